This is an optimization exercise on Yosys and OpenROAD, whose aim is small area, a short achievable clock period and few clock cycles, not a production implementation. Only simulation tests tie the RTL to the original design; equivalence was not proved. Runs are listed by start time; runs that overlapped did not see each other's results, and the first one shown may already differ from the original design. Not every run is shown, and edits may drop behaviour that the tests do not exercise.

## design/flow/design.v

```verilog
module mgm_core (
    input  wire         clk,
    input  wire         rst,           
    input  wire         cmd_valid,
    output wire         cmd_ready,
    input  wire [7:0]   cmd_word,
    input  wire [127:0] cmd_data,
    input  wire [255:0] cmd_key,
    output wire         rsp_valid,
    input  wire         rsp_ready,
    output wire [15:0]  rsp_word,
    output reg  [127:0] rsp_data,
    output wire         creq_valid,
    input  wire         creq_ready,
    output reg  [127:0] creq_data,
    input  wire         crsp_valid,
    input  wire [127:0] crsp_data,
    output wire         ckey_valid,
    output wire [255:0] ckey_data
);
    localparam [2:0] OP_NOP     = 3'd0,
                     OP_SET_KEY = 3'd1,
                     OP_SET_IV  = 3'd2,
                     OP_UPDATE  = 3'd3,
                     OP_ENCRYPT = 3'd4,
                     OP_DECRYPT = 3'd5,
                     OP_DIGEST  = 3'd6;
    localparam [3:0] ST_OK        = 4'd0,
                     ST_ERR_OP    = 4'd1,
                     ST_ERR_LEN   = 4'd2,
                     ST_ERR_NOKEY = 4'd3,
                     ST_ERR_PHASE = 4'd4,
                     ST_ERR_ALIGN = 4'd5;
    localparam [2:0] PH_UNINIT = 3'd0,
                     PH_IVSET  = 3'd1,
                     PH_AD     = 3'd2,
                     PH_ENC    = 3'd3,
                     PH_DEC    = 3'd4,
                     PH_DONE   = 3'd5;
    localparam [2:0] S_IDLE = 3'd0,
                     S_DEC  = 3'd1,
                     S_REQ  = 3'd2,
                     S_WAIT = 3'd3,
                     S_MUL  = 3'd4,
                     S_RSP  = 3'd5;
    localparam [2:0] C_IVY = 3'd0,    
                     C_IVZ = 3'd1,    
                     C_KS  = 3'd2,    
                     C_H   = 3'd3,    
                     C_TAG = 3'd4;    
    localparam [7:0] RED = 8'h87;
    reg [2:0]   state;
    reg [2:0]   call;
    reg [2:0]   phase;
    reg         key_valid;
    reg         err_sticky;
    reg [127:0] Y;
    reg [127:0] Z;
    reg [127:0] sum;
    reg [63:0]  auth_size;
    reg [63:0]  data_size;
    reg [7:0]   c_word;        
    reg [127:0] c_data;        
    reg [127:0] V;             
    reg [127:0] mul_y;         
    reg [6:0]   mul_cnt;
    reg [3:0]   rsp_status;
    reg [4:0]   rsp_len;
    wire [2:0]  op  = c_word[2:0];
    wire [4:0]  len = c_word[7:3];
    function [127:0] mulx;
        input [127:0] b;
        begin
            mulx = {b[126:0], 1'b0} ^ (b[127] ? {120'd0, RED} : 128'd0);
        end
    endfunction
    function [127:0] incr_r;
        input [127:0] b;
        begin
            incr_r = {b[127:64], b[63:0] + 64'd1};
        end
    endfunction
    function [127:0] incr_l;
        input [127:0] b;
        begin
            incr_l = {b[127:64] + 64'd1, b[63:0]};
        end
    endfunction
    function [127:0] prefix_mask;
        input [4:0] n;
        integer i;
        begin
            for (i = 0; i < 16; i = i + 1)
                prefix_mask[127 - 8*i -: 8] = (i < n) ? 8'hff : 8'h00;
        end
    endfunction
    wire [127:0] len_mask = prefix_mask(len);
    wire [127:0] pad_data = c_data & len_mask;
    wire [127:0] trailer  = {auth_size[60:0], 3'b000, data_size[60:0], 3'b000};
    reg [3:0] chk_status;
    always @(*) begin
        chk_status = ST_OK;
        if (op == 3'd7)
            chk_status = ST_ERR_OP;
        else if (op == OP_NOP)
            chk_status = ST_OK;
        else if ((op == OP_SET_KEY && len != 5'd0) ||
                 (op == OP_SET_IV  && len != 5'd16) ||
                 (op >= OP_UPDATE  && len > 5'd16))
            chk_status = ST_ERR_LEN;
        else if (op == OP_SET_KEY)
            chk_status = ST_OK;
        else if (op == OP_SET_IV)
            chk_status = key_valid ? ST_OK : ST_ERR_NOKEY;
        else if ((op == OP_UPDATE  && !(phase == PH_IVSET || phase == PH_AD)) ||
                 (op == OP_ENCRYPT && !(phase == PH_IVSET || phase == PH_AD || phase == PH_ENC)) ||
                 (op == OP_DECRYPT && !(phase == PH_IVSET || phase == PH_AD || phase == PH_DEC)) ||
                 (op == OP_DIGEST  && !(phase == PH_IVSET || phase == PH_AD || phase == PH_ENC || phase == PH_DEC)))
            chk_status = ST_ERR_PHASE;
        else if ((op == OP_UPDATE && auth_size[3:0] != 4'd0) ||
                 ((op == OP_ENCRYPT || op == OP_DECRYPT) && data_size[3:0] != 4'd0))
            chk_status = ST_ERR_ALIGN;
    end
    assign cmd_ready  = (state == S_IDLE) && !rst;
    assign rsp_valid  = (state == S_RSP);
    assign rsp_word   = {2'b00, err_sticky, key_valid, phase, rsp_len, rsp_status};
    assign creq_valid = (state == S_REQ);
    assign ckey_valid = cmd_valid && cmd_ready && (cmd_word == {5'd0, OP_SET_KEY});
    assign ckey_data  = cmd_key;
    always @(*) begin
        case (call)
            C_IVY:   creq_data = {1'b0, c_data[126:0]};
            C_IVZ:   creq_data = {1'b1, c_data[126:0]};
            C_KS:    creq_data = Y;
            C_H:     creq_data = Z;
            default: creq_data = sum;
        endcase
    end
    always @(posedge clk) begin
        if (rst) begin
            state      <= S_IDLE;
            phase      <= PH_UNINIT;
            key_valid  <= 1'b0;
            err_sticky <= 1'b0;
        end else begin
            case (state)
                S_IDLE: begin
                    if (cmd_valid) begin
                        c_word <= cmd_word;
                        c_data <= cmd_data;
                        state  <= S_DEC;
                    end
                end
                S_DEC: begin
                    rsp_status <= chk_status;
                    rsp_len    <= 5'd0;
                    rsp_data   <= 128'd0;
                    if (chk_status != ST_OK) begin
                        err_sticky <= 1'b1;
                        state      <= S_RSP;
                    end else begin
                        case (op)
                            OP_SET_KEY: begin
                                key_valid <= 1'b1;
                                phase     <= PH_UNINIT;
                                state     <= S_RSP;
                            end
                            OP_SET_IV: begin
                                call  <= C_IVY;
                                state <= S_REQ;
                            end
                            OP_UPDATE, OP_DECRYPT: begin
                                if (len == 5'd0) begin
                                    state <= S_RSP;
                                end else begin
                                    call  <= C_H;
                                    state <= S_REQ;
                                end
                            end
                            OP_ENCRYPT: begin
                                if (len == 5'd0) begin
                                    state <= S_RSP;
                                end else begin
                                    call  <= C_KS;
                                    state <= S_REQ;
                                end
                            end
                            OP_DIGEST: begin
                                call  <= C_H;
                                state <= S_REQ;
                            end
                            default: begin    
                                state <= S_RSP;
                            end
                        endcase
                    end
                end
                S_REQ: begin
                    if (creq_ready)
                        state <= S_WAIT;
                end
                S_WAIT: begin
                    if (crsp_valid) begin
                        case (call)
                            C_IVY: begin
                                Y     <= crsp_data;
                                call  <= C_IVZ;
                                state <= S_REQ;
                            end
                            C_IVZ: begin
                                Z          <= crsp_data;
                                sum        <= 128'd0;
                                auth_size  <= 64'd0;
                                data_size  <= 64'd0;
                                phase      <= PH_IVSET;
                                err_sticky <= 1'b0;
                                state      <= S_RSP;
                            end
                            C_KS: begin
                                rsp_len  <= len;
                                rsp_data <= (c_data ^ crsp_data) & len_mask;
                                if (len == 5'd16)
                                    Y <= incr_r(Y);
                                if (op == OP_ENCRYPT) begin
                                    mul_y <= (c_data ^ crsp_data) & len_mask;
                                    call  <= C_H;
                                    state <= S_REQ;
                                end else begin
                                    data_size <= data_size + {59'd0, len};
                                    phase     <= PH_DEC;
                                    state     <= S_RSP;
                                end
                            end
                            C_H: begin
                                V       <= crsp_data;
                                Z       <= incr_l(Z);
                                mul_cnt <= 7'd0;
                                if (op == OP_DIGEST)
                                    mul_y <= trailer;
                                else if (op != OP_ENCRYPT)
                                    mul_y <= pad_data;
                                state <= S_MUL;
                            end
                            default: begin    
                                sum      <= crsp_data;
                                rsp_len  <= len;
                                rsp_data <= crsp_data & len_mask;
                                phase    <= PH_DONE;
                                state    <= S_RSP;
                            end
                        endcase
                    end
                end
                S_MUL: begin
                    if (mul_y[0])
                        sum <= sum ^ V;
                    V       <= mulx(V);
                    mul_y   <= {1'b0, mul_y[127:1]};
                    mul_cnt <= mul_cnt + 7'd1;
                    if (mul_cnt == 7'd127) begin
                        case (op)
                            OP_UPDATE: begin
                                auth_size <= auth_size + {59'd0, len};
                                phase     <= PH_AD;
                                state     <= S_RSP;
                            end
                            OP_ENCRYPT: begin
                                data_size <= data_size + {59'd0, len};
                                phase     <= PH_ENC;
                                state     <= S_RSP;
                            end
                            OP_DECRYPT: begin
                                call  <= C_KS;
                                state <= S_REQ;
                            end
                            default: begin    
                                call  <= C_TAG;
                                state <= S_REQ;
                            end
                        endcase
                    end
                end
                S_RSP: begin
                    if (rsp_ready)
                        state <= S_IDLE;
                end
                default: state <= S_IDLE;
            endcase
        end
    end
endmodule
```

## design/flow/run.sh

```bash
#!/bin/bash
# synth_recipe.tcl (not shown) runs the flow's synth.tcl, then flattens the netlist and writes it again
# the make line also repeats each setting of config.mk as NAME=value (left out here)
make -C /OpenROAD-flow-scripts/flow DESIGN_CONFIG=/design/flow/config.mk WORK_HOME=/design/flow/orfs CLKGATE_MAP_FILE= SYNTH_SCRIPT=/design/flow/synth_recipe.tcl finish
```

## design/flow/config.mk

```make
export PLATFORM = sky130hd
export DESIGN_NAME = mgm_core
export DESIGN_NICKNAME = mgm_core
export VERILOG_FILES = /design/flow/design.v
export SDC_FILE = /design/flow/constraint.sdc
export NUM_CORES = 4
export LEC_CHECK = 0
export CAP_MARGIN = 20
export CORE_MARGIN = 2
export CORE_UTILIZATION = 40
export SLEW_MARGIN = 20
```

## design/flow/constraint.sdc

```tcl
create_clock -name core_clock -period 6.0 [get_ports {clk}]
set_input_delay 1.2000 -clock core_clock [delete_from_list [all_inputs] [get_ports {clk}]]
set_output_delay 1.2000 -clock core_clock [all_outputs]
set_load 0.01 [all_outputs]
```

==> results by group, run 1 <==
Layout
  • Final instance area: 66500 sq um
  • P&R area growth vs syn: 15.8%
  • Share of cells above drive strength 1: 5.27%
  • Fin nets: 6402
  • Non-filler cells, final: 7862

Worst setup path
  • Worst Reg-to-Reg Cells: 4
  • Startpoint types: flop
  • Crit-path max FO: 121
  • R2R Path Start: state[1]
  • CP Capture Type: output port
  • Critical path type: reg2out
  • Reg-to-reg slack, setup: 2.34 ns
  • Reg2Reg Capture Point: Y[61]
  • Critical Path AT: 3.76 ns
  • WP data required: 4.80 ns

Yosys
  • Largest family of logic cells by synthesized area: simple AND/OR/NAND/NOR gates
  • Synth top area share: 54.6%
  • Sequential area share after synthesis: 54.9%
  • Simple-Gate Fraction of Synth Area: 18.3%
  • Most instantiated cells after synthesis: nand2_1, edfxtp_1, o21ai_0
  • Synth Area per Inst: 10.0 sq um
  • Most common cell in the netlist: nand2_1
  • Flops & latches, synth: 1052
  • Area contributors post-synth: edfxtp_1, nand2_1, o21ai_0, xor2_1, buf_4
  • Cell taking the most area after synthesis: edfxtp_1
  • EDFF count, synth: 1044
  • Synth cell types: 84
  • Post-synthesis mux area share: 2.08%
  • Synth async-reset ratio: 0%
  • Main synth FF type: edfxtp_1
  • Post-synthesis compound-gate area fraction: 11.9%
  • Yosys warns: 1
  • XOR/XNOR Fraction of Synth Area: 6.47%
  • Cell area after synthesis: 57400 sq um
  • Post-Synthesis Cells: 5725
  • Post-synthesis adder-cell area fraction: 0.353%

GRT
  • Global-route usage over all layers: 25.1%
  • Pin count of the biggest net entering global routing: 165
  • Vias in the first global route: 42400
  • Met2 usage: 38.7%
  • GRT overflow: 0
  • Initial antenna violation count: 9
  • Routing usage on met3: 5.42%
  • GR peak layer: met2
  • Met1 Usage GRT: 34.9%
  • First-pass GRT wire length: 279 mm

Hold path
  • Worst Hold Class: reg2reg
  • WHS Endpoint: mul_y[90]
  • Hold Crit Depth: 2
  • Worst hold start: mul_y[91]

STA
  • Sum Neg Setup Slack: 0 ns
  • Final number of setup-violating endpoints: 0
  • Clock Skews: 0.0318 ns
  • Worst-margin pin slew: 1.07 ns
  • Max Clock Freq: 202 MHz
  • Max Slew Vio Count: 0
  • Final period demand of the worst path: 4.96 ns
  • RSZ-0062 raised after global routing: no
  • Final period utilization: 82.6%
  • Max-slew headroom: 28.4%
  • Fin. Hold Viols: 0

Die
  • DIE AREA: 147000 sq um
  • Core ar.: 143000 sq um
  • Die height: 383 um
  • Starting density of the core: 40.2%
  • Row count: 139
  • I/O pins: 1058
  • DIE WIDTH: 383 um

Clock tree
  • Inserted Clock Buffers: 119
  • Deepest clock path buffer count: 3
  • Root Buffer: clkbuf_16
  • Setup Buffers After CTS: 0
  • PostCTS Resize Cnt: 0
  • # hold bufs at CTS: 0
  • CTS H-tree depth: 3
  • Clk pin slew, worst setup/hold paths: 0.06 ns
  • # clock sinks: 1052
  • Clock latency on the worst-skew pair: 0.76 ns
  • CTS tree: built

Run
  • Max-cap viol count: 0

Placed design
  • Placed instance area: 62900 sq um
  • Placed Cells: 7643
  • Port Buffer Count: 542
  • Routability congestion estimate: 0.905
  • HPWL Detailed: 127 mm

Route
  • Vias per inst: 5.65
  • Wire per inst: 24.0 um
  • Routed vias: 44500
  • DRC Markers: 0
  • Post-route ant nets: 0
  • Routed wire length: 189 mm
  • Drt first pass iters: 6
  • Starting DRT DRC Count: 4735

Run status
  • Status: timing/DRC/antenna clean
## metal layers
metal,vias up,part of all wire [%]
li1,20400,-
met1,21600,43
met2,1984,45
met3,372,8.4
met4,10,3.4
met5,-,0.061
## worst max-delay path by stage
stage	startpoint	end	slack [ns]	cells past startpoint
finish	call[1]	creq_data[61]	1.04	7
CTS	call[0]	creq_data[29]	0.78	5
global placement	rst	ckey_valid	1.38	5
detailed placement	rst	ckey_valid	1.32	5
floorplan	rst	rsp_data[0]	-1.31	2
global route	call[1]	creq_data[61]	0.76	7
## logic make-up (layout without fill, tap and decap cells)
group	count (synthesis)	in the layout
muxes	119	119
and+or+nand+nor	2306	2306
other	1	4
adders and majority gates	15	15
DFF	1052	1052
buffers and inverters	643	874
xor gates and xnor gates	424	424
AOI/OAI and AO/OA	1165	1165
## layout make-up
cell class,count,area (sq um)
Clock buffer,148,3110
Antenna cell,1,2.50
Timing Repair Buffer,619,6270
Sequential cell,1052,31500
Tap cell,1903,2380
Multi-Input combinational cell,4032,22600
Fill cell,13400,76500
Inverter,37,139
Clock inverter,70,474
## state kept, by name, indices dropped and copies added, names as in the netlist, 3 cells and up
register	count
data_size	61
Y	128
rsp_status	3
state	3
sum	128
phase	3
Z	128
V	128
auth_size	61
c_word	8
rsp_data	128
mul_cnt	7
call	3
rsp_len	5
mul_y	128
c_data	128
## stage by stage
step           worst slack [ns]  hold slack [ns]  util (%)
2_1_floorplan             -1.31            0.455         -
3_3_place_gp               1.38            0.497      44.0
3_5_place_dp               1.32            0.514      44.0
4_1_cts                   0.777            0.516      46.5
5_1_grt                   0.762            0.548      46.5
6_report                   1.04            0.517      46.5
## worst max-delay path: stages, from the launching register on
cell,delay [ns]
edfxtp_1,0.45
buf_12,0.35
nor3b_2,0.44
buf_12,0.48
and2_1,0.26
a21oi_1,0.05
o21ai_0,0.24
clkdlybuf4s50_1,0.65
## placed cells by master, fill, tap and decap left out, types with 48 or more instances in the layout
| cell | Yosys | final |
|---|---|---|
| xnor2_1 | 199 | 199 |
| clkdlybuf4s50_1 | 0 | 542 |
| and2_1 | 98 | 96 |
| o211ai_1 | 94 | 94 |
| a221oi_1 | 48 | 48 |
| xor2_1 | 225 | 225 |
| nand4_1 | 63 | 63 |
| a21oi_1 | 256 | 253 |
| nor2b_1 | 90 | 90 |
| edfxtp_1 | 1044 | 1044 |
| nand2_1 | 1161 | 1160 |
| nand3_1 | 102 | 102 |
| nor2_1 | 465 | 458 |
| mux2i_1 | 118 | 118 |
| o21ai_0 | 536 | 535 |
| clkbuf_16 | 0 | 120 |
| buf_4 | 262 | 56 |
Testbench counts, summed over its fixed seeds: cycles 432,163.
Power of run 1 is not shown: the default activity estimate is doubtful for this run.
==> run 2: changes to the inputs <==
==> design/flow/design.v (replaced) <==
module mgm_core (
    input  wire         clk,
    input  wire         rst,           
    input  wire         cmd_valid,
    output wire         cmd_ready,
    input  wire [7:0]   cmd_word,
    input  wire [127:0] cmd_data,
    input  wire [255:0] cmd_key,
    output wire         rsp_valid,
    input  wire         rsp_ready,
    output wire [15:0]  rsp_word,
    output wire [127:0] rsp_data,
    output wire         creq_valid,
    input  wire         creq_ready,
    output wire [127:0] creq_data,
    input  wire         crsp_valid,
    input  wire [127:0] crsp_data,
    output wire         ckey_valid,
    output wire [255:0] ckey_data
);
    localparam integer D  = 16;           
    localparam integer M  = 128 / D;      
    localparam integer CW = 3;             
    localparam integer KEYREG = 1;   
    localparam [2:0] OP_NOP     = 3'd0,
                     OP_SET_KEY = 3'd1,
                     OP_SET_IV  = 3'd2,
                     OP_UPDATE  = 3'd3,
                     OP_ENCRYPT = 3'd4,
                     OP_DECRYPT = 3'd5,
                     OP_DIGEST  = 3'd6;
    localparam [3:0] ST_OK        = 4'd0,
                     ST_ERR_OP    = 4'd1,
                     ST_ERR_LEN   = 4'd2,
                     ST_ERR_NOKEY = 4'd3,
                     ST_ERR_PHASE = 4'd4,
                     ST_ERR_ALIGN = 4'd5;
    localparam [2:0] PH_UNINIT = 3'd0,
                     PH_IVSET  = 3'd1,
                     PH_AD     = 3'd2,
                     PH_ENC    = 3'd3,
                     PH_DEC    = 3'd4,
                     PH_DONE   = 3'd5;
    localparam [2:0] E_IDLE = 3'd0,    
                     E_REQ  = 3'd1,    
                     E_WAIT = 3'd2,    
                     E_HOLD = 3'd3,    
                     E_MULW = 3'd4,    
                     E_PROD = 3'd5;    
    localparam [2:0] K_IVY = 3'd0,     
                     K_IVZ = 3'd1,     
                     K_KS  = 3'd2,     
                     K_H   = 3'd3,     
                     K_TAG = 3'd4;     
    function [127:0] mulx;
        input [127:0] b;
        begin
            mulx = {b[126:0], 1'b0} ^ (b[127] ? 128'h87 : 128'd0);
        end
    endfunction
    function [127:0] prefix_mask;
        input [4:0] n;
        integer i;
        begin
            for (i = 0; i < 16; i = i + 1)
                prefix_mask[127 - 8*i -: 8] = (i < n) ? 8'hff : 8'h00;
        end
    endfunction
    function [127:0] digit_mul;
        input [127:0] v;
        input [D-1:0] d;
        integer i;
        reg [127:0] t, acc;
        begin
            acc = 128'd0;
            t   = v;
            for (i = 0; i < D; i = i + 1) begin
                if (d[i]) acc = acc ^ t;
                t = mulx(t);
            end
            digit_mul = acc;
        end
    endfunction
    function [127:0] mulxd;
        input [127:0] v;
        integer i;
        reg [127:0] t;
        begin
            t = v;
            for (i = 0; i < D; i = i + 1)
                t = mulx(t);
            mulxd = t;
        end
    endfunction
    reg [2:0]   phase;
    reg         key_valid;
    reg         err_sticky;
    reg [127:0] Y;
    reg [127:0] Z;
    reg [127:0] sum;
    reg [60:0]  auth_size;      
    reg [60:0]  data_size;
    reg         b_valid;        
    reg         b_pend;         
    reg [7:0]   b_word;
    reg [127:0] b_data;
    reg [2:0]   ex_state;
    reg [2:0]   kind;
    reg [2:0]   cur_op;
    reg [4:0]   cur_len;
    reg [3:0]   cur_status;
    reg [4:0]   cur_rlen;
    reg         din;            
    reg         creq_valid_r;
    reg         sel_y, sel_s, sel_iv, iv_bit;
    reg         rsp_valid_r;
    reg [13:0]  rsp_word_r;
    reg [127:0] rsp_data_r;
    reg         mbusy;
    reg [CW-1:0] mcnt;
    reg [127:0] V;
    reg [127:0] blk;
    wire [2:0] b_op  = b_word[2:0];
    wire [4:0] b_len = b_word[7:3];
    reg [3:0] chk_status;
    always @(*) begin
        chk_status = ST_OK;
        if (b_op == 3'd7)
            chk_status = ST_ERR_OP;
        else if (b_op == OP_NOP)
            chk_status = ST_OK;
        else if ((b_op == OP_SET_KEY && b_len != 5'd0) ||
                 (b_op == OP_SET_IV  && b_len != 5'd16) ||
                 (b_op >= OP_UPDATE  && b_len > 5'd16))
            chk_status = ST_ERR_LEN;
        else if (b_op == OP_SET_KEY)
            chk_status = ST_OK;
        else if (b_op == OP_SET_IV)
            chk_status = key_valid ? ST_OK : ST_ERR_NOKEY;
        else if ((b_op == OP_UPDATE  && !(phase == PH_IVSET || phase == PH_AD)) ||
                 (b_op == OP_ENCRYPT && !(phase == PH_IVSET || phase == PH_AD || phase == PH_ENC)) ||
                 (b_op == OP_DECRYPT && !(phase == PH_IVSET || phase == PH_AD || phase == PH_DEC)) ||
                 (b_op == OP_DIGEST  && !(phase == PH_IVSET || phase == PH_AD || phase == PH_ENC || phase == PH_DEC)))
            chk_status = ST_ERR_PHASE;
        else if ((b_op == OP_UPDATE && auth_size[3:0] != 4'd0) ||
                 ((b_op == OP_ENCRYPT || b_op == OP_DECRYPT) && data_size[3:0] != 4'd0))
            chk_status = ST_ERR_ALIGN;
    end
    wire [127:0] len_mask = prefix_mask(cur_len);
    wire [127:0] trailer  = {auth_size, 3'b000, data_size, 3'b000};
    wire         slot_free = !rsp_valid_r || rsp_ready;
    wire         cur_in_b  = b_valid && !b_pend;      
    wire         cur_dat   = (cur_op == OP_ENCRYPT) || (cur_op == OP_DECRYPT);
    wire         mlast     = mbusy && (mcnt == M - 1);
    reg          fin;           
    reg          prod;          
    reg          rsp_we;        
    reg          src_b, src_r, src_c, src_m;
    reg          b_cons;        
    reg          b_inpl;        
    reg          set_din, clr_din;
    reg          mload;         
    reg [1:0]    blk_src;       
    reg          issue;         
    reg [2:0]    nkind;
    reg [2:0]    nstate;
    reg          y_ld, y_inc, z_ld, z_inc;
    reg          gate_h;
    always @(*) begin
        fin = 1'b0; prod = 1'b0; rsp_we = 1'b0;
        src_b = 1'b0; src_r = 1'b0; src_c = 1'b0; src_m = 1'b0;
        b_cons = 1'b0; b_inpl = 1'b0; set_din = 1'b0; clr_din = 1'b0;
        mload = 1'b0; blk_src = 2'd0;
        issue = 1'b0; nkind = kind; nstate = ex_state;
        y_ld = 1'b0; y_inc = 1'b0; z_ld = 1'b0; z_inc = 1'b0;
        case (ex_state)
            E_REQ: begin
                if (creq_ready) begin
                    nstate = E_WAIT;
                    if (kind == K_KS && cur_len == 5'd16) y_inc = 1'b1;
                    if (kind == K_H) z_inc = 1'b1;
                end
            end
            E_WAIT: begin
                if (crsp_valid) begin
                    case (kind)
                        K_IVY: begin
                            y_ld = 1'b1;
                            issue = 1'b1; nkind = K_IVZ;
                        end
                        K_IVZ: begin
                            z_ld = 1'b1;
                            if (slot_free) begin
                                prod = 1'b1; rsp_we = 1'b1; fin = 1'b1;
                            end else
                                nstate = E_PROD;
                        end
                        K_KS: begin
                            if (din) begin
                                rsp_we = 1'b1; src_r = 1'b1; src_c = 1'b1; src_m = 1'b1;
                            end else if (slot_free) begin
                                rsp_we = 1'b1; src_b = 1'b1; src_c = 1'b1; src_m = 1'b1;
                                b_cons = 1'b1; set_din = 1'b1;
                            end else
                                b_inpl = 1'b1;
                            if (cur_op == OP_ENCRYPT) begin
                                nkind = K_H;
                                if (gate_h) issue = 1'b1;
                                else nstate = E_HOLD;
                            end else begin
                                if (din || slot_free) begin
                                    prod = 1'b1; fin = 1'b1;
                                end else
                                    nstate = E_PROD;
                            end
                        end
                        K_H: begin
                            mload = 1'b1;
                            blk_src = din ? 2'd1 : (cur_op == OP_DIGEST) ? 2'd2 : 2'd0;
                            case (cur_op)
                                OP_UPDATE: begin
                                    if (cur_in_b) b_cons = 1'b1;
                                    if (slot_free) begin
                                        prod = 1'b1; rsp_we = 1'b1; fin = 1'b1;
                                    end else
                                        nstate = E_PROD;
                                end
                                OP_ENCRYPT: begin
                                    if (din) begin
                                        prod = 1'b1; fin = 1'b1;
                                    end else if (slot_free) begin
                                        rsp_we = 1'b1; src_b = 1'b1; src_m = 1'b1;
                                        b_cons = 1'b1; prod = 1'b1; fin = 1'b1;
                                    end else
                                        nstate = E_PROD;
                                end
                                OP_DECRYPT: begin
                                    issue = 1'b1; nkind = K_KS;
                                end
                                default: begin    
                                    nstate = E_MULW;
                                end
                            endcase
                        end
                        default: begin    
                            rsp_we = 1'b1; src_c = 1'b1; src_m = 1'b1;
                            prod = 1'b1; fin = 1'b1;
                        end
                    endcase
                end else if (cur_in_b && !din && slot_free) begin
                    rsp_we = 1'b1; src_b = 1'b1; src_m = 1'b1;
                    b_cons = 1'b1; set_din = 1'b1;
                end
            end
            E_HOLD: begin
                if (gate_h) begin
                    issue = 1'b1; nkind = K_H;
                end
            end
            E_MULW: begin
                if ((!mbusy || mlast) && slot_free) begin
                    issue = 1'b1; nkind = K_TAG;
                end
            end
            E_PROD: begin
                if (slot_free) begin
                    prod = 1'b1; rsp_we = 1'b1; fin = 1'b1;
                    if (cur_in_b) begin
                        b_cons = 1'b1;
                        if (cur_dat) begin
                            src_b = 1'b1; src_m = 1'b1;
                        end
                    end
                end
            end
            default: ;
        endcase
        if ((ex_state == E_REQ || ex_state == E_HOLD) && cur_in_b && !din && slot_free) begin
            rsp_we = 1'b1; src_b = 1'b1; src_m = 1'b1;
            b_cons = 1'b1; set_din = 1'b1;
        end
        if (issue) nstate = E_REQ;
        if (fin) begin
            nstate = E_IDLE;
            clr_din = 1'b1;
        end
    end
    always @(*) begin
        gate_h = !mload && (!mbusy || (mcnt >= M - 3));
    end
    wire dispatch = b_pend && (ex_state == E_IDLE || fin);
    wire d_ok     = (chk_status == ST_OK);
    wire d_req    = d_ok && ((b_op == OP_SET_IV) || (b_op == OP_DIGEST) ||
                             ((b_op == OP_UPDATE || b_op == OP_ENCRYPT || b_op == OP_DECRYPT) && b_len != 5'd0));
    wire req_pend = creq_valid_r || (ex_state == E_HOLD) || (ex_state == E_MULW) ||
                    ((ex_state == E_WAIT) &&
                     ((kind == K_IVY) || (kind == K_KS && cur_op == OP_ENCRYPT) ||
                      (kind == K_H && (cur_op == OP_DECRYPT || cur_op == OP_DIGEST))));
    wire accept;
    assign rsp_valid  = rsp_valid_r;
    assign rsp_word   = {2'b00, rsp_word_r};
    assign rsp_data   = rsp_data_r;
    assign creq_valid = creq_valid_r;
    wire [127:0] creq_mux = sel_y ? Y : (sel_s ? sum : Z);
    assign creq_data  = {sel_iv ? iv_bit : creq_mux[127], creq_mux[126:0]};
    generate
        if (KEYREG) begin : g_keyreg
            reg         ckey_valid_r;
            reg [255:0] ckey_r;
            assign cmd_ready  = !b_valid;
            assign accept     = cmd_valid && !b_valid;
            assign ckey_valid = ckey_valid_r;
            assign ckey_data  = ckey_r;
            always @(posedge clk) begin
                if (accept && cmd_word == {5'd0, OP_SET_KEY})
                    ckey_r <= cmd_key;
                if (rst)
                    ckey_valid_r <= 1'b0;
                else
                    ckey_valid_r <= dispatch && d_ok && (b_op == OP_SET_KEY);
            end
        end else begin : g_keythru
            wire is_key = (cmd_word == {5'd0, OP_SET_KEY});
            assign cmd_ready  = !b_valid && !(is_key && req_pend);
            assign accept     = cmd_valid && cmd_ready;
            assign ckey_valid = accept && is_key;
            assign ckey_data  = cmd_key;
        end
    endgenerate
    always @(posedge clk) begin
        if (accept) begin
            b_word <= cmd_word;
            b_data <= cmd_data;
        end else if (b_inpl)
            b_data <= (b_data ^ crsp_data) & len_mask;
        if (y_ld)
            Y <= crsp_data;
        else if (y_inc)
            Y <= {Y[127:64], Y[63:0] + 64'd1};
        if (dispatch && d_ok && b_op == OP_SET_IV)
            Z <= b_data;
        else if (z_ld)
            Z <= crsp_data;
        else if (z_inc)
            Z <= {Z[127:64] + 64'd1, Z[63:0]};
        if (prod) begin
            rsp_word_r <= {err_sticky, key_valid, phase, cur_rlen, cur_status};
        end
        if (rsp_we)
            rsp_data_r <= (({128{src_b}} & b_data) ^ ({128{src_r}} & rsp_data_r) ^
                           ({128{src_c}} & crsp_data)) & ({128{src_m}} & len_mask);
        if (issue) begin
            sel_y  <= (nkind == K_KS);
            sel_s  <= (nkind == K_TAG);
            sel_iv <= (nkind == K_IVY) || (nkind == K_IVZ);
            iv_bit <= (nkind == K_IVZ);
        end
        if (dispatch && d_req) begin
            sel_y  <= (b_op == OP_ENCRYPT);
            sel_s  <= 1'b0;
            sel_iv <= (b_op == OP_SET_IV);
            iv_bit <= 1'b0;
        end
        if (mload) begin
            V <= crsp_data;
            case (blk_src)
                2'd0:    blk <= b_data & len_mask;
                2'd1:    blk <= rsp_data_r;
                default: blk <= trailer;
            endcase
        end else if (mbusy) begin
            V   <= mulxd(V);
            blk <= blk >> D;
        end
        if (dispatch && d_ok && b_op == OP_SET_IV)
            sum <= 128'd0;
        else if (mbusy)
            sum <= sum ^ digit_mul(V, blk[D-1:0]);
        if (dispatch) begin
            cur_op     <= b_op;
            cur_len    <= b_len;
            cur_status <= chk_status;
            cur_rlen   <= (d_ok && (b_op == OP_ENCRYPT || b_op == OP_DECRYPT || b_op == OP_DIGEST)) ? b_len : 5'd0;
            kind       <= (b_op == OP_SET_IV) ? K_IVY : (b_op == OP_ENCRYPT) ? K_KS : K_H;
        end else if (issue)
            kind <= nkind;
        if (dispatch && d_ok) begin
            case (b_op)
                OP_SET_IV: begin
                    auth_size <= 61'd0;
                    data_size <= 61'd0;
                end
                OP_UPDATE:  auth_size <= auth_size + {56'd0, b_len};
                OP_ENCRYPT, OP_DECRYPT: data_size <= data_size + {56'd0, b_len};
                default: ;
            endcase
        end
        if (rst) begin
            phase        <= PH_UNINIT;
            key_valid    <= 1'b0;
            err_sticky   <= 1'b0;
            b_valid      <= 1'b0;
            b_pend       <= 1'b0;
            ex_state     <= E_IDLE;
            din          <= 1'b0;
            creq_valid_r <= 1'b0;
            rsp_valid_r  <= 1'b0;
            mbusy        <= 1'b0;
            mcnt         <= {CW{1'b0}};
        end else begin
            if (accept) begin
                b_valid <= 1'b1;
                b_pend  <= 1'b1;
            end else begin
                if (b_cons) b_valid <= 1'b0;
                if (dispatch) begin
                    b_pend <= 1'b0;
                    if (!d_req || b_op == OP_SET_IV || b_op == OP_DIGEST)
                        b_valid <= 1'b0;
                end
            end
            if (prod)
                rsp_valid_r <= 1'b1;
            else if (rsp_ready)
                rsp_valid_r <= 1'b0;
            if (issue || (dispatch && d_req && !(b_op != OP_SET_IV && b_op != OP_ENCRYPT && !gate_h)))
                creq_valid_r <= 1'b1;
            else if (creq_ready)
                creq_valid_r <= 1'b0;
            if (set_din) din <= 1'b1;
            if (clr_din) din <= 1'b0;
            if (dispatch) begin
                din <= 1'b0;
                if (!d_req)
                    ex_state <= E_PROD;
                else if (b_op == OP_SET_IV || b_op == OP_ENCRYPT || gate_h)
                    ex_state <= E_REQ;
                else
                    ex_state <= E_HOLD;
            end else
                ex_state <= nstate;
            if (dispatch && d_ok && b_op == OP_SET_IV) begin
                mbusy <= 1'b0;
            end else if (mload) begin
                mbusy <= 1'b1;
                mcnt  <= {CW{1'b0}};
            end else if (mbusy) begin
                mcnt <= mcnt + 1'b1;
                if (mcnt == M - 1) mbusy <= 1'b0;
            end
            if (dispatch) begin
                if (!d_ok)
                    err_sticky <= 1'b1;
                else begin
                    case (b_op)
                        OP_SET_KEY: begin
                            key_valid <= 1'b1;
                            phase     <= PH_UNINIT;
                        end
                        OP_SET_IV: begin
                            phase      <= PH_IVSET;
                            err_sticky <= 1'b0;
                        end
                        OP_UPDATE:  if (b_len != 5'd0) phase <= PH_AD;
                        OP_ENCRYPT: if (b_len != 5'd0) phase <= PH_ENC;
                        OP_DECRYPT: if (b_len != 5'd0) phase <= PH_DEC;
                        OP_DIGEST:  phase <= PH_DONE;
                        default: ;
                    endcase
                end
            end
        end
    end
endmodule
==> run 2 against run 1 <==
Against the previous run:
- die area increased by 61%
- global-route usage increased by 6.3 points
- setup slack got worse by 0.26 ns
- critical endpoint is now creq_data[13]
- synthesized cell count increased by 88%
- critical path type unchanged
- largest cell class is now multi-input gates
- hold slack got worse by 0.10 ns
- clock skew increased by 0.020 ns
- still clean on timing, DRC and antenna
- via count increased by 84%
- count of clock-buffer cells in the layout increased by 62
- register-to-register slack got worse by 0.49 ns
==> results by group, run 2 <==
Yosys
  • Main synth FF type: edfxtp_1 (unchanged)
  • Synth cell types: 82 (was 84)
  • Most common cell in the netlist: nand2_1 (unchanged)
  • Synth async-reset ratio: 0% (unchanged)
  • Most instantiated cells after synthesis: nand2_1, xnor2_1, edfxtp_1 (was nand2_1, edfxtp_1, o21ai_0)
  • Yosys warns: 1 (unchanged)
  • Flops & latches, synth: 1336 (was 1052)
  • Post-Synthesis Cells: 10800 (was 5725)
  • Synth Area per Inst: 8.61 sq um (was 10.0 sq um)
  • Synth top area share: 38.5% (was 54.6%)
  • Cell taking the most area after synthesis: edfxtp_1 (unchanged)
  • Cell area after synthesis: 92700 sq um (was 57400 sq um)
  • Area contributors post-synth: edfxtp_1, xnor2_1, nand2_1, xor2_1, dfxtp_1 (was edfxtp_1, nand2_1, o21ai_0, xor2_1, buf_4)
  • Sequential area share after synthesis: 41.7% (was 54.9%)
  • EDFF count, synth: 1188 (was 1044)

Worst setup path
  • WP depth: 4 (was 7)
  • Critical Path Slowest Stage Cell: dfxtp_4 (was clkdlybuf4s50_1)
  • Critical path's top delay family: buffers and inverters (unchanged)
  • Critical path type: reg2out (unchanged)
  • Start point of the critical path: sel_s (was call[1])
  • Crit-path max FO: 46 (was 121)
  • Startpoint types: flop (unchanged)
  • Worst path cell trace: buf_4, mux2i_1, o21ai_0, clkdlybuf4s50_1 (was buf_12, nor3b_2, buf_12, and2_1, a21oi_1, o21ai_0, clkdlybuf4s50_1)
  • CP Capture Type: output port (unchanged)
  • Critical Path AT: 4.01 ns (was 3.76 ns)
  • Worst Reg-to-Reg Cells: 9 (was 4)
  • Max incr delay on CP: 0.97 ns (was 0.65 ns)
  • WP data required: 4.80 ns (about the same)
  • R2R Path Start: b_word[0] (was state[1])
  • Critical path buffers and inverters: 2 (was 3)

Clock tree
  • Root Buffer: clkbuf_16 (unchanged)
  • Deepest clock path buffer count: 3 (unchanged)
  • PostCTS Resize Cnt: 0 (unchanged)
  • Inserted Clock Buffers: 155 (was 119)
  • Clock latency on the worst-skew pair: 0.87 ns (was 0.76 ns)
  • # clock sinks: 1336 (was 1052)
  • Setup Buffers After CTS: 0 (unchanged)
  • Clk pin slew, worst setup/hold paths: 0.07 ns (was 0.06 ns)
  • CTS tree: built (unchanged)
  • CTS H-tree depth: 4 (was 3)
  • # hold bufs at CTS: 0 (unchanged)

STA
  • Worst-margin pin slew: 1.21 ns (was 1.07 ns)
  • Max Clock Freq: 192 MHz (was 202 MHz)
  • Final period demand of the worst path: 5.21 ns (was 4.96 ns)
  • RSZ-0062 raised after global routing: no (unchanged)
  • Clock Skews: 0.0520 ns (was 0.0318 ns)
  • Final number of setup-violating endpoints: 0 (unchanged)
  • Final period utilization: 86.9% (was 82.6%)
  • Max Slew Vio Count: 0 (unchanged)
  • Max-slew headroom: 19.5% (was 28.4%)
  • Fin. Hold Viols: 0 (unchanged)

Run status
  • Status: timing/DRC/antenna clean (unchanged)

Layout
  • Filler cells: 21500 (was 13400)
  • Most flop-heavy register: g_keyreg.ckey_r
  • Max reg flops: 256
  • Share of cells above drive strength 1: 3.63% (was 5.27%)
  • Commonest non-fill, non-tap cell in the layout: nand2_1 (unchanged)
  • Fin nets: 11800 (was 6402)
  • P&R area growth vs syn: 19.2% (was 15.8%)
  • Final instance area: 111000 sq um (was 66500 sq um)
  • Most frequent cells in the layout: nand2_1, xnor2_1, edfxtp_1 (was nand2_1, edfxtp_1, clkdlybuf4s50_1)

GRT
  • Vias in the first global route: 76300 (was 42400)
  • Initial antenna violation count: 40 (was 9)
  • Pin count of the biggest net entering global routing: 197 (was 165)
  • First-pass GRT wire length: 549 mm (was 279 mm)
  • Global-route usage over all layers: 31.4% (was 25.1%)
  • GRT overflow: 0 (unchanged)

Route
  • Starting DRT DRC Count: 11500 (was 4735)
  • Post-route ant nets: 0 (unchanged)
  • Vias per inst: 5.68 (was 5.65)
  • Routed vias: 81900 (was 44500)
  • Wire per inst: 26.8 um (was 24.0 um)
  • Drt first pass iters: 6 (unchanged)
  • DRC Markers: 0 (unchanged)
  • Routed wire length: 386 mm (was 189 mm)

Hold path
  • Hold Crit Depth: 0 (was 2)
  • Worst hold start: cur_rlen[3] (was mul_y[91])
  • Worst Hold Class: reg2reg (unchanged)

Run
  • Max-cap viol count: 0 (unchanged)

Placed design
  • Routability congestion estimate: 0.983 (was 0.905)
  • Port Buffer Count: 1054 (was 542)
  • HPWL Detailed: 268 mm (was 127 mm)
  • Placed instance area: 105000 sq um (was 62900 sq um)

Die
  • DIE AREA: 236000 sq um (was 147000 sq um)
  • Starting density of the core: 40.3% (was 40.2%)
  • Row count: 176 (was 139)
  • DIE WIDTH: 485 um (was 383 um)
  • I/O pins: 1058 (unchanged)
  • Die height: 485 um (was 383 um)
  • Core ar.: 230000 sq um (was 143000 sq um)
==> run 2: final timing paths <==
path                            slack [ns]            end
worst min-delay path                  0.42  rsp_word_r[7]
worst max-delay path                  0.79  creq_data[13]
worst min register to register        0.42  rsp_word_r[7]
worst max register to register        1.85         Z[112]
==> run 2: metrics by stage <==
step / utilization [%] / setup TNS [ns] / setup WS [ns] / std cells / hold WS (ns)
after global placement: 45.7 / 0 / 1.27 / 14100 / 0.408
after floorplan: - / -215.50 / -1.68 / 10800 / 0.400
final: 48.0 / 0 / 0.787 / 14400 / 0.417
after CTS: 48.0 / 0 / 0.888 / 14400 / 0.414
after detailed placement: 45.7 / 0 / 1.12 / 14100 / 0.405
after global routing: 48.0 / 0 / 0.888 / 14400 / 0.431
==> run 2: final cells by class <==
type	instances	area, sq um	area share, %
diodes	17	42.5	0.0385
clock buffers	210	4280	3.87
clock inverters	74	945	0.855
inverters	55	223	0.201
multi-input cells	8518	50700	45.9
flip-flops and latches	1336	38600	35.0
well taps	3026	3790	3.42
repair buffers	1186	11900	10.8
==> run 2: cells by family (layout without fill, tap and decap cells) <==
group | count (synthesis) | in the layout | share of synthesized area, %
adder cells (fa/ha/maj) | 17 | 17 | 0.246
AND/OR/NAND/NOR | 4659 | 4659 | 20.3
AO/OA/AOI/OAI | 1120 | 1120 | 7.15
other | 1 | 20 | 0.00404
XOR/XNOR | 2569 | 2569 | 25.1
multiplexers | 150 | 150 | 1.62
buffers and inverters | 913 | 1525 | 3.86
flip-flops | 1336 | 1336 | 41.7
==> run 2: metal layers <==
metal | track usage, % | part of all wire (%)
met3 | 7.65 | 13
met5 | 0 | 0.022
met1 | 44.1 | 40
met4 | 12.8 | 4.3
met2 | 46.1 | 43
Testbench counts for the RTL of run 2, summed over its fixed seeds: cycles 41,393.
Power of run 2 is not shown: the default activity estimate is doubtful for this run.
==> run 3: changes to the inputs <==
==> design/flow/design.v (replaced) <==
module mgm_core (
    input  wire         clk,
    input  wire         rst,           
    input  wire         cmd_valid,
    output wire         cmd_ready,
    input  wire [7:0]   cmd_word,
    input  wire [127:0] cmd_data,
    input  wire [255:0] cmd_key,
    output wire         rsp_valid,
    input  wire         rsp_ready,
    output wire [15:0]  rsp_word,
    output wire [127:0] rsp_data,
    output wire         creq_valid,
    input  wire         creq_ready,
    output wire [127:0] creq_data,
    input  wire         crsp_valid,
    input  wire [127:0] crsp_data,
    output wire         ckey_valid,
    output wire [255:0] ckey_data
);
    localparam integer D  = 16;           
    localparam integer M  = 128 / D;      
    localparam integer KO = 1;           
    localparam [2:0] OP_NOP     = 3'd0,
                     OP_SET_KEY = 3'd1,
                     OP_SET_IV  = 3'd2,
                     OP_UPDATE  = 3'd3,
                     OP_ENCRYPT = 3'd4,
                     OP_DECRYPT = 3'd5,
                     OP_DIGEST  = 3'd6;
    localparam [3:0] ST_OK        = 4'd0,
                     ST_ERR_OP    = 4'd1,
                     ST_ERR_LEN   = 4'd2,
                     ST_ERR_NOKEY = 4'd3,
                     ST_ERR_PHASE = 4'd4,
                     ST_ERR_ALIGN = 4'd5;
    localparam [2:0] PH_UNINIT = 3'd0,
                     PH_IVSET  = 3'd1,
                     PH_AD     = 3'd2,
                     PH_ENC    = 3'd3,
                     PH_DEC    = 3'd4,
                     PH_DONE   = 3'd5;
    localparam [2:0] E_IDLE = 3'd0,    
                     E_REQ  = 3'd1,    
                     E_WAIT = 3'd2,    
                     E_HOLD = 3'd3,    
                     E_MULW = 3'd4,    
                     E_PROD = 3'd5;    
    localparam [2:0] K_IVY = 3'd0,     
                     K_IVZ = 3'd1,     
                     K_KS  = 3'd2,     
                     K_H   = 3'd3,     
                     K_TAG = 3'd4;     
    function [127:0] mulx;
        input [127:0] b;
        begin
            mulx = {b[126:0], 1'b0} ^ (b[127] ? 128'h87 : 128'd0);
        end
    endfunction
    function [127:0] prefix_mask;
        input [4:0] n;
        integer i;
        begin
            for (i = 0; i < 16; i = i + 1)
                prefix_mask[127 - 8*i -: 8] = (i < n) ? 8'hff : 8'h00;
        end
    endfunction
    function [6:0] clmul4;
        input [3:0] a;
        input [3:0] b;
        integer i;
        begin
            clmul4 = 7'd0;
            for (i = 0; i < 4; i = i + 1)
                if (b[i]) clmul4 = clmul4 ^ ({3'd0, a} << i);
        end
    endfunction
    function [14:0] clmul8;
        input [7:0] a;
        input [7:0] b;
        reg [6:0] l, h, m;
        begin
            l = clmul4(a[3:0], b[3:0]);
            h = clmul4(a[7:4], b[7:4]);
            m = clmul4(a[3:0] ^ a[7:4], b[3:0] ^ b[7:4]) ^ l ^ h;
            clmul8 = {8'd0, l} ^ ({8'd0, m} << 4) ^ ({8'd0, h} << 8);
        end
    endfunction
    function [30:0] clmul16;
        input [15:0] a;
        input [15:0] b;
        reg [14:0] l, h, m;
        begin
            l = clmul8(a[7:0], b[7:0]);
            h = clmul8(a[15:8], b[15:8]);
            m = clmul8(a[7:0] ^ a[15:8], b[7:0] ^ b[15:8]) ^ l ^ h;
            clmul16 = {16'd0, l} ^ ({16'd0, m} << 8) ^ ({16'd0, h} << 16);
        end
    endfunction
    function [62:0] clmul32;
        input [31:0] a;
        input [31:0] b;
        reg [30:0] l, h, m;
        begin
            l = clmul16(a[15:0], b[15:0]);
            h = clmul16(a[31:16], b[31:16]);
            m = clmul16(a[15:0] ^ a[31:16], b[15:0] ^ b[31:16]) ^ l ^ h;
            clmul32 = {32'd0, l} ^ ({32'd0, m} << 16) ^ ({32'd0, h} << 32);
        end
    endfunction
    function [127:0] digit_mul;
        input [127:0] v;
        input [D-1:0] d;
        integer i, k;
        reg [127:0] t, acc;
        reg [127+D:0] p;
        reg [D-1:0] o;
        begin
            if (KO) begin
                p = {(128+D){1'b0}};
                for (k = 0; k < 128 / D; k = k + 1)
                    if (D == 16)
                        p = p ^ ({{(128+D-31){1'b0}}, clmul16(v[D*k +: D], d)} << (D*k));
                    else
                        p = p ^ ({{(128+D-63){1'b0}}, clmul32(v[D*k +: D], d)} << (D*k));
                o = p[127+D:128];
                digit_mul = p[127:0] ^ {{(128-D){1'b0}}, o} ^ {{(127-D){1'b0}}, o, 1'b0} ^
                            {{(126-D){1'b0}}, o, 2'b0} ^ {{(121-D){1'b0}}, o, 7'b0};
            end else begin
                acc = 128'd0;
                t   = v;
                for (i = 0; i < D; i = i + 1) begin
                    if (d[i]) acc = acc ^ t;
                    t = mulx(t);
                end
                digit_mul = acc;
            end
        end
    endfunction
    function [127:0] mulxd;
        input [127:0] v;
        integer i;
        reg [127:0] t;
        begin
            t = v;
            for (i = 0; i < D; i = i + 1)
                t = mulx(t);
            mulxd = t;
        end
    endfunction
    reg [2:0]   phase;
    reg         key_valid;
    reg         err_sticky;
    reg [127:0] Y;
    reg [127:0] Z;
    reg [127:0] sum;
    reg [60:0]  auth_size;      
    reg [60:0]  data_size;
    reg         b_valid;        
    reg         b_pend;         
    reg [2:0]   b_op;
    reg [4:0]   b_len;
    reg [3:0]   b_st;           
    reg         b_req;          
    reg [127:0] b_data;
    reg         cmd_ready_r;
    reg         key_rdy;        
    reg         req_pend_r;     
    reg [2:0]   ex_state;
    reg [2:0]   kind;
    reg [2:0]   cur_op;
    reg [4:0]   cur_len;
    reg [3:0]   cur_status;
    reg [4:0]   cur_rlen;
    reg         din;            
    reg         creq_valid_r;
    reg [127:0] creq_r;
    reg         early_ok;       
    reg         rsp_valid_r;
    reg [13:0]  rsp_word_r;
    reg [127:0] rsp_data_r;
    reg         qv;
    reg [127:0] Hq;
    reg [127:0] Bq;
    reg [127:0] V;
    reg [127:0] blk;
    wire [2:0] c_op  = cmd_word[2:0];
    wire [4:0] c_len = cmd_word[7:3];
    reg [3:0] chk_status;
    always @(*) begin
        chk_status = ST_OK;
        if (c_op == 3'd7)
            chk_status = ST_ERR_OP;
        else if (c_op == OP_NOP)
            chk_status = ST_OK;
        else if ((c_op == OP_SET_KEY && c_len != 5'd0) ||
                 (c_op == OP_SET_IV  && c_len != 5'd16) ||
                 (c_op >= OP_UPDATE  && c_len > 5'd16))
            chk_status = ST_ERR_LEN;
        else if (c_op == OP_SET_KEY)
            chk_status = ST_OK;
        else if (c_op == OP_SET_IV)
            chk_status = key_valid ? ST_OK : ST_ERR_NOKEY;
        else if ((c_op == OP_UPDATE  && !(phase == PH_IVSET || phase == PH_AD)) ||
                 (c_op == OP_ENCRYPT && !(phase == PH_IVSET || phase == PH_AD || phase == PH_ENC)) ||
                 (c_op == OP_DECRYPT && !(phase == PH_IVSET || phase == PH_AD || phase == PH_DEC)) ||
                 (c_op == OP_DIGEST  && !(phase == PH_IVSET || phase == PH_AD || phase == PH_ENC || phase == PH_DEC)))
            chk_status = ST_ERR_PHASE;
        else if ((c_op == OP_UPDATE && auth_size[3:0] != 4'd0) ||
                 ((c_op == OP_ENCRYPT || c_op == OP_DECRYPT) && data_size[3:0] != 4'd0))
            chk_status = ST_ERR_ALIGN;
    end
    wire c_req = (chk_status == ST_OK) &&
                 ((c_op == OP_SET_IV) || (c_op == OP_DIGEST) ||
                  ((c_op == OP_UPDATE || c_op == OP_ENCRYPT || c_op == OP_DECRYPT) && c_len != 5'd0));
    wire [127:0] len_mask = prefix_mask(cur_len);
    wire [127:0] trailer  = {auth_size, 3'b000, data_size, 3'b000};
    wire         slot_free = !rsp_valid_r;                 
    wire         cur_in_b  = b_valid && !b_pend;      
    wire         cur_dat   = (cur_op == OP_ENCRYPT) || (cur_op == OP_DECRYPT);
    wire         arr       = (ex_state == E_WAIT) && crsp_valid;
    wire         early     = arr && early_ok;
    reg          fin;           
    reg          prod;          
    reg          rsp_we;        
    reg          src_b, src_r, src_c, src_m;
    reg          b_cons;        
    reg          b_inpl;        
    reg          set_din;
    reg          mload;         
    reg [1:0]    blk_src;       
    reg          issue;         
    reg          offer;         
    reg [2:0]    nkind;
    reg [2:0]    nstate;
    reg          y_ld, y_inc, z_ld, z_inc;
    wire mdone  = (blk == 128'd0);
    wire blk_z1 = (blk[127:D] == {(128-D){1'b0}});
    wire blk_z3 = (blk[127:3*D] == {(128-3*D){1'b0}});
    wire mstart = qv && blk_z1;
    wire gate_h = !mload && (!qv || blk_z3);
    always @(*) begin
        fin = 1'b0; prod = 1'b0; rsp_we = 1'b0;
        src_b = 1'b0; src_r = 1'b0; src_c = 1'b0; src_m = 1'b0;
        b_cons = 1'b0; b_inpl = 1'b0; set_din = 1'b0;
        mload = 1'b0; blk_src = 2'd0;
        issue = 1'b0; offer = 1'b0; nkind = kind; nstate = ex_state;
        y_ld = 1'b0; y_inc = 1'b0; z_ld = 1'b0; z_inc = 1'b0;
        case (ex_state)
            E_REQ: begin
                if (creq_ready) nstate = E_WAIT;
            end
            E_WAIT: begin
                if (crsp_valid) begin
                    case (kind)
                        K_IVY: begin
                            y_ld = 1'b1;
                            nkind = K_IVZ;
                            if (early) offer = 1'b1;
                            else issue = 1'b1;
                        end
                        K_IVZ: begin
                            z_ld = 1'b1;
                            if (slot_free) begin
                                prod = 1'b1; rsp_we = 1'b1; fin = 1'b1;
                            end else
                                nstate = E_PROD;
                        end
                        K_KS: begin
                            if (cur_len == 5'd16) y_inc = 1'b1;
                            if (din) begin
                                rsp_we = 1'b1; src_r = 1'b1; src_c = 1'b1; src_m = 1'b1;
                            end else if (slot_free) begin
                                rsp_we = 1'b1; src_b = 1'b1; src_c = 1'b1; src_m = 1'b1;
                                b_cons = 1'b1; set_din = 1'b1;
                            end else
                                b_inpl = 1'b1;
                            if (cur_op == OP_ENCRYPT) begin
                                nkind = K_H;
                                if (early) offer = 1'b1;
                                else if (gate_h) issue = 1'b1;
                                else nstate = E_HOLD;
                            end else begin
                                if (din || slot_free) begin
                                    prod = 1'b1; fin = 1'b1;
                                end else
                                    nstate = E_PROD;
                            end
                        end
                        K_H: begin
                            mload = 1'b1;
                            z_inc = 1'b1;
                            blk_src = din ? 2'd1 : (cur_op == OP_DIGEST) ? 2'd2 : 2'd0;
                            case (cur_op)
                                OP_UPDATE: begin
                                    if (cur_in_b) b_cons = 1'b1;
                                    if (slot_free) begin
                                        prod = 1'b1; rsp_we = 1'b1; fin = 1'b1;
                                    end else
                                        nstate = E_PROD;
                                end
                                OP_ENCRYPT: begin
                                    if (din) begin
                                        prod = 1'b1; fin = 1'b1;
                                    end else if (slot_free) begin
                                        rsp_we = 1'b1; src_b = 1'b1; src_m = 1'b1;
                                        b_cons = 1'b1; prod = 1'b1; fin = 1'b1;
                                    end else
                                        nstate = E_PROD;
                                end
                                OP_DECRYPT: begin
                                    nkind = K_KS;
                                    if (early) offer = 1'b1;
                                    else issue = 1'b1;
                                end
                                default: begin    
                                    nstate = E_MULW;
                                end
                            endcase
                        end
                        default: begin    
                            rsp_we = 1'b1; src_c = 1'b1; src_m = 1'b1;
                            prod = 1'b1; fin = 1'b1;
                        end
                    endcase
                end else if (cur_in_b && !din && slot_free) begin
                    rsp_we = 1'b1; src_b = 1'b1; src_m = 1'b1;
                    b_cons = 1'b1; set_din = 1'b1;
                end
            end
            E_HOLD: begin
                if (gate_h) begin
                    issue = 1'b1; nkind = K_H;
                end
            end
            E_MULW: begin
                if (mdone && !qv && slot_free) begin
                    issue = 1'b1; nkind = K_TAG;
                end
            end
            E_PROD: begin
                if (slot_free) begin
                    prod = 1'b1; rsp_we = 1'b1; fin = 1'b1;
                    if (cur_in_b) begin
                        b_cons = 1'b1;
                        if (cur_dat) begin
                            src_b = 1'b1; src_m = 1'b1;
                        end
                    end
                end
            end
            default: ;
        endcase
        if ((ex_state == E_REQ || ex_state == E_HOLD) && cur_in_b && !din && slot_free) begin
            rsp_we = 1'b1; src_b = 1'b1; src_m = 1'b1;
            b_cons = 1'b1; set_din = 1'b1;
        end
        if (issue) nstate = E_REQ;
        if (offer) nstate = creq_ready ? E_WAIT : E_REQ;
        if (fin) nstate = E_IDLE;
    end
    wire dispatch = b_pend && (ex_state == E_IDLE || fin);
    wire d_ok     = (b_st == ST_OK);
    wire d_setiv  = dispatch && d_ok && (b_op == OP_SET_IV);
    reg  ivl;      
    wire d_firsth = (b_op != OP_SET_IV) && (b_op != OP_ENCRYPT);    
    wire mgate_n = !qv || blk_z3;
    reg       nx_same, nx_ok;
    reg [2:0] nxk;
    always @(*) begin
        nx_same = 1'b0; nx_ok = 1'b0; nxk = K_H;
        case (kind)
            K_IVY: begin nx_same = 1'b1; nxk = K_IVZ; nx_ok = 1'b1; end
            K_KS:  if (cur_op == OP_ENCRYPT) begin nx_same = 1'b1; nxk = K_H; nx_ok = mgate_n; end
            K_H:   if (cur_op == OP_DECRYPT) begin nx_same = 1'b1; nxk = K_KS; nx_ok = 1'b1; end
                   else if (cur_op == OP_DIGEST) nx_same = 1'b1;
            default: ;
        endcase
        if (!nx_same) begin
            nxk   = d_firsth ? K_H : K_KS;
            nx_ok = b_pend && b_req && (b_op != OP_SET_IV) &&
                    ((kind == K_TAG) || din || !rsp_valid_r) &&
                    (!d_firsth ? (kind != K_KS)
                               : ((kind == K_KS || kind == K_TAG) && mgate_n));
        end
    end
    wire early_ok_n = ((ex_state == E_WAIT && !crsp_valid) || (ex_state == E_REQ && creq_ready)) && nx_ok;
    wire [127:0] Y_n = y_ld  ? crsp_data :
                       y_inc ? {Y[127:64], Y[63:0] + 64'd1} : Y;
    wire [127:0] Z_n = ivl     ? b_data :
                       z_ld    ? crsp_data :
                       z_inc   ? {Z[127:64] + 64'd1, Z[63:0]} : Z;
    wire [2:0] d_kind = (b_op == OP_SET_IV) ? K_IVY : d_firsth ? K_H : K_KS;
    reg [2:0] nb_kind;
    always @(*) begin
        case (ex_state)
            E_REQ, E_WAIT: begin
                nb_kind = d_kind;
                case (kind)
                    K_IVY: nb_kind = K_IVZ;
                    K_KS:  if (cur_op == OP_ENCRYPT) nb_kind = K_H;
                    K_H:   if (cur_op == OP_DECRYPT) nb_kind = K_KS;
                           else if (cur_op == OP_DIGEST) nb_kind = K_TAG;
                    default: ;
                endcase
            end
            E_HOLD:  nb_kind = K_H;
            E_MULW:  nb_kind = K_TAG;
            default: nb_kind = d_kind;
        endcase
    end
    reg [127:0] nb_block;
    always @(*) begin
        case (nb_kind)
            K_IVY:   nb_block = {1'b0, b_data[126:0]};
            K_IVZ:   nb_block = {1'b1, Z_n[126:0]};
            K_KS:    nb_block = Y_n;
            K_H:     nb_block = Z_n;
            default: nb_block = sum;
        endcase
    end
    wire creq_hold = (creq_valid_r | (crsp_valid & early_ok)) & !creq_ready;
    wire accept = cmd_valid && cmd_ready_r;
    wire is_key = (cmd_word == {5'd0, OP_SET_KEY});
    wire req_pend_now = creq_valid_r || (ex_state == E_HOLD) || (ex_state == E_MULW) ||
                        ((ex_state == E_WAIT) &&
                         ((kind == K_IVY) || (kind == K_KS && cur_op == OP_ENCRYPT) ||
                          (kind == K_H && (cur_op == OP_DECRYPT || cur_op == OP_DIGEST))));
    wire req_pend_n = req_pend_now || dispatch || issue || offer || early;
    wire b_free_d   = dispatch && (!b_req || b_op == OP_SET_IV || b_op == OP_DIGEST);
    wire b_valid_n  = accept || (b_valid && !b_cons && !b_free_d);
    wire cmd_ready_n = !b_valid_n && cmd_valid && !accept && !(is_key && req_pend_n);
    assign cmd_ready  = cmd_ready_r;
    assign ckey_valid = cmd_valid && key_rdy;
    assign ckey_data  = cmd_key;
    assign rsp_valid  = rsp_valid_r;
    assign rsp_word   = {2'b00, rsp_word_r};
    assign rsp_data   = rsp_data_r;
    assign creq_valid = creq_valid_r | (crsp_valid & early_ok);    
    assign creq_data  = creq_r;
    always @(posedge clk) begin
        if (accept) begin
            b_op   <= c_op;
            b_len  <= c_len;
            b_st   <= chk_status;
            b_req  <= c_req;
            b_data <= cmd_data;
        end else if (b_inpl)
            b_data <= (b_data ^ crsp_data) & len_mask;
        Y <= Y_n;
        Z <= Z_n;
        if (prod)
            rsp_word_r <= {err_sticky, key_valid, phase, cur_rlen, cur_status};
        if (rsp_we)
            rsp_data_r <= (({128{src_b}} & b_data) ^ ({128{src_r}} & rsp_data_r) ^
                           ({128{src_c}} & crsp_data)) & ({128{src_m}} & len_mask);
        if (!creq_hold)
            creq_r <= nb_block;
        if (mload) begin
            Hq <= crsp_data;
            case (blk_src)
                2'd0:    Bq <= b_data & len_mask;
                2'd1:    Bq <= rsp_data_r;
                default: Bq <= trailer;
            endcase
        end
        if (mstart)
            V <= Hq;
        else
            V <= mulxd(V);
        if (ivl)
            blk <= 128'd0;
        else if (mstart)
            blk <= Bq;
        else
            blk <= blk >> D;
        if (ivl)
            sum <= 128'd0;
        else
            sum <= sum ^ digit_mul(V, blk[D-1:0]);
        if (dispatch) begin
            cur_op     <= b_op;
            cur_len    <= b_len;
            cur_status <= b_st;
            cur_rlen   <= (d_ok && (b_op == OP_ENCRYPT || b_op == OP_DECRYPT || b_op == OP_DIGEST)) ? b_len : 5'd0;
            kind       <= d_kind;
        end else if (issue || offer)
            kind <= nkind;
        if (dispatch && d_ok) begin
            case (b_op)
                OP_SET_IV: begin
                    auth_size <= 61'd0;
                    data_size <= 61'd0;
                end
                OP_UPDATE:  auth_size <= auth_size + {56'd0, b_len};
                OP_ENCRYPT, OP_DECRYPT: data_size <= data_size + {56'd0, b_len};
                default: ;
            endcase
        end
        if (rst) begin
            phase        <= PH_UNINIT;
            key_valid    <= 1'b0;
            err_sticky   <= 1'b0;
            b_valid      <= 1'b0;
            b_pend       <= 1'b0;
            cmd_ready_r  <= 1'b0;
            key_rdy      <= 1'b0;
            req_pend_r   <= 1'b0;
            ex_state     <= E_IDLE;
            din          <= 1'b0;
            early_ok     <= 1'b0;
            creq_valid_r <= 1'b0;
            rsp_valid_r  <= 1'b0;
            qv           <= 1'b0;
            ivl          <= 1'b0;
        end else begin
            b_valid     <= b_valid_n;
            if (accept)
                b_pend <= 1'b1;
            else if (dispatch)
                b_pend <= 1'b0;
            cmd_ready_r <= cmd_ready_n;
            key_rdy     <= cmd_ready_n && is_key;
            req_pend_r  <= req_pend_n;
            if (prod)
                rsp_valid_r <= 1'b1;
            else if (rsp_ready)
                rsp_valid_r <= 1'b0;
            if (early)
                creq_valid_r <= !creq_ready;
            else if (issue || (dispatch && b_req && !(d_firsth && !gate_h)))
                creq_valid_r <= 1'b1;
            else if (creq_ready)
                creq_valid_r <= 1'b0;
            early_ok <= early_ok_n;
            if (set_din) din <= 1'b1;
            if (fin) din <= 1'b0;
            if (dispatch) begin
                din <= 1'b0;
                if (!b_req)
                    ex_state <= E_PROD;
                else if (early)
                    ex_state <= creq_ready ? E_WAIT : E_REQ;
                else if (!d_firsth || gate_h)
                    ex_state <= E_REQ;
                else
                    ex_state <= E_HOLD;
            end else
                ex_state <= nstate;
            ivl <= d_setiv;
            if (ivl)
                qv <= 1'b0;
            else if (mload)
                qv <= 1'b1;
            else if (mstart)
                qv <= 1'b0;
            if (dispatch) begin
                if (!d_ok)
                    err_sticky <= 1'b1;
                else begin
                    case (b_op)
                        OP_SET_KEY: begin
                            key_valid <= 1'b1;
                            phase     <= PH_UNINIT;
                        end
                        OP_SET_IV: begin
                            phase      <= PH_IVSET;
                            err_sticky <= 1'b0;
                        end
                        OP_UPDATE:  if (b_len != 5'd0) phase <= PH_AD;
                        OP_ENCRYPT: if (b_len != 5'd0) phase <= PH_ENC;
                        OP_DECRYPT: if (b_len != 5'd0) phase <= PH_DEC;
                        OP_DIGEST:  phase <= PH_DONE;
                        default: ;
                    endcase
                end
            end
        end
    end
endmodule
--- a/design/flow/config.mk
+++ b/design/flow/config.mk
@@ -7,5 +7,7 @@
 export LEC_CHECK = 0
 export CAP_MARGIN = 20
 export CORE_MARGIN = 2
-export CORE_UTILIZATION = 40
+export CORE_UTILIZATION = 50
+export SETUP_SLACK_MARGIN = 3.4
 export SLEW_MARGIN = 20
+export TNS_END_PERCENT = 5
==> run 3 against run 2 <==
Against the previous run:
- global-route usage rose by 12 points
- non-clock buffer count rose by 78
- still clean
- setup slack improved by 2.2 ns
- synthesized cell count fell by 4.2%
- critical path depth rose by 7
- first-iteration DRC count rose by 27%
- hold slack got worse by 0.025 ns
- routed wire length rose by 12%
- highest routed layer unchanged
- via count rose by 2.8%
- die area fell by 22%
==> results by group, run 3 <==
Placed design
  • Port Buffer Count: 542 (was 1054)
  • Routability congestion estimate: 1.01 (was 0.983)
  • HPWL Detailed: 289 mm (was 268 mm)

Worst setup path
  • Critical path buffers and inverters: 2 (unchanged)
  • Critical path's top delay family: compound AO/OA/AOI/OAI gates (was buffers and inverters)
  • Max incr delay on CP: 0.56 ns (was 0.97 ns)
  • WP data required: 6.68 ns (was 4.80 ns)
  • Startpoint types: flop (unchanged)
  • Critical Path Slowest Stage Cell: edfxtp_1 (was dfxtp_4)
  • Critical Path AT: 3.74 ns (was 4.01 ns)
  • Worst path cell trace: ha_2, inv_1, fa_2, nor2b_4, o21a_4, o21ai_4, a2111oi_4, buf_6, nand3_4, or3_1, a21oi_2 (was buf_4, mux2i_1, o21ai_0, clkdlybuf4s50_1)
  • Crit-path max FO: 6 (was 46)
  • Critical path type: reg2reg (was reg2out)
  • CP Capture Type: flop (was output port)

Yosys
  • Most common cell in the netlist: nand2_1 (unchanged)
  • Post-Synthesis Cells: 10300 (was 10800)
  • Synth top area share: 26.9% (was 38.5%)
  • Synth Area per Inst: 8.72 sq um (was 8.61 sq um)
  • Main synth FF type: edfxtp_1 (unchanged)
  • Yosys warns: 1 (unchanged)
  • Sequential area share after synthesis: 41.5% (was 41.7%)
  • Cell taking the most area after synthesis: edfxtp_1 (unchanged)
  • Most instantiated cells after synthesis: nand2_1, xnor2_1, nor2_1 (was nand2_1, xnor2_1, edfxtp_1)
  • EDFF count, synth: 806 (was 1188)
  • Cell area after synthesis: 90000 sq um (was 92700 sq um)
  • Flops & latches, synth: 1464 (was 1336)
  • Area contributors post-synth: edfxtp_1, xnor2_1, dfxtp_1, nand2_1, nor2_1 (was edfxtp_1, xnor2_1, nand2_1, xor2_1, dfxtp_1)
  • Synth cell types: 99 (was 82)
  • Synth async-reset ratio: 0% (unchanged)

Clock tree
  • Root Buffer: clkbuf_16 (unchanged)
  • CTS H-tree depth: 4 (unchanged)
  • Deepest clock path buffer count: 3 (unchanged)
  • Clock latency on the worst-skew pair: 0.87 ns (about the same)
  • CTS tree: built (unchanged)
  • Clk pin slew, worst setup/hold paths: 0.06 ns (was 0.07 ns)
  • Inserted Clock Buffers: 167 (was 155)
  • # hold bufs at CTS: 0 (unchanged)
  • # clock sinks: 1464 (was 1336)

GRT
  • Met1 Usage GRT: 59.2% (was 44.1%)
  • Initial antenna violation count: 44 (was 40)
  • First-pass GRT wire length: 571 mm (was 549 mm)
  • Pin count of the biggest net entering global routing: 184 (was 197)
  • Met2 usage: 60.1% (was 46.1%)
  • Routing usage on met3: 11.9% (was 7.65%)
  • Vias in the first global route: 74900 (was 76300)
  • GR peak layer: met2 (unchanged)
  • Global-route usage over all layers: 43.5% (was 31.4%)
  • GRT overflow: 0 (unchanged)

Route
  • Routed vias: 84200 (was 81900)
  • Drt first pass iters: 7 (was 6)
  • Post-route ant nets: 0 (unchanged)
  • Starting DRT DRC Count: 14700 (was 11500)
  • Routed wire length: 433 mm (was 386 mm)
  • Wire per inst: 32.5 um (was 26.8 um)
  • DRC Markers: 0 (unchanged)
  • Vias per inst: 6.31 (was 5.68)

Die
  • I/O pins: 1058 (unchanged)
  • Die height: 428 um (was 485 um)
  • Starting density of the core: 50.4% (was 40.3%)
  • Row count: 155 (was 176)
  • Core ar.: 179000 sq um (was 230000 sq um)
  • DIE AREA: 183000 sq um (was 236000 sq um)
  • DIE WIDTH: 428 um (was 485 um)

Hold path
  • Worst Hold Class: reg2reg (unchanged)

Run status
  • Status: timing/DRC/antenna clean (unchanged)

STA
  • Max Clock Freq: 327 MHz (was 192 MHz)
  • Final period demand of the worst path: 3.06 ns (was 5.21 ns)
  • Clock Skews: 0.0828 ns (was 0.0520 ns)
  • Final period utilization: 51.0% (was 86.9%)
  • Max-slew headroom: 21.8% (was 19.5%)
  • Sum Neg Setup Slack: 0 ns (unchanged)
  • Max Slew Vio Count: 0 (unchanged)
  • Final number of setup-violating endpoints: 0 (unchanged)
  • RSZ-0062 raised after global routing: yes (was no)
  • Fin. Hold Viols: 0 (unchanged)
  • Worst-margin pin slew: 1.17 ns (was 1.21 ns)

Layout
  • Reg area: 37500 sq um (was 38600 sq um)
  • Multi-input logic area: 51100 sq um (was 50700 sq um)
  • Most frequent cells in the layout: nand2_1, xnor2_1, nor2_1 (was nand2_1, xnor2_1, edfxtp_1)
  • Commonest non-fill, non-tap cell in the layout: nand2_1 (unchanged)
  • Share of cells above drive strength 1: 14.2% (was 3.63%)
  • Fin nets: 11300 (was 11800)
  • Filler cells: 15000 (was 21500)
  • P&R area growth vs syn: 23.7% (was 19.2%)

Run
  • Max-cap viol count: 0 (unchanged)
-- run 3: changes by cell type after synthesis, sizes merged, moves of 93 or more --
| cell | previous run | this run |
|---|---|---|
| edfxtp | 1188 | 806 |
| nand3 | 134 | 227 |
| dfxtp | 148 | 658 |
| xnor2 | 1848 | 1700 |
| nor2 | 561 | 1487 |
| a31oi | 13 | 168 |
| clkbuf | 673 | 502 |
| o21ai | 547 | 223 |
| xor2 | 667 | 500 |
| nand2 | 3534 | 2012 |
| buf | 185 | 457 |
-- run 3: cells by family (layout without fill, tap and decap cells) --
logic type | Yosys count | in the layout | share of synthesized area (%)
AO/OA/AOI/OAI | 1177 | 1181 | 8.41
other | 1 | 30 | 0.00417
XOR/XNOR | 2262 | 2263 | 23.2
multiplexers | 100 | 100 | 1.12
adder cells (fa/ha/maj) | 14 | 14 | 0.211
AND/OR/NAND/NOR | 4274 | 4288 | 19.9
flip-flops | 1464 | 1464 | 41.5
buffers and inverters | 1022 | 1642 | 5.59
-- run 3: final timing paths --
path	start	endpoint	slack [ns]	cells after the start
setup reg to reg	b_len[0]	data_size[54]	2.94	11
setup / recovery	b_len[0]	data_size[54]	2.94	11
hold / removal	Hq[67]	V[67]	0.39	2
hold reg to reg	Hq[67]	V[67]	0.39	2
-- run 3: repair_timing --
action / in CTS / in global routing
cloned: 40 / 39
pin swaps: 108 / 200
resized for setup: 672 / 434
setup buffers: 294 / 221
endpoints found under the setup margin: 2209 / 1673
-- run 3: metal layers --
layer | wire, um | vias up | part of all wire, %
li1 | - | 35100 | -
met2 | 173000 | 7027 | 40
met5 | 115 | - | 0.027
met4 | 37600 | 20 | 8.7
met3 | 62800 | 1519 | 14
met1 | 160000 | 40500 | 37
-- run 3: through the flow --
step                hold WS, ns  area [sq um]  cells  worst slack [ns]  utilization (%)
finish                    0.393        111000  13300              2.94             62.3
global route              0.420        111000  13300              2.88             62.3
CTS                       0.419        106000  13100              3.00             59.4
detailed placement        0.405         95400  12400             0.888             53.4
global placement          0.405         95400  12400             0.931             53.4
floorplan                 0.400         90100  10300             -1.19                -
-- run 3: worst register-to-register path: stages, from the launching register on --
cell,delay (ns)
edfxtp_1,0.56
ha_2,0.28
inv_1,0.06
fa_2,0.37
nor2b_4,0.13
o21a_4,0.20
o21ai_4,0.11
a2111oi_4,0.32
buf_6,0.19
nand3_4,0.13
or3_1,0.39
a21oi_2,0.14
-- run 3: cell type report --
cell class | count | share of cell area, %
Antenna cell | 27 | 0.0607
Clock buffer | 239 | 4.24
Clock inverter | 76 | 0.736
Inverter | 63 | 0.228
Multi-Input combinational cell | 7849 | 45.9
Sequential cell | 1464 | 33.7
Tap cell | 2355 | 2.65
Timing Repair Buffer | 1264 | 12.4
Testbench counts for the RTL of run 3, summed over its fixed seeds: cycles 32,804.
Power of run 3 is not shown: the default activity estimate is doubtful for this run.
==> run 4: changes to the inputs <==
--- a/design/flow/design.v
+++ b/design/flow/design.v
@@ -378,10 +378,11 @@
         endcase
         if (!nx_same) begin
             nxk   = d_firsth ? K_H : K_KS;
-            nx_ok = b_pend && b_req && (b_op != OP_SET_IV) &&
+            nx_ok = b_pend && b_req &&
                     ((kind == K_TAG) || din || !rsp_valid_r) &&
-                    (!d_firsth ? (kind != K_KS)
-                               : ((kind == K_KS || kind == K_TAG) && mgate_n));
+                    ((b_op == OP_SET_IV) ||
+                     (!d_firsth ? (kind != K_KS)
+                                : ((kind == K_KS || kind == K_TAG) && mgate_n)));
         end
     end
     wire early_ok_n = ((ex_state == E_WAIT && !crsp_valid) || (ex_state == E_REQ && creq_ready)) && nx_ok;
--- a/design/flow/config.mk
+++ b/design/flow/config.mk
@@ -8,6 +8,6 @@
 export CAP_MARGIN = 20
 export CORE_MARGIN = 2
 export CORE_UTILIZATION = 50
-export SETUP_SLACK_MARGIN = 3.4
+export SETUP_SLACK_MARGIN = 3.5
 export SLEW_MARGIN = 20
 export TNS_END_PERCENT = 5
==> run 4 against run 3 <==
Against the previous run:
- register-to-register slack got worse by 0.19 ns
- via count down 2.2%
- count of clock-buffer cells in the layout fell by 13
- hold slack better by 0.028 ns
- sequential share of layout area grew 0.49 points
- area after synthesis fell by 0.44%
- first-iteration DRC count is 6.7% lower
- die area shrank 0.44%
- core utilization shrank 0.80 points
- routed wire length grew 1.2%
- maximum frequency down 5.8%
==> results by group, run 4 <==
STA
  • Max Slew Vio Count: 0 (unchanged)
  • Final WS setup: 2.75 ns (was 2.94 ns)
  • Fin. Hold Viols: 0 (unchanged)
  • Max Clock Freq: 308 MHz (was 327 MHz)
  • Final period utilization: 54.1% (was 51.0%)
  • Worst-margin pin slew: 1.30 ns (was 1.17 ns)
  • RSZ-0062 raised after global routing: yes (unchanged)
  • Max-slew headroom: 13.0% (was 21.8%)
  • Final number of setup-violating endpoints: 0 (unchanged)
  • Clock Skews: 0.0349 ns (was 0.0828 ns)
  • Final period demand of the worst path: 3.25 ns (was 3.06 ns)

Placed design
  • Port Buffer Count: 542 (unchanged)
  • Placed instance area: 95100 sq um (was 95400 sq um)
  • Placed Cells: 12200 (was 12400)
  • Minimum setup slack after placement: 0.931 ns (was 0.888 ns)
  • HPWL Detailed: 294 mm (was 289 mm)
  • Routability congestion estimate: 0.991 (was 1.01)

Yosys
  • Post-Synthesis Cells: 10200 (was 10300)
  • Area contributors post-synth: edfxtp_1, xnor2_1, dfxtp_1, nand2_1, nor2_1 (unchanged)
  • Synth top area share: 27.0% (was 26.9%)
  • Most common cell in the netlist: nand2_1 (unchanged)
  • Cell area after synthesis: 89600 sq um (was 90000 sq um)
  • Main synth FF type: edfxtp_1 (unchanged)
  • Sequential area share after synthesis: 41.7% (was 41.5%)
  • Cell taking the most area after synthesis: edfxtp_1 (unchanged)
  • Flops & latches, synth: 1464 (unchanged)
  • Yosys warns: 1 (unchanged)
  • EDFF count, synth: 806 (unchanged)
  • Synth Area per Inst: 8.82 sq um (was 8.72 sq um)
  • Most instantiated cells after synthesis: nand2_1, xnor2_1, nor2_1 (unchanged)
  • Synth async-reset ratio: 0% (unchanged)
  • Synth cell types: 91 (was 99)

Worst setup path
  • Crit-path max FO: 6 (unchanged)
  • WP data required: 6.58 ns (was 6.68 ns)
  • Critical Path AT: 3.83 ns (was 3.74 ns)
  • CP Capture Type: flop (unchanged)
  • R2R Path Start: cur_op[2] (was b_len[0])
  • Start point of the critical path: cur_op[2] (was b_len[0])
  • Critical path type: reg2reg (unchanged)
  • Startpoint types: flop (unchanged)

Hold path
  • Worst Hold Class: reg2reg (unchanged)
  • Worst hold start: Hq[80] (was Hq[67])

Clock tree
  • Deepest clock path buffer count: 3 (unchanged)
  • # clock sinks: 1464 (unchanged)
  • # hold bufs at CTS: 0 (unchanged)
  • Clock latency on the worst-skew pair: 0.85 ns (was 0.87 ns)
  • Inserted Clock Buffers: 167 (unchanged)
  • Root Buffer: clkbuf_16 (unchanged)
  • CTS H-tree depth: 4 (unchanged)
  • Clk pin slew, worst setup/hold paths: 0.06 ns (about the same)
  • CTS tree: built (unchanged)

Die
  • Die height: 427 um (was 428 um)
  • DIE AREA: 183000 sq um (about the same)
  • I/O pins: 1058 (unchanged)
  • Core ar.: 178000 sq um (was 179000 sq um)
  • DIE WIDTH: 427 um (was 428 um)
  • Row count: 155 (unchanged)
  • Starting density of the core: 50.3% (was 50.4%)

Route
  • Starting DRT DRC Count: 13700 (was 14700)
  • DRC Markers: 0 (unchanged)
  • Routed vias: 82300 (was 84200)
  • Wire per inst: 33.5 um (was 32.5 um)
  • Drt first pass iters: 6 (was 7)
  • Post-route ant nets: 0 (unchanged)
  • Vias per inst: 6.29 (was 6.31)
  • Routed wire length: 439 mm (was 433 mm)

Run status
  • Status: timing/DRC/antenna clean (unchanged)

Layout
  • P&R area growth vs syn: 22.4% (was 23.7%)
  • Share of cells above drive strength 1: 13.4% (was 14.2%)
  • Final instance area: 110000 sq um (was 111000 sq um)
  • Fin nets: 11100 (was 11300)
  • Fin util: 61.5% (was 62.3%)
  • Non-filler cells, final: 13100 (was 13300)
  • Most frequent cells in the layout: nand2_1, xnor2_1, nor2_1 (unchanged)
  • Commonest non-fill, non-tap cell in the layout: nand2_1 (unchanged)

GRT
  • Global-route usage over all layers: 46.4% (was 43.5%)
  • GRT overflow: 0 (unchanged)
  • First-pass GRT wire length: 594 mm (was 571 mm)
  • Vias in the first global route: 75100 (was 74900)
  • Initial antenna violation count: 67 (was 44)
  • Pin count of the biggest net entering global routing: 154 (was 184)

Run
  • Max-cap viol count: 0 (unchanged)
[run 4: final cells by class]
class                      count  area, sq um
antenna                       32         80.1
clock buffer                 226         4650
clock inverter                90         1010
fill                       15200        68600
inverter                      62          244
multi-input combinational   7706        50200
sequential                  1464        37500
tap                         2355         2950
timing repair buffer        1143        13000
[run 4: worst paths after layout]
path                              endpoint  slack [ns]  cells after the start
worst min register to register       V[80]        0.42                      2
worst max-delay path            creq_r[44]        2.75                     12
worst min-delay path                 V[80]        0.42                      2
worst max register to register  creq_r[44]        2.75                     12
[run 4: per-stage QoR]
| stage | hold WS [ns] | TNS, ns |
|---|---|---|
| after floorplan | 0.400 | -30.17 |
| after global placement | 0.406 | 0 |
| after detailed placement | 0.408 | 0 |
| after CTS | 0.421 | 0 |
| after global routing | 0.430 | 0 |
| final | 0.421 | 0 |
[run 4: logic make-up after synthesis]
kind of cell	Yosys count	share of synthesized area, %
simple gates	4077	19.2
flops	1464	41.7
other cells	1	0.00419
xor+xnor	2267	23.3
mux	193	2.27
compound gates	1129	7.94
fa+ha+maj	14	0.212
buf+inv	1007	5.44
[run 4: metal layers]
metal,vias up,global-route usage (%),routed length (um)
met1,39900,62.1,164000
met4,26,32.4,37400
met3,1406,13.0,59200
li1,34400,-,-
met5,-,0,185
met2,6524,64.5,178000
[run 4: repair_timing]
action	CTS	global route
endpoints found under the setup margin	2228	1742
gates cloned	77	11
setup buffers	376	24
pin swaps	249	27
resized for setup	796	81
[run 4: critical path: stages, from the launching register on]
cell	delay (ns)
edfxtp_1	0.55
buf_4	0.22
nor2b_4	0.12
and3_4	0.20
o41ai_4	0.30
a31oi_4	0.17
or2_4	0.34
buf_4	0.16
buf_12	0.13
buf_16	0.13
or4_1	0.48
o221ai_2	0.07
nor2_1	0.07
Testbench counts for the RTL of run 4, summed over its fixed seeds: cycles 32,642.
Power of run 4 is not shown: the default activity estimate is doubtful for this run.
==> run 5: changes to the inputs <==
==> design/flow/config.mk (replaced) <==
export PLATFORM = sky130hd
export DESIGN_NAME = mgm_core
export DESIGN_NICKNAME = mgm_core
export VERILOG_FILES = /design/flow/design.v
export SDC_FILE = /design/flow/constraint.sdc
export NUM_CORES = 4
export LEC_CHECK = 0
export CAP_MARGIN = 10
export CORE_MARGIN = 2
export CORE_UTILIZATION = 45
export SETUP_SLACK_MARGIN = 3.4
export SLEW_MARGIN = 10
export TNS_END_PERCENT = 5
==> run 5 against run 4 <==
Against the previous run:
- hold slack improved by 0.0065 ns
- register-to-register slack got worse by 0.02 ns
- design area increased by 0.36%
- synthesized cell count unchanged
==> results by group, run 5 <==
GRT
  • Initial antenna violation count: 52 (was 67)
  • GRT overflow: 0 (unchanged)
  • Global-route usage over all layers: 40.0% (was 46.4%)
  • Vias in the first global route: 75500 (was 75100)
  • Pin count of the biggest net entering global routing: 181 (was 154)
  • First-pass GRT wire length: 580 mm (was 594 mm)

Die
  • Starting density of the core: 45.3% (was 50.3%)
  • Row count: 163 (was 155)
  • Die height: 450 um (was 427 um)
  • DIE WIDTH: 450 um (was 427 um)
  • Core ar.: 198000 sq um (was 178000 sq um)
  • DIE AREA: 203000 sq um (was 183000 sq um)
  • I/O pins: 1058 (unchanged)

Worst setup path
  • Reg2Reg Capture Point: creq_r[62] (was creq_r[44])
  • Critical path type: reg2reg (unchanged)
  • Critical Path AT: 3.85 ns (was 3.83 ns)
  • CP Capture Type: flop (unchanged)
  • Reg-to-reg slack, setup: 2.73 ns (was 2.75 ns)
  • Max incr delay on CP: 0.52 ns (was 0.55 ns)
  • Critical Path Slowest Stage Cell: edfxtp_1 (unchanged)
  • Critical path buffers and inverters: 5 (was 4)
  • Critical path's top delay family: simple AND/OR/NAND/NOR gates (unchanged)
  • Worst path cell trace: buf_6, or3b_4, nor2_4, o31ai_4, a31oi_4, buf_6, nor2_4, buf_6, buf_4, clkbuf_16, and3_1, a221oi_1, o21ai_1 (was buf_4, nor2b_4, and3_4, o41ai_4, a31oi_4, or2_4, buf_4, buf_12, buf_16, or4_1, o221ai_2, nor2_1)
  • WP data required: 6.58 ns (about the same)
  • Worst Reg-to-Reg Cells: 13 (was 12)
  • Most frequent CP cell: buf_6 (was buf_4)
  • R2R Path Start: kind[0] (was cur_op[2])
  • Crit-path max FO: 19 (was 6)
  • Startpoint types: flop (unchanged)

Yosys
  • Area contributors post-synth: edfxtp_1, xnor2_1, dfxtp_1, nand2_1, nor2_1 (unchanged)
  • XOR/XNOR Fraction of Synth Area: 23.3% (unchanged)
  • Cell area after synthesis: 89600 sq um (unchanged)
  • Most common cell in the netlist: nand2_1 (unchanged)
  • Post-synthesis adder-cell area fraction: 0.212% (unchanged)
  • Simple-Gate Fraction of Synth Area: 19.2% (unchanged)
  • Synth top area share: 27.0% (unchanged)
  • Synth cell types: 91 (unchanged)
  • Yosys warns: 1 (unchanged)
  • Post-synthesis compound-gate area fraction: 7.94% (unchanged)
  • Post-Synthesis Cells: 10200 (unchanged)
  • Most instantiated cells after synthesis: nand2_1, xnor2_1, nor2_1 (unchanged)
  • Post-synthesis mux area share: 2.27% (unchanged)
  • Cell taking the most area after synthesis: edfxtp_1 (unchanged)
  • EDFF count, synth: 806 (unchanged)
  • Flops & latches, synth: 1464 (unchanged)
  • Main synth FF type: edfxtp_1 (unchanged)
  • Synth Area per Inst: 8.82 sq um (unchanged)
  • Sequential area share after synthesis: 41.7% (unchanged)
  • Synth async-reset ratio: 0% (unchanged)
  • Largest family of logic cells by synthesized area: XOR/XNOR gates (unchanged)

Hold path
  • Worst Hold Class: reg2reg (unchanged)
  • WHS Endpoint: rsp_word_r[0] (was V[80])
  • Hold Crit Depth: 0 (was 2)
  • Worst hold start: cur_status[0] (was Hq[80])

Clock tree
  • Root Buffer: clkbuf_16 (unchanged)
  • # clock sinks: 1464 (unchanged)
  • Clk pin slew, worst setup/hold paths: 0.07 ns (was 0.06 ns)
  • Inserted Clock Buffers: 163 (was 167)
  • Clock latency on the worst-skew pair: 0.85 ns (about the same)
  • Deepest clock path buffer count: 3 (unchanged)
  • CTS H-tree depth: 4 (unchanged)
  • CTS tree: built (unchanged)

STA
  • Worst-margin pin slew: 1.36 ns (was 1.30 ns)
  • Clock Skews: 0.0358 ns (was 0.0349 ns)
  • Max Slew Vio Count: 0 (unchanged)
  • Final number of setup-violating endpoints: 0 (unchanged)
  • Final period utilization: 54.4% (was 54.1%)
  • Max-slew headroom: 9.24% (was 13.0%)
  • Fin. Hold Viols: 0 (unchanged)
  • Final period demand of the worst path: 3.27 ns (was 3.25 ns)
  • Max Clock Freq: 306 MHz (was 308 MHz)
  • RSZ-0062 raised after global routing: yes (unchanged)

Route
  • Starting DRT DRC Count: 14000 (was 13700)
  • Drt first pass iters: 7 (was 6)
  • DRC Markers: 0 (unchanged)
  • Routed vias: 82500 (was 82300)
  • Post-route ant nets: 0 (unchanged)
  • Routed wire length: 435 mm (was 439 mm)
  • Wire per inst: 32.4 um (was 33.5 um)
  • Vias per inst: 6.15 (was 6.29)

Layout
  • Fin util: 55.7% (was 61.5%)
  • P&R area growth vs syn: 22.8% (was 22.4%)
  • Share of cells above drive strength 1: 13.8% (was 13.4%)
  • Commonest non-fill, non-tap cell in the layout: nand2_1 (unchanged)
  • Filler cells: 17400 (was 15200)
  • Most frequent cells in the layout: nand2_1, xnor2_1, nor2_1 (unchanged)
  • Fin nets: 11100 (about the same)

Run
  • Max-cap viol count: 0 (unchanged)

Run status
  • Status: timing/DRC/antenna clean (unchanged)

Placed design
  • Port Buffer Count: 542 (unchanged)
  • Routability congestion estimate: 1.02 (was 0.991)
  • HPWL Detailed: 292 mm (was 294 mm)
==> run 5: cell counts after synthesis <==
Identical to the previous run, type by type.
==> run 5: worst max-delay path by stage <==
stage                     depth (start not counted)             to  startpoint
after floorplan                                  10     creq_r[64]  crsp_valid
after detailed placement                         11     creq_r[51]  crsp_valid
final                                            13     creq_r[62]     kind[0]
after global placement                           11     creq_r[51]  crsp_valid
after global routing                             14  data_size[60]    b_len[1]
after CTS                                        12  auth_size[48]    b_len[1]
==> run 5: stage by stage <==
stage,setup slack [ns],cells,setup TNS (ns),cell area [sq um],hold WS (ns)
floorplan,-0.322,10200,-30.17,89600,0.400
global placement,1.14,12500,0,95400,0.414
detailed placement,1.08,12500,0,95400,0.415
CTS,2.89,13200,0,107000,0.427
global route,2.70,13400,0,110000,0.440
finish,2.73,13400,0,110000,0.427
==> run 5: worst reg2reg max path: cells and delay by family (launching register included) <==
| kind | cells | cell delay, ns |
|---|---|---|
| AOI/OAI and AO/OA | 4 | 0.77 |
| DFF | 1 | 0.52 |
| and+or+nand+nor | 4 | 0.92 |
| buffers and inverters | 5 | 0.81 |
==> run 5: layer usage <==
metal / GRT usage [%] / share of wire (%) / vias to the layer above
li1: - / - / 34500
met1: 51.8 / 36 / 39600
met2: 56.1 / 40 / 6818
met3: 12.2 / 14 / 1599
met4: 29.5 / 9.6 / 24
met5: 0 / 0.036 / -
==> run 5: logic make-up after synthesis <==
logic type,after synthesis
flip-flops,1464
AND/OR/NAND/NOR,4077
buffers and inverters,1007
adder cells (fa/ha/maj),14
AO/OA/AOI/OAI,1129
other,1
XOR/XNOR,2267
multiplexers,193
==> run 5: layout make-up <==
type	instances	area [sq um]	area share, %
multi-input combinational	7702	50200	45.6
sequential	1464	37500	34.1
inverter	62	249	0.226
tap	2640	3300	3.00
timing repair inverter	1	5.00	0.00455
clock inverter	75	847	0.770
clock buffer	231	4710	4.28
antenna	40	100	0.0910
timing repair buffer	1195	13100	11.9
==> run 5: repair_timing <==
| action | 4_1_cts | 5_1_grt |
|---|---|---|
| gates resized for setup | 598 | 302 |
| cloned | 48 | 38 |
| setup buffers | 348 | 102 |
| pin swaps | 150 | 120 |
| setup endpoints to repair | 2055 | 1758 |
| hold buffers | 0 | 0 |
Power of run 5 is not shown: the default activity estimate is doubtful for this run.
==> run 6: changes to the inputs <==
--- a/design/flow/design.v
+++ b/design/flow/design.v
@@ -156,6 +156,8 @@
     reg [127:0] sum;
     reg [60:0]  auth_size;      
     reg [60:0]  data_size;
+    reg         ivl;            
+    reg         sz_upd;         
     reg         b_valid;        
     reg         b_pend;         
     reg [2:0]   b_op;
@@ -186,6 +188,8 @@
     reg [127:0] blk;
     wire [2:0] c_op  = cmd_word[2:0];
     wire [4:0] c_len = cmd_word[7:3];
+    wire [3:0] c_auth4 = ivl ? 4'd0 : auth_size[3:0];
+    wire [3:0] c_data4 = ivl ? 4'd0 : data_size[3:0];
     reg [3:0] chk_status;
     always @(*) begin
         chk_status = ST_OK;
@@ -206,14 +210,21 @@
                  (c_op == OP_DECRYPT && !(phase == PH_IVSET || phase == PH_AD || phase == PH_DEC)) ||
                  (c_op == OP_DIGEST  && !(phase == PH_IVSET || phase == PH_AD || phase == PH_ENC || phase == PH_DEC)))
             chk_status = ST_ERR_PHASE;
-        else if ((c_op == OP_UPDATE && auth_size[3:0] != 4'd0) ||
-                 ((c_op == OP_ENCRYPT || c_op == OP_DECRYPT) && data_size[3:0] != 4'd0))
+        else if ((c_op == OP_UPDATE && c_auth4 != 4'd0) ||
+                 ((c_op == OP_ENCRYPT || c_op == OP_DECRYPT) && c_data4 != 4'd0))
             chk_status = ST_ERR_ALIGN;
     end
     wire c_req = (chk_status == ST_OK) &&
                  ((c_op == OP_SET_IV) || (c_op == OP_DIGEST) ||
                   ((c_op == OP_UPDATE || c_op == OP_ENCRYPT || c_op == OP_DECRYPT) && c_len != 5'd0));
-    wire [127:0] len_mask = prefix_mask(cur_len);
+    reg  [15:0]  lane_en;       
+    wire [127:0] len_mask;
+    genvar gl;
+    generate
+        for (gl = 0; gl < 16; gl = gl + 1) begin : g_lane
+            assign len_mask[8*gl +: 8] = {8{lane_en[gl]}};
+        end
+    endgenerate
     wire [127:0] trailer  = {auth_size, 3'b000, data_size, 3'b000};
     wire         slot_free = !rsp_valid_r;                 
     wire         cur_in_b  = b_valid && !b_pend;      
@@ -362,7 +373,6 @@
     wire dispatch = b_pend && (ex_state == E_IDLE || fin);
     wire d_ok     = (b_st == ST_OK);
     wire d_setiv  = dispatch && d_ok && (b_op == OP_SET_IV);
-    reg  ivl;      
     wire d_firsth = (b_op != OP_SET_IV) && (b_op != OP_ENCRYPT);    
     wire mgate_n = !qv || blk_z3;
     reg       nx_same, nx_ok;
@@ -420,7 +430,7 @@
             default: nb_block = sum;
         endcase
     end
-    wire creq_hold = (creq_valid_r | (crsp_valid & early_ok)) & !creq_ready;
+    wire creq_hold = creq_valid_r & !creq_ready;
     wire accept = cmd_valid && cmd_ready_r;
     wire is_key = (cmd_word == {5'd0, OP_SET_KEY});
     wire req_pend_now = creq_valid_r || (ex_state == E_HOLD) || (ex_state == E_MULW) ||
@@ -439,6 +449,7 @@
     assign rsp_data   = rsp_data_r;
     assign creq_valid = creq_valid_r | (crsp_valid & early_ok);    
     assign creq_data  = creq_r;
+    integer li;
     always @(posedge clk) begin
         if (accept) begin
             b_op   <= c_op;
@@ -482,21 +493,21 @@
         if (dispatch) begin
             cur_op     <= b_op;
             cur_len    <= b_len;
+            for (li = 0; li < 16; li = li + 1)
+                lane_en[li] <= (b_len > 5'd15 - li);
             cur_status <= b_st;
             cur_rlen   <= (d_ok && (b_op == OP_ENCRYPT || b_op == OP_DECRYPT || b_op == OP_DIGEST)) ? b_len : 5'd0;
             kind       <= d_kind;
         end else if (issue || offer)
             kind <= nkind;
-        if (dispatch && d_ok) begin
-            case (b_op)
-                OP_SET_IV: begin
-                    auth_size <= 61'd0;
-                    data_size <= 61'd0;
-                end
-                OP_UPDATE:  auth_size <= auth_size + {56'd0, b_len};
-                OP_ENCRYPT, OP_DECRYPT: data_size <= data_size + {56'd0, b_len};
-                default: ;
-            endcase
+        if (ivl) begin
+            auth_size <= 61'd0;
+            data_size <= 61'd0;
+        end else if (sz_upd) begin
+            if (cur_op == OP_UPDATE)
+                auth_size <= {auth_size[60:4] + {56'd0, cur_len[4]}, cur_len[3:0]};
+            else
+                data_size <= {data_size[60:4] + {56'd0, cur_len[4]}, cur_len[3:0]};
         end
         if (rst) begin
             phase        <= PH_UNINIT;
@@ -514,6 +525,7 @@
             rsp_valid_r  <= 1'b0;
             qv           <= 1'b0;
             ivl          <= 1'b0;
+            sz_upd       <= 1'b0;
         end else begin
             b_valid     <= b_valid_n;
             if (accept)
@@ -549,6 +561,7 @@
             end else
                 ex_state <= nstate;
             ivl <= d_setiv;
+            sz_upd <= dispatch && d_ok && (b_op == OP_UPDATE || b_op == OP_ENCRYPT || b_op == OP_DECRYPT);
             if (ivl)
                 qv <= 1'b0;
             else if (mload)
==> design/flow/flow/run.sh (new file) <==
#!/bin/bash
# The standard layout (standard.sh, all ORFS steps unchanged), except
# that the port buffers inserted at global placement are a plain buffer
# (sky130_fd_sc_hd__buf_2) instead of the weakest buffer of the library,
# which is a delay cell. Every port still gets its buffer.
set -e
export BUFFER_PORTS_ARGS="-buffer_cell sky130_fd_sc_hd__buf_2"
bash standard.sh > standard.log 2>&1
==> design/flow/standard.sh (new file) <==
#!/bin/bash
# synth_recipe.tcl (not shown) runs the flow's synth.tcl, then flattens the netlist and writes it again
# the make line also repeats each setting of config.mk as NAME=value (left out here)
make -C /OpenROAD-flow-scripts/flow DESIGN_CONFIG=/design/flow/config.mk WORK_HOME=/design/flow/orfs CLKGATE_MAP_FILE= SYNTH_SCRIPT=/design/flow/synth_recipe.tcl "${@:-finish}"
==> design/flow/config.mk (replaced) <==
export PLATFORM = sky130hd
export DESIGN_NAME = mgm_core
export DESIGN_NICKNAME = mgm_core
export VERILOG_FILES = /design/flow/design.v
export SDC_FILE = /design/flow/constraint.sdc
export NUM_CORES = 4
export LEC_CHECK = 0
export CAP_MARGIN = 20
export CORE_MARGIN = 2
export CORE_UTILIZATION = 50
export SETUP_SLACK_MARGIN = 3.4
export SLEW_MARGIN = 20
export TNS_END_PERCENT = 5
removed: design/flow/run.sh
==> run 6 against run 5 <==
Against the previous run:
- highest routed layer unchanged
- non-clock buffer count rose by 17
- die area decreased by 12%
- routed wire length is 2.3% lower
- still clean
- synthesized cell count fell by 0.28%
- area after synthesis decreased by 2.6%
- register-to-register slack gained 0.14 ns
- global-route usage rose by 4.8 points
- hold slack got worse by 0.012 ns
- maximum frequency increased by 4.5%
==> results by group, run 6 <==
Run status
  • Status: timing/DRC/antenna clean (unchanged)

Clock tree
  • CTS H-tree depth: 4 (unchanged)
  • Deepest clock path buffer count: 3 (unchanged)
  • Clock latency on the worst-skew pair: 0.86 ns (was 0.85 ns)
  • CTS tree: built (unchanged)
  • Inserted Clock Buffers: 167 (was 163)
  • Clk pin slew, worst setup/hold paths: 0.06 ns (was 0.07 ns)
  • Root Buffer: clkbuf_16 (unchanged)
  • # clock sinks: 1481 (was 1464)

Yosys
  • Most common cell in the netlist: nand2_1 (unchanged)
  • Post-synthesis mux area share: 0.977% (was 2.27%)
  • Sequential area share after synthesis: 42.0% (was 41.7%)
  • Flops & latches, synth: 1481 (was 1464)
  • Post-synthesis adder-cell area fraction: 0.109% (was 0.212%)
  • Yosys warns: 1 (unchanged)
  • Area contributors post-synth: edfxtp_1, dfxtp_1, xnor2_1, nand2_1, xor2_1 (was edfxtp_1, xnor2_1, dfxtp_1, nand2_1, nor2_1)
  • Largest family of logic cells by synthesized area: XOR/XNOR gates (unchanged)
  • Synth cell types: 93 (was 91)
  • Simple-Gate Fraction of Synth Area: 19.6% (was 19.2%)
  • Cell area after synthesis: 87200 sq um (was 89600 sq um)
  • Post-synthesis compound-gate area fraction: 8.98% (was 7.94%)
  • Main synth FF type: dfxtp_1 (was edfxtp_1)
  • XOR/XNOR Fraction of Synth Area: 22.8% (was 23.3%)
  • Synth Area per Inst: 8.61 sq um (was 8.82 sq um)
  • Synth async-reset ratio: 0% (unchanged)
  • Most instantiated cells after synthesis: nand2_1, xnor2_1, nor2_1 (unchanged)
  • Synth top area share: 24.1% (was 27.0%)
  • Post-Synthesis Cells: 10100 (was 10200)
  • Cell taking the most area after synthesis: edfxtp_1 (unchanged)
  • EDFF count, synth: 700 (was 806)

Die
  • DIE WIDTH: 422 um (was 450 um)
  • Die height: 422 um (was 450 um)
  • DIE AREA: 178000 sq um (was 203000 sq um)
  • Starting density of the core: 50.2% (was 45.3%)
  • I/O pins: 1058 (unchanged)
  • Row count: 153 (was 163)
  • Core ar.: 174000 sq um (was 198000 sq um)

Route
  • DR top layer: met5 (unchanged)
  • Drt first pass iters: 9 (was 7)
  • DRC Markers: 0 (unchanged)
  • DR WL met2: 172 mm (was 175 mm)
  • Routed vias: 81400 (was 82500)
  • Starting DRT DRC Count: 13300 (was 14000)
  • Met1 Wirelength: 158 mm (was 155 mm)
  • Wire per inst: 32.4 um (about the same)
  • Metal3 WL: 57.2 mm (was 62.5 mm)
  • Vias per inst: 6.21 (was 6.15)
  • Routed wire length: 425 mm (was 435 mm)
  • Post-route ant nets: 0 (unchanged)

Placed design
  • Routability congestion estimate: 1.03 (was 1.02)
  • Placed Cells: 12200 (was 12500)
  • HPWL Detailed: 281 mm (was 292 mm)
  • Port Buffer Count: 542 (unchanged)

Run
  • Max-cap viol count: 0 (unchanged)

Worst setup path
  • WP data required: 6.53 ns (was 6.58 ns)
  • Critical Path AT: 3.66 ns (was 3.85 ns)
  • Critical path type: reg2reg (unchanged)
  • CP Capture Type: flop (unchanged)
  • Crit-path max FO: 16 (was 19)
  • Startpoint types: flop (unchanged)

GRT
  • Vias in the first global route: 73400 (was 75500)
  • Global-route usage over all layers: 44.8% (was 40.0%)
  • Initial antenna violation count: 62 (was 52)
  • Pin count of the biggest net entering global routing: 171 (was 181)
  • GRT overflow: 0 (unchanged)
  • First-pass GRT wire length: 567 mm (was 580 mm)

STA
  • Worst-margin pin slew: 1.27 ns (was 1.36 ns)
  • Clock Skews: 0.0611 ns (was 0.0358 ns)
  • RSZ-0062 raised after global routing: yes (unchanged)
  • Max Clock Freq: 320 MHz (was 306 MHz)
  • Max-slew headroom: 14.9% (was 9.24%)
  • Max Slew Vio Count: 0 (unchanged)
  • Final number of setup-violating endpoints: 0 (unchanged)
  • Hold WS: 0.415 ns (was 0.427 ns)
  • Final period demand of the worst path: 3.13 ns (was 3.27 ns)
  • Final period utilization: 52.1% (was 54.4%)
  • Fin. Hold Viols: 0 (unchanged)

Layout
  • Non-filler cells, final: 13100 (was 13400)
  • Share of cells above drive strength 1: 19.3% (was 13.8%)
  • Most frequent cells in the layout: nand2_1, xnor2_1, nor2_1 (unchanged)
  • P&R area growth vs syn: 22.3% (was 22.8%)
  • Fin nets: 11100 (about the same)
  • Commonest non-fill, non-tap cell in the layout: nand2_1 (unchanged)

Hold path
  • Worst Hold Class: reg2reg (unchanged)
[run 6: cell types whose count changed in the layout (fill, tap and decap cells not counted), sizes merged, moves of 114 or more]
cell,before,now
a21oi,318,433
a22o,17,131
a31oi,189,18
buf,616,1176
clkdlybuf4s50,406,0
dfxtp,658,781
dlygate4sd2,132,0
nand2,1833,2074
nor2,1472,1246
xnor2,1711,1520
xor2,492,720
[run 6: metrics by stage]
step	utilization [%]	setup WS (ns)	instance area, sq um	setup TNS (ns)
2_1_floorplan	-	-0.698	87300	-74.04
3_5_place_dp	51.8	1.43	89900	0
6_report	61.4	2.87	107000	0
3_3_place_gp	51.8	1.44	89900	0
5_1_grt	61.4	2.77	107000	0
4_1_cts	59.0	2.93	102000	0
[run 6: cell type report]
cell class / instances / area [sq um]
repair inverters: 1 / 5.00
inverters: 60 / 239
clock buffers: 219 / 4560
repair buffers: 1212 / 11000
flip-flops and latches: 1481 / 36800
diodes: 42 / 105
multi-input cells: 7685 / 49800
fillers: 14900 / 67000
well taps: 2325 / 2910
clock inverters: 97 / 1260
[run 6: worst max-delay path, cell delays in order (launching register included)]
cell and delay [ns]:
edfxtp_1 0.43, or3b_4 0.48, buf_12 0.16, a211oi_4 0.24, maj3_2 0.26, buf_4 0.12
buf_6 0.09, buf_12 0.09, o211a_4 0.21, buf_12 0.19, a21oi_1 0.06, a21oi_1 0.27
o21ai_0 0.18
[run 6: kinds of logic after synthesis]
logic type      after synthesis
compound gates             1240
xor+xnor                   2250
fa+ha+maj                     8
buf+inv                     987
flops                      1481
mux                          85
other cells                   1
simple gates               4072
[run 6: routing by layer]
layer / vias to the layer above / global-route usage (%)
met5: - / 0
met4: 30 / 30.5
met3: 1557 / 13.0
met2: 6369 / 62.9
met1: 39200 / 59.3
li1: 34300 / -
[run 6: worst paths after layout]
| path | startpoint | endpoint | slack (ns) | cells past startpoint |
|---|---|---|---|---|
| worst max register to register | cur_op[0] | creq_r[3] | 2.87 | 12 |
| worst min-delay path | cur_rlen[1] | rsp_word_r[5] | 0.41 | 0 |
| worst min register to register | cur_rlen[1] | rsp_word_r[5] | 0.41 | 0 |
| worst max-delay path | cur_op[0] | creq_r[3] | 2.87 | 12 |
[run 6: timing repair]
item | in CTS | in global routing
hold buffers | 0 | 0
resized for setup | 585 | 397
pin swaps | 173 | 219
gates cloned | 66 | 18
setup endpoints to repair | 1872 | 1607
setup buffers | 306 | 189
Testbench counts for the RTL of run 6, summed over its fixed seeds: cycles 32,642.
Power of run 6 is not shown: the default activity estimate is doubtful for this run.
==> run 7: changes to the inputs <==
==> design/flow/run.sh (new file) <==
#!/bin/bash
# synth_recipe.tcl (not shown) runs the flow's synth.tcl, then flattens the netlist and writes it again
# the make line also repeats each setting of config.mk as NAME=value (left out here)
make -C /OpenROAD-flow-scripts/flow DESIGN_CONFIG=/design/flow/config.mk WORK_HOME=/design/flow/orfs CLKGATE_MAP_FILE= SYNTH_SCRIPT=/design/flow/synth_recipe.tcl finish
removed: design/flow/flow/run.sh
removed: design/flow/standard.sh
==> run 7 against run 6 <==
Against the previous run:
- still clean on timing, DRC and antenna
- area after synthesis unchanged
- core utilization increased by 1.2 points
- design area up 1.9%
- non-clock buffer count is 12 higher
- count of clock-buffer cells in the layout increased by 7
- flip-flop and latch count stayed put
- die area unchanged
- critical path depth shrank 4
- final cell count about the same
- critical endpoint is now blk[64]
- largest cell class unchanged
- highest routed layer unchanged
==> results by group, run 7 <==
Run status
  • Status: timing/DRC/antenna clean (unchanged)

Yosys
  • Area contributors post-synth: edfxtp_1, dfxtp_1, xnor2_1, nand2_1, xor2_1 (unchanged)
  • Synth cell types: 93 (unchanged)
  • Synth top area share: 24.1% (unchanged)
  • Flops & latches, synth: 1481 (unchanged)
  • Post-Synthesis Cells: 10100 (unchanged)
  • Main synth FF type: dfxtp_1 (unchanged)
  • Synth Area per Inst: 8.61 sq um (unchanged)
  • Most common cell in the netlist: nand2_1 (unchanged)
  • Sequential area share after synthesis: 42.0% (unchanged)
  • Cell area after synthesis: 87200 sq um (unchanged)
  • Most instantiated cells after synthesis: nand2_1, xnor2_1, nor2_1 (unchanged)
  • Cell taking the most area after synthesis: edfxtp_1 (unchanged)
  • EDFF count, synth: 700 (unchanged)
  • Synth async-reset ratio: 0% (unchanged)
  • Yosys warns: 1 (unchanged)

Die
  • Die height: 422 um (unchanged)
  • I/O pins: 1058 (unchanged)
  • DIE AREA: 178000 sq um (unchanged)
  • Core ar.: 174000 sq um (unchanged)
  • Row count: 153 (unchanged)
  • DIE WIDTH: 422 um (unchanged)
  • Starting density of the core: 50.2% (unchanged)

GRT
  • Pin count of the biggest net entering global routing: 144 (was 171)
  • First-pass GRT wire length: 577 mm (was 567 mm)
  • Initial antenna violation count: 67 (was 62)
  • Global-route usage over all layers: 45.6% (was 44.8%)
  • GRT overflow: 0 (unchanged)
  • Vias in the first global route: 74300 (was 73400)

Route
  • Drt first pass iters: 8 (was 9)
  • Vias per inst: 6.19 (was 6.21)
  • Routed vias: 81300 (was 81400)
  • Wire per inst: 32.9 um (was 32.4 um)
  • Post-route ant nets: 0 (unchanged)
  • Routed wire length: 432 mm (was 425 mm)
  • Starting DRT DRC Count: 13500 (was 13300)
  • DRC Markers: 0 (unchanged)

Worst setup path
  • CP Capture Type: flop (unchanged)
  • WP data required: 6.69 ns (was 6.53 ns)
  • Crit-path max FO: 10 (was 16)
  • Critical path type: reg2reg (unchanged)
  • Critical Path AT: 3.86 ns (was 3.66 ns)
  • Startpoint types: flop (unchanged)

Clock tree
  • Clk pin slew, worst setup/hold paths: 0.06 ns (about the same)
  • Inserted Clock Buffers: 169 (was 167)
  • Root Buffer: clkbuf_16 (unchanged)
  • # hold bufs at CTS: 0 (unchanged)
  • CTS H-tree depth: 4 (unchanged)
  • Clock latency on the worst-skew pair: 0.85 ns (was 0.86 ns)
  • # clock sinks: 1481 (unchanged)
  • CTS tree: built (unchanged)
  • Deepest clock path buffer count: 3 (unchanged)

Layout
  • Fin nets: 11200 (was 11100)
  • Share of cells above drive strength 1: 14.0% (was 19.3%)
  • Final instance area: 109000 sq um (was 107000 sq um)
  • P&R area growth vs syn: 24.7% (was 22.3%)
  • Commonest non-fill, non-tap cell in the layout: nand2_1 (unchanged)
  • Most frequent cells in the layout: nand2_1, xnor2_1, nor2_1 (unchanged)

STA
  • Max Clock Freq: 316 MHz (was 320 MHz)
  • Final period utilization: 52.8% (was 52.1%)
  • Max Slew Vio Count: 0 (unchanged)
  • Final number of setup-violating endpoints: 0 (unchanged)
  • Clock Skews: 0.0371 ns (was 0.0611 ns)
  • Final period demand of the worst path: 3.17 ns (was 3.13 ns)
  • Fin. Hold Viols: 0 (unchanged)
  • RSZ-0062 raised after global routing: yes (unchanged)
  • Worst-margin pin slew: 1.13 ns (was 1.27 ns)
  • Max-slew headroom: 24.7% (was 14.9%)

Placed design
  • Port Buffer Count: 542 (unchanged)
  • HPWL Detailed: 289 mm (was 281 mm)
  • Routability congestion estimate: 1.00 (was 1.03)
  • Placed instance area: 92700 sq um (was 89900 sq um)

Hold path
  • Worst Hold Class: reg2reg (unchanged)

Run
  • Max-cap viol count: 0 (unchanged)
run 7: cell count changes in the layout (fill, tap and decap cells not counted), moves of 13 or more:
| cell | change |
|---|---|
| xnor2_2 | -42 |
| buf_12 | -13 |
| dlygate4sd2_1 | +176 |
| xnor2_1 | +45 |
| nor2_4 | -16 |
| nor2_1 | +22 |
| clkdlybuf4s50_1 | +363 |
| buf_4 | +21 |
| buf_2 | -541 |
run 7: cell type report:
class,instances,area [sq um]
sequential,1481,36800
timing repair buffer,1224,13400
timing repair inverter,1,8.76
clock inverter,91,1310
antenna,42,105
tap,2325,2910
fill,14700,64900
multi-input combinational,7682,49200
clock buffer,226,4740
inverter,60,251
run 7: path summary, 6_finish.rpt:
check | startpoint | end | slack (ns) | cells after the start
setup / recovery | blk[78] | blk[64] | 2.83 | 8
hold reg to reg | Hq[124] | V[124] | 0.43 | 2
setup reg to reg | blk[78] | blk[64] | 2.83 | 8
hold / removal | Hq[124] | V[124] | 0.43 | 2
run 7: metrics by stage:
stage	hold slack, ns	util [%]	cells	worst slack, ns	TNS (ns)
floorplan	0.400	-	10100	-0.698	-74.04
global placement	0.416	53.4	12200	0.938	0
detailed placement	0.414	53.4	12200	0.866	0
CTS	0.426	61.0	13000	2.96	0
global route	0.456	62.6	13100	2.81	0
finish	0.425	62.6	13100	2.83	0
run 7: critical path, stage by stage (launching register included):
cell and delay, ns:
dfxtp_1 0.32, nor4_2 0.35, nand4_1 0.30, or4_4 0.67, nor2_4 0.14, buf_4 0.26
and3_2 0.44, a21oi_1 0.12, nor2_1 0.39
run 7: cells by family after synthesis:
kind of cell / count (synthesis) / synth area share, %
DFF: 1481 / 42.0
and+or+nand+nor: 4072 / 19.6
buffers and inverters: 987 / 5.47
AOI/OAI and AO/OA: 1240 / 8.98
other: 1 / 0.00430
muxes: 85 / 0.977
adders and majority gates: 8 / 0.109
xor gates and xnor gates: 2250 / 22.8
run 7: timing repair:
item | in CTS | in global routing
setup buffers | 388 | 111
cloned | 55 | 26
gates resized for setup | 797 | 275
endpoints found under the setup margin | 1738 | 1620
pin swaps | 199 | 129
endpoints found under the hold margin | 0 | 0
run 7: routing by layer:
metal  vias to the layer above  routed length [um]  track usage [%]
met3                      1480               59000             12.5
li1                      34300                   -                -
met1                     39000              159000             60.1
met4                        24               37600             31.3
met2                      6433              176000             64.9
met5                         -                 162                0
Power of run 7 is not shown: the default activity estimate is doubtful for this run.
==> run 8: changes to the inputs <==
==> design/flow/flow/run.sh (new file) <==
#!/bin/bash
# The standard layout (standard.sh, all ORFS steps unchanged), except
# that the port buffers inserted at global placement are a plain buffer
# (sky130_fd_sc_hd__buf_2) instead of the weakest buffer of the library,
# which is a delay cell. Every port still gets its buffer.
set -e
export BUFFER_PORTS_ARGS="-buffer_cell sky130_fd_sc_hd__buf_2"
bash standard.sh > standard.log 2>&1
==> design/flow/standard.sh (new file) <==
#!/bin/bash
# synth_recipe.tcl (not shown) runs the flow's synth.tcl, then flattens the netlist and writes it again
# the make line also repeats each setting of config.mk as NAME=value (left out here)
make -C /OpenROAD-flow-scripts/flow DESIGN_CONFIG=/design/flow/config.mk WORK_HOME=/design/flow/orfs CLKGATE_MAP_FILE= SYNTH_SCRIPT=/design/flow/synth_recipe.tcl "${@:-finish}"
--- a/design/flow/config.mk
+++ b/design/flow/config.mk
@@ -8,6 +8,6 @@
 export CAP_MARGIN = 20
 export CORE_MARGIN = 2
 export CORE_UTILIZATION = 50
-export SETUP_SLACK_MARGIN = 3.4
+export SETUP_SLACK_MARGIN = 3.6
 export SLEW_MARGIN = 20
 export TNS_END_PERCENT = 5
removed: design/flow/run.sh
==> run 8 against run 7 <==
Against the previous run:
- still clean on timing, DRC and antenna
- sequential share of layout area down 0.10 points
- hold slack worse by 0.0059 ns
- area after synthesis unchanged
- synthesized cell count unchanged
- register-to-register slack better by 0.02 ns
- routed wire length up 0.48%
- via count up 1.6%
- flip-flop and latch count unchanged
- die area unchanged
- maximum frequency up 0.76%
- core utilization up 0.18 points
- final cell count up 0.70%
- highest routed layer unchanged
==> results by group, run 8 <==
Hold path
  • Hold Crit Depth: 0 (was 2)
  • WHS Endpoint: rsp_word_r[5] (was V[124])
  • Worst hold start: cur_rlen[1] (was Hq[124])
  • Worst Hold Class: reg2reg (unchanged)

Yosys
  • Cell area after synthesis: 87200 sq um (unchanged)
  • Most instantiated cells after synthesis: nand2_1, xnor2_1, nor2_1 (unchanged)
  • Yosys warns: 1 (unchanged)
  • Synth top area share: 24.1% (unchanged)
  • Area contributors post-synth: edfxtp_1, dfxtp_1, xnor2_1, nand2_1, xor2_1 (unchanged)
  • Main synth FF type: dfxtp_1 (unchanged)
  • Synth async-reset ratio: 0% (unchanged)
  • Post-Synthesis Cells: 10100 (unchanged)
  • Most common cell in the netlist: nand2_1 (unchanged)
  • Sequential area share after synthesis: 42.0% (unchanged)
  • Flops & latches, synth: 1481 (unchanged)
  • Synth cell types: 93 (unchanged)
  • EDFF count, synth: 700 (unchanged)
  • Synth Area per Inst: 8.61 sq um (unchanged)
  • Cell taking the most area after synthesis: edfxtp_1 (unchanged)

Worst setup path
  • R2R Path Start: blk[13] (was blk[78])
  • CP Capture Type: flop (unchanged)
  • Max incr delay on CP: 0.42 ns (was 0.67 ns)
  • Crit-path max FO: 13 (was 10)
  • Critical Path Slowest Stage Cell: xor3_1 (was or4_4)
  • Worst path cell trace: xnor2_4, buf_12, buf_4, nor2_1, xnor2_2, xnor2_2, xor3_1, xnor2_2, buf_6, xnor3_1, xnor2_1, nor2_1 (was nor4_2, nand4_1, or4_4, nor2_4, buf_4, and3_2, a21oi_1, nor2_1)
  • Critical path buffers and inverters: 3 (was 1)
  • Critical path's top delay family: XOR/XNOR gates (was simple AND/OR/NAND/NOR gates)
  • Startpoint types: flop (unchanged)
  • Reg-to-reg slack, setup: 2.86 ns (was 2.83 ns)
  • Most frequent CP cell: xnor2_2
  • WP depth: 12 (was 8)
  • Worst Reg-to-Reg Cells: 12 (was 8)
  • Critical Path AT: 3.83 ns (was 3.86 ns)
  • Reg2Reg Capture Point: sum[8] (was blk[64])
  • WP data required: 6.69 ns (about the same)
  • Critical path type: reg2reg (unchanged)

Clock tree
  • Clk pin slew, worst setup/hold paths: 0.07 ns (was 0.06 ns)
  • Clock latency on the worst-skew pair: 0.85 ns (about the same)
  • # clock sinks: 1481 (unchanged)
  • Deepest clock path buffer count: 3 (unchanged)
  • CTS tree: built (unchanged)
  • CTS H-tree depth: 4 (unchanged)
  • Inserted Clock Buffers: 167 (was 169)
  • Root Buffer: clkbuf_16 (unchanged)
  • # hold bufs at CTS: 0 (unchanged)

STA
  • Final number of setup-violating endpoints: 0 (unchanged)
  • RSZ-0062 raised after global routing: yes (unchanged)
  • Final period demand of the worst path: 3.14 ns (was 3.17 ns)
  • Worst-margin pin slew: 1.13 ns (about the same)
  • Final period utilization: 52.4% (was 52.8%)
  • Clock Skews: 0.0617 ns (was 0.0371 ns)
  • Max-slew headroom: 24.7% (about the same)
  • Fin. Hold Viols: 0 (unchanged)
  • Max Clock Freq: 318 MHz (was 316 MHz)
  • Max Slew Vio Count: 0 (unchanged)

GRT
  • Met2 usage: 63.6% (was 64.9%)
  • First-pass GRT wire length: 574 mm (was 577 mm)
  • GR peak layer: met2 (unchanged)
  • Pin count of the biggest net entering global routing: 171 (was 144)
  • Vias in the first global route: 74300 (about the same)
  • GRT overflow: 0 (unchanged)
  • Initial antenna violation count: 56 (was 67)
  • Global-route usage over all layers: 45.4% (was 45.6%)
  • Met1 Usage GRT: 59.7% (was 60.1%)
  • Routing usage on met3: 13.4% (was 12.5%)

Route
  • Post-route ant nets: 0 (unchanged)
  • Routed wire length: 434 mm (was 432 mm)
  • Drt first pass iters: 7 (was 8)
  • DRC Markers: 0 (unchanged)
  • Starting DRT DRC Count: 13500 (about the same)
  • Routed vias: 82600 (was 81300)
  • Wire per inst: 32.8 um (was 32.9 um)
  • Vias per inst: 6.25 (was 6.19)

Layout
  • Share of cells above drive strength 1: 21.7% (was 14.0%)
  • P&R area growth vs syn: 25.0% (was 24.7%)
  • Non-filler cells, final: 13200 (was 13100)
  • Fin nets: 11200 (about the same)
  • Most frequent cells in the layout: nand2_1, xnor2_1, nor2_1 (unchanged)
  • Commonest non-fill, non-tap cell in the layout: nand2_1 (unchanged)
  • Filler cells: 14600 (was 14700)

Placed design
  • HPWL Detailed: 281 mm (was 289 mm)
  • Port Buffer Count: 542 (unchanged)
  • Placed Cells: 12200 (about the same)
  • Routability congestion estimate: 1.03 (was 1.00)

Run status
  • Status: timing/DRC/antenna clean (unchanged)

Die
  • DIE WIDTH: 422 um (unchanged)
  • Core ar.: 174000 sq um (unchanged)
  • Row count: 153 (unchanged)
  • I/O pins: 1058 (unchanged)
  • Starting density of the core: 50.2% (unchanged)
  • Die height: 422 um (unchanged)
  • DIE AREA: 178000 sq um (unchanged)

Run
  • Max-cap viol count: 0 (unchanged)
## run 8: what timing repair did
item                                    4_1_cts  5_1_grt
gates cloned                                 86       16
setup buffers                               350      230
endpoints found under the setup margin     2265     2050
resized for setup                           700      589
pin swaps                                   248      319
## run 8: stage by stage
stage                     area, sq um  hold WS (ns)  setup slack [ns]  util, %  TNS, ns
after floorplan                 87300         0.400            -0.698        -   -74.04
after global placement          89900         0.405              1.44     51.8        0
after detailed placement        89900         0.406              1.43     51.8        0
after CTS                      104000         0.427              2.95     59.7        0
after global routing           109000         0.431              2.80     62.8        0
final                          109000         0.419              2.86     62.8        0
## run 8: cell type report
type | instances | area, sq um | area share [%]
inverters | 60 | 240 | 0.220
multi-input cells | 7686 | 50900 | 46.7
diodes | 41 | 103 | 0.0941
clock buffers | 219 | 4560 | 4.18
flip-flops and latches | 1481 | 36800 | 33.7
repair buffers | 1315 | 12300 | 11.3
clock inverters | 97 | 1260 | 1.16
well taps | 2325 | 2910 | 2.67
## run 8: worst max path at each step
stage / to / start / slack, ns
floorplan: creq_r[68] / crsp_valid / -0.70
global route: creq_r[115] / kind[2] / 2.80
finish: sum[8] / blk[13] / 2.86
global placement: creq_r[48] / crsp_valid / 1.44
detailed placement: creq_r[48] / crsp_valid / 1.43
CTS: sum[63] / blk[4] / 2.95
## run 8: logic make-up (layout without fill, tap and decap cells)
| logic type | count (synthesis) | after routing | share of synthesized area [%] |
|---|---|---|---|
| adder cells (fa/ha/maj) | 8 | 8 | 0.109 |
| AND/OR/NAND/NOR | 4072 | 4090 | 19.6 |
| AO/OA/AOI/OAI | 1240 | 1248 | 8.98 |
| buffers and inverters | 987 | 1691 | 5.47 |
| XOR/XNOR | 2250 | 2252 | 22.8 |
| multiplexers | 85 | 85 | 0.977 |
| other | 1 | 44 | 0.00430 |
| flip-flops | 1481 | 1481 | 42.0 |
## run 8: worst register-to-register path, stage by stage, from the launching register on
cell and delay [ns]:
dfxtp_4 0.40, xnor2_4 0.20, buf_12 0.15, buf_4 0.28, nor2_1 0.16, xnor2_2 0.32, xnor2_2 0.21, xor3_1 0.42
xnor2_2 0.21, buf_6 0.18, xnor3_1 0.24, xnor2_1 0.15, nor2_1 0.06
## run 8: per-layer routing
metal  share of wire, %  vias to the layer above
met3                 14                     1696
met5              0.037                        -
met1                 36                    39500
li1                   -                    34500
met4                9.2                       16
met2                 40                     6845
Power of run 8 is not shown: the default activity estimate is doubtful for this run.
==> run 9: changes to the inputs <==
--- a/design/flow/config.mk
+++ b/design/flow/config.mk
@@ -7,7 +7,7 @@
 export LEC_CHECK = 0
 export CAP_MARGIN = 20
 export CORE_MARGIN = 2
-export CORE_UTILIZATION = 50
-export SETUP_SLACK_MARGIN = 3.6
+export CORE_UTILIZATION = 55
+export SETUP_SLACK_MARGIN = 3.4
 export SLEW_MARGIN = 20
 export TNS_END_PERCENT = 5
==> run 9 against run 8 <==
Against the previous run:
- design area down 3.1%
- flip-flop and latch count unchanged
- die area down 9.0%
- final cell count down 2.8%
- via count down 0.90%
- global-route usage up 3.2 points
==> results by group, run 9 <==
Run status
  • Status: timing/DRC/antenna clean (unchanged)

Route
  • DRC Markers: 0 (unchanged)
  • Drt first pass iters: 7 (unchanged)
  • Wire per inst: 32.6 um (was 32.8 um)
  • Post-route ant nets: 0 (unchanged)
  • Routed vias: 81800 (was 82600)
  • Vias per inst: 6.36 (was 6.25)
  • Starting DRT DRC Count: 14300 (was 13500)
  • Routed wire length: 419 mm (was 434 mm)

Clock tree
  • # hold bufs at CTS: 0 (unchanged)
  • Root Buffer: clkbuf_16 (unchanged)
  • Clk pin slew, worst setup/hold paths: 0.06 ns (was 0.07 ns)
  • CTS tree: built (unchanged)
  • # clock sinks: 1481 (unchanged)
  • Clock latency on the worst-skew pair: 0.84 ns (was 0.85 ns)
  • Inserted Clock Buffers: 165 (was 167)
  • CTS H-tree depth: 4 (unchanged)
  • Deepest clock path buffer count: 3 (unchanged)

STA
  • Max-slew headroom: 16.4% (was 24.7%)
  • Clock Skews: 0.0446 ns (was 0.0617 ns)
  • Max Clock Freq: 312 MHz (was 318 MHz)
  • RSZ-0062 raised after global routing: yes (unchanged)
  • Final period demand of the worst path: 3.20 ns (was 3.14 ns)
  • Final number of setup-violating endpoints: 0 (unchanged)
  • Fin. Hold Viols: 0 (unchanged)
  • Final period utilization: 53.4% (was 52.4%)
  • Sum Neg Setup Slack: 0 ns (unchanged)
  • Max Slew Vio Count: 0 (unchanged)
  • Final WS setup: 2.80 ns (was 2.86 ns)
  • Worst-margin pin slew: 1.25 ns (was 1.13 ns)

Layout
  • Commonest non-fill, non-tap cell in the layout: nand2_1 (unchanged)
  • Most frequent cells in the layout: nand2_1, xnor2_1, nor2_1 (unchanged)
  • Share of cells above drive strength 1: 18.7% (was 21.7%)
  • P&R area growth vs syn: 21.2% (was 25.0%)
  • Reg area: 36800 sq um (unchanged)
  • Fin nets: 11100 (was 11200)
  • Filler cells: 12600 (was 14600)
  • Multi-input logic area: 49000 sq um (was 50900 sq um)

Yosys
  • Area contributors post-synth: edfxtp_1, dfxtp_1, xnor2_1, nand2_1, xor2_1 (unchanged)
  • Synth cell types: 93 (unchanged)
  • Flops & latches, synth: 1481 (unchanged)
  • Synth top area share: 24.1% (unchanged)
  • EDFF count, synth: 700 (unchanged)
  • Largest family of logic cells by synthesized area: XOR/XNOR gates (unchanged)
  • Synth async-reset ratio: 0% (unchanged)
  • Most instantiated cells after synthesis: nand2_1, xnor2_1, nor2_1 (unchanged)
  • Yosys warns: 1 (unchanged)
  • Post-synthesis mux area share: 0.977% (unchanged)
  • Sequential area share after synthesis: 42.0% (unchanged)
  • XOR/XNOR Fraction of Synth Area: 22.8% (unchanged)
  • Most common cell in the netlist: nand2_1 (unchanged)
  • Simple-Gate Fraction of Synth Area: 19.6% (unchanged)
  • Cell taking the most area after synthesis: edfxtp_1 (unchanged)
  • Post-synthesis compound-gate area fraction: 8.98% (unchanged)
  • Post-Synthesis Cells: 10100 (unchanged)
  • Synth Area per Inst: 8.61 sq um (unchanged)
  • Post-synthesis adder-cell area fraction: 0.109% (unchanged)
  • Main synth FF type: dfxtp_1 (unchanged)
  • Cell area after synthesis: 87200 sq um (unchanged)

Worst setup path
  • Critical path type: reg2reg (unchanged)
  • Max incr delay on CP: 0.63 ns (was 0.42 ns)
  • Critical Path AT: 3.77 ns (was 3.83 ns)
  • Startpoint types: flop (unchanged)
  • Critical Path Slowest Stage Cell: nor2_1 (was xor3_1)
  • Worst Reg-to-Reg Cells: 10 (was 12)
  • Reg2Reg Capture Point: creq_r[37] (was sum[8])
  • Critical path buffers and inverters: 4 (was 3)
  • Start point of the critical path: kind[2] (was blk[13])
  • Crit-path max FO: 60 (was 13)
  • WP data required: 6.57 ns (was 6.69 ns)
  • R2R Path Start: kind[2] (was blk[13])
  • Critical path's top delay family: simple AND/OR/NAND/NOR gates (was XOR/XNOR gates)
  • Reg-to-reg slack, setup: 2.80 ns (was 2.86 ns)
  • Worst path cell trace: buf_4, buf_6, buf_4, or3_4, nor2_1, nor2_4, buf_12, nor2_1, a31oi_1, o31a_1 (was xnor2_4, buf_12, buf_4, nor2_1, xnor2_2, xnor2_2, xor3_1, xnor2_2, buf_6, xnor3_1, xnor2_1, nor2_1)
  • CP Capture Type: flop (unchanged)

GRT
  • Pin count of the biggest net entering global routing: 165 (was 171)
  • Vias in the first global route: 73800 (was 74300)
  • First-pass GRT wire length: 560 mm (was 574 mm)
  • Initial antenna violation count: 61 (was 56)
  • GRT overflow: 0 (unchanged)
  • Global-route usage over all layers: 48.7% (was 45.4%)

Hold path
  • Worst hold start: Hq[86] (was cur_rlen[1])
  • Hold Crit Depth: 2 (was 0)
  • Worst Hold Class: reg2reg (unchanged)
  • WHS Endpoint: V[86] (was rsp_word_r[5])

Die
  • Die height: 402 um (was 422 um)
  • DIE AREA: 162000 sq um (was 178000 sq um)
  • Core ar.: 158000 sq um (was 174000 sq um)
  • Row count: 146 (was 153)
  • I/O pins: 1058 (unchanged)
  • Starting density of the core: 55.2% (was 50.2%)
  • DIE WIDTH: 402 um (was 422 um)

Run
  • Max-cap viol count: 0 (unchanged)

Placed design
  • Minimum setup slack after placement: 1.39 ns (was 1.43 ns)
  • HPWL Detailed: 275 mm (was 281 mm)
  • Routability congestion estimate: 1.02 (was 1.03)
  • Port Buffer Count: 542 (unchanged)
run 9: worst max-delay path by stage:
stage / end / slack, ns / cells past startpoint
after detailed placement: creq_r[48] / 1.39 / 10
final: creq_r[37] / 2.80 / 10
after global placement: creq_r[48] / 1.42 / 10
after CTS: ex_state[1] / 2.89 / 9
after floorplan: creq_r[68] / -0.70 / 9
after global routing: creq_r[115] / 2.78 / 11
run 9: cells by family (layout without fill, tap and decap cells):
| logic type | Yosys count | after routing |
|---|---|---|
| and+or+nand+nor | 4072 | 4086 |
| xor gates and xnor gates | 2250 | 2251 |
| muxes | 85 | 85 |
| other | 1 | 43 |
| DFF | 1481 | 1481 |
| AOI/OAI and AO/OA | 1240 | 1248 |
| adders and majority gates | 8 | 8 |
| buffers and inverters | 987 | 1586 |
run 9: cell type report:
cell class,instances,share of cell area [%]
clock inverter,77,0.937
inverter,60,0.224
antenna,40,0.0947
multi-input combinational,7681,46.4
timing repair buffer,1215,10.5
sequential,1481,34.8
clock buffer,234,4.57
tap,2072,2.45
run 9: worst register-to-register path: stages (launching register included):
cell and delay (ns):
edfxtp_1 0.48, buf_4 0.18, buf_6 0.11, buf_4 0.21, or3_4 0.49, nor2_1 0.22, nor2_4 0.09, buf_12 0.23
nor2_1 0.71, a31oi_1 0.09, o31a_1 0.14
run 9: metal layers:
| layer | global-route usage, % | part of all wire [%] |
|---|---|---|
| met1 | 62.8 | 36 |
| met2 | 67.8 | 40 |
| met3 | 18.1 | 16 |
| met4 | 32.0 | 8.6 |
| met5 | 0.149 | 0.061 |
run 9: metrics by stage:
step,utilization [%],instance area (sq um),hold WS [ns],instances
2_1_floorplan,-,87300,0.400,10100
3_3_place_gp,56.6,89500,0.406,11900
3_5_place_dp,56.7,89500,0.410,11900
4_1_cts,65.0,103000,0.421,12700
5_1_grt,66.8,106000,0.437,12800
6_report,66.9,106000,0.424,12900
run 9: what timing repair did:
action	4_1_cts	5_1_grt
setup buffers	354	126
pin swaps	181	127
setup endpoints to repair	1946	1586
gates resized for setup	592	294
cloned	62	27
Power of run 9 is not shown: the default activity estimate is doubtful for this run.

==> re-timing with driven ports <==
The flow's constraints put no driver on any port. The routed layouts listed below were extracted and timed again, unchanged, in two steps.
Step 1 (the two cells are an assumption about what drives the block):
set clk [get_ports {clk}]
set_driving_cell -lib_cell sky130_fd_sc_hd__clkbuf_16 $clk
set_driving_cell -lib_cell sky130_fd_sc_hd__buf_2 [delete_from_list [all_inputs] $clk]
Step 2 also shifts input and output timing later by t, the mid clock arrival at the registers, as if the neighbouring blocks saw the same clock.
Slacks: ideal / step 1 / step 2; pairs: ideal / step 1.
run | t (ns) | setup WS [ns] | cell pins on the clock port's net
run 1 | 0.815 | 1.044 / 0.970 / 1.245 | 1
run 2 | 0.949 | 0.787 / 0.684 / 1.063 | 1
run 3 | 0.927 | 2.941 / 2.901 / 2.080 | 1
run 4 | 0.933 | 2.754 / 2.754 / 2.093 | 1
run 5 | 0.935 | 2.733 / 2.733 / 2.064 | 1
run 6 | 0.928 | 2.873 / 2.746 / 1.873 | 1
run 7 | 0.935 | 2.831 / 2.804 / 1.868 | 1
run 8 | 0.923 | 2.855 / 2.733 / 1.896 | 1
run 9 | 0.911 | 2.798 / 2.790 / 1.879 | 1
After both steps setup and hold are still met in every run listed. The setup slack of run 6, which loses most, moves by -0.127 ns with the drivers and by -1.000 ns with both steps.
